Background: an optimization exercise with open tools, aiming at small area, a short achievable clock period and few clock cycles per item. Do not read the settings as production practice. Where RTL was checked, it was by simulation tests only, not by an equivalence proof against the original. Runs are listed by start time; runs that overlapped did not see each other's results, and the first one shown may already differ from the original design. Not every run is shown, and edits may drop behaviour that the tests do not exercise. For run 9, only the layout was checked, not whether the RTL still works.

[flow/run.sh]
#!/bin/bash
# synth_recipe.tcl (not shown) runs the flow's synth.tcl, then flattens the netlist and writes it again
# the make line also repeats each setting of config.mk as NAME=value (left out here)
make -C /OpenROAD-flow-scripts/flow DESIGN_CONFIG=/design/flow/config.mk WORK_HOME=/design/flow/orfs CLKGATE_MAP_FILE= SYNTH_SCRIPT=/design/flow/synth_recipe.tcl finish
[flow/config.mk]
export PLATFORM = sky130hd
export DESIGN_NAME = mpx_enc
export DESIGN_NICKNAME = mpx_enc
export VERILOG_FILES = /design/flow/design.v
export SDC_FILE = /design/flow/constraint.sdc
export NUM_CORES = 4
export LEC_CHECK = 0
export CAP_MARGIN = 20
export CORE_MARGIN = 2
export CORE_UTILIZATION = 40
export SLEW_MARGIN = 20
[flow/constraint.sdc]
create_clock -name core_clock -period 40.0 [get_ports {clk}]
set_input_delay 8.0000 -clock core_clock [delete_from_list [all_inputs] [get_ports {clk}]]
set_output_delay 8.0000 -clock core_clock [all_outputs]
set_load 0.01 [all_outputs]
[flow/design.v]
module fp32_add (
    input  wire [31:0] a,
    input  wire [31:0] b,
    output reg  [31:0] z
);
    wire        sa = a[31];
    wire        sb = b[31];
    wire [7:0]  ea = a[30:23];
    wire [7:0]  eb = b[30:23];
    wire [22:0] fa = a[22:0];
    wire [22:0] fb = b[22:0];
    wire a_nan = (ea == 8'hFF) && (fa != 0);
    wire b_nan = (eb == 8'hFF) && (fb != 0);
    wire a_inf = (ea == 8'hFF) && (fa == 0);
    wire b_inf = (eb == 8'hFF) && (fb == 0);
    wire        swap = (b[30:0] > a[30:0]);
    wire        sx   = swap ? sb : sa;
    wire        sy   = swap ? sa : sb;
    wire [7:0]  ex_f = swap ? eb : ea;
    wire [7:0]  ey_f = swap ? ea : eb;
    wire [22:0] fx   = swap ? fb : fa;
    wire [22:0] fy   = swap ? fa : fb;
    wire [7:0]  ex = (ex_f == 0) ? 8'd1 : ex_f;
    wire [7:0]  ey = (ey_f == 0) ? 8'd1 : ey_f;
    wire [26:0] mx = {(ex_f != 0), fx, 3'b000};
    wire [26:0] my = {(ey_f != 0), fy, 3'b000};
    wire [7:0]  dexp = ex - ey;
    reg  [26:0] my_sh;
    reg         sticky;
    reg  [27:0] sum;
    reg  [26:0] norm;
    reg  [9:0]  exp_n;
    reg  [4:0]  lz;
    reg  [4:0]  shl;
    reg         found;
    reg  [23:0] mant;
    reg         rnd_up;
    reg  [24:0] mant_r;
    reg  [9:0]  exp_r;
    reg  [7:0]  exp_field;
    reg         zero_diff;
    integer     i;
    always @* begin
        if (dexp >= 8'd27) begin
            my_sh  = 27'd0;
            sticky = (my != 0);
        end else begin
            my_sh  = my >> dexp;
            sticky = 1'b0;
            for (i = 0; i < 27; i = i + 1)
                if (i < dexp && my[i]) sticky = 1'b1;
        end
        my_sh[0] = my_sh[0] | sticky;
        zero_diff = 1'b0;
        lz    = 5'd0;
        shl   = 5'd0;
        found = 1'b0;
        if (sx == sy) begin
            sum = {1'b0, mx} + {1'b0, my_sh};
            if (sum[27]) begin
                norm  = {sum[27:2], sum[1] | sum[0]};
                exp_n = {2'b00, ex} + 10'd1;
            end else begin
                norm  = sum[26:0];
                exp_n = {2'b00, ex};
            end
        end else begin
            sum = {1'b0, mx} - {1'b0, my_sh};
            zero_diff = (sum[26:0] == 0);
            for (i = 26; i >= 0; i = i - 1) begin
                if (!found) begin
                    if (sum[i]) found = 1'b1;
                    else        lz = lz + 5'd1;
                end
            end
            if ({5'd0, lz} > (ex - 8'd1)) shl = ex[4:0] - 5'd1;
            else                         shl = lz;
            norm  = sum[26:0] << shl;
            exp_n = {2'b00, ex} - {5'd0, shl};
        end
        mant   = norm[26:3];
        rnd_up = norm[2] & (norm[1] | norm[0] | mant[0]);
        mant_r = {1'b0, mant} + {24'd0, rnd_up};
        if (mant_r[24])      exp_r = exp_n + 10'd1;
        else if (mant_r[23]) exp_r = exp_n;
        else                 exp_r = 10'd0;
        exp_field = exp_r[7:0];
        if (a_nan || b_nan || (a_inf && b_inf && (sa != sb)))
            z = 32'h7FC00000;
        else if (a_inf)
            z = a;
        else if (b_inf)
            z = b;
        else if (zero_diff)
            z = 32'h00000000;
        else if (exp_r >= 10'd255)
            z = {sx, 8'hFF, 23'd0};
        else
            z = {sx, exp_field, mant_r[24] ? mant_r[23:1] : mant_r[22:0]};
    end
endmodule
module fp32_mul (
    input  wire [31:0] a,
    input  wire [31:0] b,
    output reg  [31:0] z
);
    wire        sz = a[31] ^ b[31];
    wire [7:0]  ea = a[30:23];
    wire [7:0]  eb = b[30:23];
    wire [22:0] fa = a[22:0];
    wire [22:0] fb = b[22:0];
    wire a_nan  = (ea == 8'hFF) && (fa != 0);
    wire b_nan  = (eb == 8'hFF) && (fb != 0);
    wire a_inf  = (ea == 8'hFF) && (fa == 0);
    wire b_inf  = (eb == 8'hFF) && (fb == 0);
    wire a_zero = (a[30:0] == 0);
    wire b_zero = (b[30:0] == 0);
    wire [23:0] ma = {(ea != 0), fa};
    wire [23:0] mb = {(eb != 0), fb};
    wire [9:0]  xa = (ea == 0) ? 10'd1 : {2'b00, ea};
    wire [9:0]  xb = (eb == 0) ? 10'd1 : {2'b00, eb};
    wire [47:0] prod = ma * mb;
    reg  [5:0]  lz;
    reg         found;
    reg  signed [11:0] exp_n;    
    reg  signed [11:0] shift;    
    reg  [47:0] p;
    reg         sticky;
    reg  signed [11:0] ex;
    reg  [23:0] mant;
    reg         rnd_up;
    reg  [24:0] mant_r;
    reg  signed [11:0] exp_r;
    integer     i;
    always @* begin
        lz    = 6'd0;
        found = 1'b0;
        for (i = 47; i >= 0; i = i - 1) begin
            if (!found) begin
                if (prod[i]) found = 1'b1;
                else         lz = lz + 6'd1;
            end
        end
        exp_n  = $signed({2'b00, xa}) + $signed({2'b00, xb}) - 12'sd126 - $signed({6'd0, lz});
        shift  = $signed({2'b00, xa}) + $signed({2'b00, xb}) - 12'sd127;
        sticky = 1'b0;
        if (exp_n >= 12'sd1) begin
            p  = prod << lz;
            ex = exp_n;
        end else if (shift >= 12'sd0) begin
            p  = prod << shift[5:0];
            ex = 12'sd1;
        end else begin
            if (shift <= -12'sd48) begin
                p = 48'd0;
                sticky = (prod != 0);
            end else begin
                p = prod >> (-shift);
                for (i = 0; i < 48; i = i + 1)
                    if (i < -shift && prod[i]) sticky = 1'b1;
            end
            ex = 12'sd1;
        end
        mant   = p[47:24];
        rnd_up = p[23] & ((p[22:0] != 0) | sticky | mant[0]);
        mant_r = {1'b0, mant} + {24'd0, rnd_up};
        if (mant_r[24])      exp_r = ex + 12'sd1;
        else if (mant_r[23]) exp_r = ex;
        else                 exp_r = 12'sd0;
        if (a_nan || b_nan || (a_inf && b_zero) || (b_inf && a_zero))
            z = 32'h7FC00000;
        else if (a_inf || b_inf)
            z = {sz, 8'hFF, 23'd0};
        else if (a_zero || b_zero)
            z = {sz, 31'd0};
        else if (exp_r >= 12'sd255)
            z = {sz, 8'hFF, 23'd0};
        else
            z = {sz, exp_r[7:0], mant_r[24] ? mant_r[23:1] : mant_r[22:0]};
    end
endmodule
module mpx_enc (
    input  wire        clk,
    input  wire        rst,
    input  wire        in_valid,
    output wire        in_ready,
    input  wire        in_stereo,
    input  wire [31:0] in_left,
    input  wire [31:0] in_right,
    input  wire [31:0] in_slot,
    output reg         out_valid,
    output reg  [31:0] out_contrib,
    output reg  [31:0] out_obuf
);
    localparam [31:0] K405 = 32'h4081999A;    
    localparam [31:0] K09  = 32'h3F666666;    
    localparam [31:0] K9   = 32'h41100000;    
    localparam [3:0] ST_IDLE = 4'd0,
                     ST_S1   = 4'd1,
                     ST_S2   = 4'd2,
                     ST_S3   = 4'd3,
                     ST_S4   = 4'd4,
                     ST_S5   = 4'd5,
                     ST_S6   = 4'd6,
                     ST_M1   = 4'd7,
                     ST_M2   = 4'd8;
    reg  [3:0]  state;
    reg  [3:0]  ph19;
    reg  [31:0] left, right, slot;
    reg  [31:0] s, d, m, t1, t2, t3, a, c;
    assign in_ready = (state == ST_IDLE);
    reg [31:0] c19, c38;
    always @* begin
        case (ph19)
            4'd0:  c19 = 32'h00000000;
            4'd1:  c19 = 32'h3F000000;
            4'd2:  c19 = 32'h3F5DB3D7;
            4'd3:  c19 = 32'h3F800000;
            4'd4:  c19 = 32'h3F5DB3D7;
            4'd5:  c19 = 32'h3F000000;
            4'd6:  c19 = 32'h00000000;
            4'd7:  c19 = 32'hBF000000;
            4'd8:  c19 = 32'hBF5DB3D7;
            4'd9:  c19 = 32'hBF800000;
            4'd10: c19 = 32'hBF5DB3D7;
            default: c19 = 32'hBF000000;
        endcase
        case (ph19)
            4'd0, 4'd3, 4'd6, 4'd9:   c38 = 32'h00000000;
            4'd1, 4'd2, 4'd7, 4'd8:   c38 = 32'h3F5DB3D7;
            default:                  c38 = 32'hBF5DB3D7;
        endcase
    end
    reg  [31:0] add_a, add_b, mul_a, mul_b;
    wire [31:0] add_z, mul_z;
    fp32_add u_add (.a(add_a), .b(add_b), .z(add_z));
    fp32_mul u_mul (.a(mul_a), .b(mul_b), .z(mul_z));
    always @* begin
        add_a = 32'd0; add_b = 32'd0;
        mul_a = 32'd0; mul_b = 32'd0;
        case (state)
            ST_S1: begin add_a = left; add_b = right;              mul_a = K405; mul_b = c38; end
            ST_S2: begin add_a = left; add_b = {~right[31], right[30:0]}; mul_a = K405; mul_b = s; end
            ST_S3: begin                                           mul_a = m;    mul_b = d;   end
            ST_S4: begin add_a = t1;   add_b = t2;                 mul_a = K09;  mul_b = c19; end
            ST_S5: begin add_a = a;    add_b = t3;                                            end
            ST_S6: begin add_a = slot; add_b = c;                                             end
            ST_M1: begin                                           mul_a = K9;   mul_b = left; end
            ST_M2: begin add_a = slot; add_b = c;                                             end
            default: ;
        endcase
    end
    always @(posedge clk) begin
        if (rst) begin
            state     <= ST_IDLE;
            ph19      <= 4'd0;
            out_valid <= 1'b0;
        end else begin
            out_valid <= 1'b0;
            case (state)
                ST_IDLE: if (in_valid) begin
                    left  <= in_left;
                    right <= in_right;
                    slot  <= in_slot;
                    state <= in_stereo ? ST_S1 : ST_M1;
                end
                ST_S1: begin s  <= add_z; m  <= mul_z; state <= ST_S2; end
                ST_S2: begin d  <= add_z; t1 <= mul_z; state <= ST_S3; end
                ST_S3: begin t2 <= mul_z;              state <= ST_S4; end
                ST_S4: begin a  <= add_z; t3 <= mul_z; state <= ST_S5; end
                ST_S5: begin c  <= add_z;              state <= ST_S6; end
                ST_S6: begin
                    out_contrib <= c;
                    out_obuf    <= add_z;
                    out_valid   <= 1'b1;
                    ph19        <= (ph19 == 4'd11) ? 4'd0 : ph19 + 4'd1;
                    state       <= ST_IDLE;
                end
                ST_M1: begin c <= mul_z; state <= ST_M2; end
                ST_M2: begin
                    out_contrib <= c;
                    out_obuf    <= add_z;
                    out_valid   <= 1'b1;
                    state       <= ST_IDLE;
                end
                default: state <= ST_IDLE;
            endcase
        end
    end
endmodule
==> flow_summary.toml, run 1 <==
[critical_path]
cpPeakStageDelay_ns = 0.97
cp.required_ns = 40.24
cp-end-kind = "flop"
crit_top_cell = "ha_1"
crit_type = "flop to flop"
cpMaxStageDelayCell = "a221oi_1"
critPathMaxFanout = 39
critPathLaunchType = "flop"
arrival_ns = 38.38

[cts]
clock-sinks = 431
insertion_delay_ns = 0.61
cts-htree-levels = 2
cts_buffer_depth = 3
cts_root_buf = "clkbuf_16"
tritoncts = "done"
cts_inserted_buffers = 46
cts.clk_slew.worst_paths_ns = 0.06

[placement]
dp_worst_setup_slack_ns = 1.100
dp_hpwl_mm = 261.0
io_buffers = 165
placedCellCount = 11310
finalWeightedCongestion = 1.061

[sta]
fin_crit_sh = 0.9535
clock_skew_ns = 0.02887
tightest_slew_ns = 1.285
fin_crit_ns = 38.14
setup_viol = 0
maxSlewHeadroom = 0.1431
finalHoldViolCount = 0
fin_ws_ns = 1.860
fin_setup_tns_ns = 0
max_freq_mhz = 26.22
final_max_slew_viol_count = 0

[route]
vias = 71800
dr.pass1.iters = 7
drcViolationCount = 0
drt.antenna.violating_nets = 0
vias_per_cell = 6.292
drt_wl_total_mm = 321.0
wire_per_inst_um = 28.13
drt_iter0_drc = 10230

[global_routing]
grt_pass1_vias = 67500
grt_start_max_net_pins = 86
overflow = 0
track_usage = 0.3536
grt_first_pass_wirelength_mm = 462.2
antenna_found_initial = 10

[synth]
yosysUniqueCellTypes = 132
synth_seq_cells = 431
yosysSeqAreaShare = 0.1857
synthCells = 8813
synth_area_um2 = 68890
yosysWarnings = 3
avgSynthCellArea_um2 = 7.817
synth_ff_type = "edfxtp_1"
ys_async_sr_fraction = 0
synth_edf_count = 416

[run_status]
status = "timing/DRC/antenna clean"

[floorplanning]
dieArea_um2 = 175600
num_rows = 152
start_util = 0.4021
die_height_um = 419.0
dieWidth_um = 419.0
core-area_um2 = 171400
io-pin-count = 166

[final_layout]
fillCellCount = 17230
syn_to_final_growth_pct = 12.95
drive_gt1_frac = 0.1074
nets = 10030
final_common_cell = "nand2_1"
fin_cells = 11410
final_core_util = 0.4541
layout_common_cells = "1263 x nand2_1, 929 x nor2_1, 726 x inv_1"

[job]
maxCapViolations = 0

[hold_path]
holdCritPathClass = "flop to flop"
repair_timing:
item                       4_1_cts  5_1_grt
setup endpoints to repair        0      183
setup buffers                    0       11
hold buffers                     0        0
gates resized for setup          0       70
cell type report:
| class | count | area (um^2) | share of cell area |
|---|---|---|---|
| Multi-Input combinational cell | 7141 | 51930 | 0.6674 |
| Timing Repair Buffer | 709 | 5832 | 0.07495 |
| Antenna cell | 5 | 12.51 | 0.0001608 |
| Clock inverter | 32 | 399.1 | 0.005129 |
| Sequential cell | 431 | 12800 | 0.1646 |
| Tap cell | 2310 | 2890 | 0.03714 |
| Inverter | 736 | 2763 | 0.03550 |
| Clock buffer | 48 | 1180 | 0.01516 |
state kept, by name, summed over array words and instances (netlist names):
name	count
c38	2
s	32
left	32
state	4
d	32
right	32
t1	32
a	32
c19	4
m	32
out_obuf	32
out_valid	1
t2	32
c	32
t3	32
ph19	4
out_contrib	32
slot	32
metal layers:
layer  vias up  share of wire  global-route usage
li1      31790              -                   -
met1     35120           0.42              0.5013
met2      4220           0.42              0.5198
met3       664           0.11             0.06895
met4        14          0.052              0.1539
met5         -        0.00031                   0
kinds of logic after synthesis:
kind of cell / share of synthesized area
compound gates: 0.2134
xor+xnor: 0.04702
fa+ha+maj: 0.2116
buf+inv: 0.06972
flops: 0.1857
mux: 0.04798
simple gates: 0.2246
stage by stage:
step | hold slack, ns | instance area, um^2
global route | 0.4641 | 77800
finish | 0.4553 | 77810
global placement | 0.4468 | 75830
CTS | 0.4540 | 77430
detailed placement | 0.4400 | 75860
floorplan | 0.4195 | 68890
synth_stat cells, types with 76 or more instances:
master | count | area [um^2]
nand3_1 | 213 | 1066
a31oi_1 | 86 | 538.0
edfxtp_1 | 416 | 12490
inv_1 | 726 | 2725
nor3_1 | 207 | 1036
xnor2_1 | 202 | 1769
a21oi_1 | 667 | 3338
mux2_2 | 76 | 855.8
and3_1 | 78 | 488.0
fa_1 | 487 | 9749
nor4_1 | 81 | 506.7
a211oi_1 | 104 | 780.8
o211ai_1 | 87 | 653.1
and2_1 | 87 | 544.3
a21o_1 | 95 | 713.2
xor2_1 | 96 | 840.8
clkbuf_1 | 382 | 1434
o21ai_0 | 481 | 2407
nand4_1 | 101 | 631.9
ha_1 | 382 | 4780
nand2_1 | 1280 | 4805
mux2i_1 | 217 | 2172
nor2_1 | 934 | 3506
final timing paths:
check | start | endpoint | slack, ns | cells past startpoint
setup reg to reg | state[0] | out_obuf[21] | 1.86 | 159
hold / removal | c[8] | out_contrib[8] | 0.46 | 0
setup / recovery | state[0] | out_obuf[21] | 1.86 | 159
hold reg to reg | c[8] | out_contrib[8] | 0.46 | 0
critical path: cells and delay by family, from the launching register on:
| kind | cells | cell delay (ns) |
|---|---|---|
| and+or+nand+nor | 45 | 9.40 |
| adders and majority gates | 29 | 8.77 |
| AOI/OAI and AO/OA | 55 | 13.73 |
| buffers and inverters | 18 | 3.06 |
| xor gates and xnor gates | 3 | 0.56 |
| DFF | 1 | 0.56 |
| muxes | 9 | 1.54 |
Testbench counts, summed over its fixed seeds: cycles 49,608, items 8,000.
Power of run 1 is not shown: default switching activity piles up to over one toggle a cycle in this logic, so the estimate is an artifact.
==> run 2: changes to the inputs <==
==> flow/design.v (replaced) <==
module padd #(parameter W = 8) (
    input  wire [W-1:0] a,
    input  wire [W-1:0] b,
    input  wire         ci,
    output wire [W-1:0] s,
    output wire         co
);
    localparam L = (W > 32) ? 6 : (W > 16) ? 5 : (W > 8) ? 4 : (W > 4) ? 3 : (W > 2) ? 2 : 1;
    wire [W-1:0] g [0:L];
    wire [W-1:0] p [0:L];
    wire [W-1:0] x = a ^ b;
    assign g[0] = (a & b) | {{(W-1){1'b0}}, x[0] & ci};
    assign p[0] = x;
    genvar l, i;
    generate
        for (l = 0; l < L; l = l + 1) begin : lv
            for (i = 0; i < W; i = i + 1) begin : bt
                if ((i >> l) & 1) begin : cb
                    localparam integer J = ((i >> l) << l) - 1;
                    assign g[l+1][i] = g[l][i] | (p[l][i] & g[l][J]);
                    assign p[l+1][i] = p[l][i] & p[l][J];
                end else begin : ps
                    assign g[l+1][i] = g[l][i];
                    assign p[l+1][i] = p[l][i];
                end
            end
        end
    endgenerate
    assign s  = x ^ {g[L][W-2:0], ci};
    assign co = g[L][W-1];
endmodule
module pinc #(parameter W = 8) (
    input  wire [W-1:0] a,
    input  wire         ci,
    output wire [W-1:0] s
);
    localparam L = (W > 32) ? 6 : (W > 16) ? 5 : (W > 8) ? 4 : (W > 4) ? 3 : (W > 2) ? 2 : 1;
    wire [W-1:0] p [0:L];
    assign p[0] = a;
    genvar l, i;
    generate
        for (l = 0; l < L; l = l + 1) begin : lv
            for (i = 0; i < W; i = i + 1) begin : bt
                if ((i >> l) & 1) begin : cb
                    localparam integer J = ((i >> l) << l) - 1;
                    assign p[l+1][i] = p[l][i] & p[l][J];
                end else begin : ps
                    assign p[l+1][i] = p[l][i];
                end
            end
        end
    endgenerate
    assign s = a ^ ({p[L][W-2:0], 1'b1} & {W{ci}});
endmodule
module pgt #(parameter W = 8) (
    input  wire [W-1:0] a,
    input  wire [W-1:0] b,
    output wire         gt
);
    wire [W-1:0] s;
    padd #(.W(W)) u (.a(a), .b(~b), .ci(1'b0), .s(s), .co(gt));
endmodule
module tz24 (
    input  wire [23:0] f,
    output reg  [4:0]  n
);
    integer i;
    always @* begin
        n = 5'd24;
        for (i = 23; i >= 0; i = i - 1)
            if (f[i]) n = i[4:0];
    end
endmodule
module lz27 (
    input  wire [26:0] f,
    output reg  [4:0]  n
);
    integer i;
    always @* begin
        n = 5'd26;
        for (i = 0; i <= 26; i = i + 1)
            if (f[i]) n = 5'd26 - i[4:0];
    end
endmodule
module fp32_align (
    input  wire [31:0] a,
    input  wire [31:0] b,
    output wire        swap,
    output wire [7:0]  exe,
    output wire [23:0] fx,
    output wire [26:0] my
);
    wire        anz  = |a[30:23];
    wire        bnz  = |b[30:23];
    wire [7:0]  eae  = {a[30:24], a[23] | ~anz};
    wire [7:0]  ebe  = {b[30:24], b[23] | ~bnz};
    pgt #(.W(31)) u_gt (.a(b[30:0]), .b(a[30:0]), .gt(swap));
    wire [8:0]  dab  = {1'b0, eae} - {1'b0, ebe};
    wire [7:0]  dba  = ebe - eae;
    wire [7:0]  dexp = dab[8] ? dba : dab[7:0];      
    assign exe = swap ? ebe : eae;
    assign fx  = swap ? {bnz, b[22:0]} : {anz, a[22:0]};
    wire [23:0] fy   = swap ? {anz, a[22:0]} : {bnz, b[22:0]};
    wire [4:0]  tz;
    tz24 u_tz (.f(fy), .n(tz));
    wire        sticky = (dexp > {3'b000, tz} + 8'd3) & (|fy);
    wire        far    = (|dexp[7:5]) | (dexp[4:0] > 5'd26);
    assign my = (far ? 27'd0 : ({fy, 3'b000} >> dexp[4:0])) | {26'd0, sticky};
endmodule
module fp32_round (
    input  wire [7:0]  e,
    input  wire [26:0] n,
    output wire [30:0] m
);
    wire        rnd = n[2] & (n[1] | n[0] | n[3]);
    wire [8:0]  eh  = {1'b0, e} + {8'd0, n[26]};
    wire [31:0] pk;
    pinc #(.W(32)) u_inc (.a({eh, n[25:3]}), .ci(rnd), .s(pk));
    wire        ovf = pk[31] | (&pk[30:23]);
    assign m = ovf ? {8'hFF, 23'd0} : pk[30:0];
endmodule
module fp32_add (
    input  wire [31:0] a,
    input  wire [31:0] b,
    output wire [31:0] z
);
    wire        swap;
    wire [7:0]  exe;
    wire [23:0] fx;
    wire [26:0] my;
    fp32_align u_al (.a(a), .b(b), .swap(swap), .exe(exe), .fx(fx), .my(my));
    wire        sx   = swap ? b[31] : a[31];
    wire        sub  = a[31] ^ b[31];
    wire a_nan = (&a[30:23]) & (|a[22:0]);
    wire b_nan = (&b[30:23]) & (|b[22:0]);
    wire a_inf = (&a[30:23]) & ~(|a[22:0]);
    wire b_inf = (&b[30:23]) & ~(|b[22:0]);
    wire nan   = a_nan | b_nan | (a_inf & b_inf & sub);
    wire inf   = a_inf | b_inf;
    wire same  = (a[30:0] == b[30:0]);
    wire [27:0] r;
    padd #(.W(28)) u_add (.a({1'b0, fx, 3'b000}), .b({sub, my ^ {27{sub}}}), .ci(sub), .s(r), .co());
    wire [26:0] lim  = (exe > 8'd26) ? 27'd0 : (27'h4000000 >> (exe - 8'd1));
    wire [4:0]  lz;
    lz27 u_lz (.f(r[26:0] | lim), .n(lz));
    wire [26:0] n    = r[27] ? {r[27:2], r[1] | r[0]} : (r[26:0] << lz);
    wire [7:0]  e    = r[27] ? exe : (exe - 8'd1 - {3'd0, lz});    
    wire [30:0] m;
    fp32_round u_rd (.e(e), .n(n), .m(m));
    assign z = nan          ? 32'h7FC00000 :
               inf          ? {sx, 8'hFF, 23'd0} :
               (sub & same) ? 32'h00000000 :
                              {sx, m};
endmodule
module fp32_addsub (
    input  wire [31:0] l,
    input  wire [31:0] r,
    output wire [31:0] s,
    output wire [31:0] d
);
    wire        swap;
    wire [7:0]  exe;
    wire [23:0] fx;
    wire [26:0] my;
    fp32_align u_al (.a(l), .b(r), .swap(swap), .exe(exe), .fx(fx), .my(my));
    wire        ss   = swap ? r[31] : l[31];     
    wire        ds   = swap ? ~r[31] : l[31];    
    wire        sub  = l[31] ^ r[31];             
    wire l_nan = (&l[30:23]) & (|l[22:0]);
    wire r_nan = (&r[30:23]) & (|r[22:0]);
    wire l_inf = (&l[30:23]) & ~(|l[22:0]);
    wire r_inf = (&r[30:23]) & ~(|r[22:0]);
    wire inf   = l_inf | r_inf;
    wire same  = (l[30:0] == r[30:0]);
    wire [27:0] sa;
    padd #(.W(28)) u_sa (.a({1'b0, fx, 3'b000}), .b({1'b0, my}), .ci(1'b0), .s(sa), .co());
    wire [26:0] na = sa[27] ? {sa[27:2], sa[1] | sa[0]} : sa[26:0];
    wire [7:0]  ea = sa[27] ? exe : exe - 8'd1;
    wire [30:0] madd;
    fp32_round u_ra (.e(ea), .n(na), .m(madd));
    wire [26:0] sd;
    padd #(.W(27)) u_sd (.a({fx, 3'b000}), .b(~my), .ci(1'b1), .s(sd), .co());
    wire [26:0] lim  = (exe > 8'd26) ? 27'd0 : (27'h4000000 >> (exe - 8'd1));
    wire [4:0]  lz;
    lz27 u_lz (.f(sd | lim), .n(lz));
    wire [26:0] nd = sd << lz;
    wire [7:0]  ed = exe - 8'd1 - {3'd0, lz};
    wire [30:0] msub;
    fp32_round u_rs (.e(ed), .n(nd), .m(msub));
    wire [30:0] ms = sub ? msub : madd;
    wire [30:0] md = sub ? madd : msub;
    assign s = (l_nan | r_nan | (l_inf & r_inf & sub))  ? 32'h7FC00000 :
               inf                                       ? {ss, 8'hFF, 23'd0} :
               (sub & same)                              ? 32'h00000000 :
                                                           {ss, ms};
    assign d = (l_nan | r_nan | (l_inf & r_inf & ~sub)) ? 32'h7FC00000 :
               inf                                       ? {ds, 8'hFF, 23'd0} :
               (~sub & same)                             ? 32'h00000000 :
                                                           {ds, md};
endmodule
module csa #(parameter W = 48) (
    input  wire [W-1:0] x,
    input  wire [W-1:0] y,
    input  wire [W-1:0] z,
    output wire [W-1:0] s,
    output wire [W-1:0] c
);
    assign s = x ^ y ^ z;
    assign c = {(x[W-2:0] & y[W-2:0]) | (x[W-2:0] & z[W-2:0]) | (y[W-2:0] & z[W-2:0]), 1'b0};
endmodule
module fp32_mround (
    input  wire [47:0] p,
    input  wire [4:0]  q,
    input  wire [9:0]  em1,
    output wire [30:0] m,
    output wire        ovf
);
    wire [28:0] w    = p[47:19] >> (q - 5'd20);    
    wire [23:0] mant = w[24:1];
    wire        g    = w[0];
    wire        st20 = |p[18:0];
    reg         st;
    always @* begin
        case (q)
            5'd20:   st = st20;
            5'd21:   st = st20 | p[19];
            5'd22:   st = st20 | (|p[20:19]);
            5'd23:   st = st20 | (|p[21:19]);
            default: st = st20 | (|p[22:19]);
        endcase
    end
    wire        rnd  = g & (st | mant[0]);
    wire [10:0] eh   = {1'b0, em1} + {10'd0, mant[23]};
    wire [33:0] pk;
    pinc #(.W(34)) u_inc (.a({eh, mant[22:0]}), .ci(rnd), .s(pk));
    assign ovf = (|pk[33:31]) | (&pk[30:23]);
    assign m   = pk[30:0];
endmodule
module fp32_mul_k (
    input  wire [31:0] a,
    input  wire        mono,
    output wire [31:0] z
);
    wire        anz  = |a[30:23];
    wire [23:0] ma   = {anz, a[22:0]};
    wire [7:0]  ea   = {a[30:24], a[23] | ~anz};
    wire        a_nan  = (&a[30:23]) & (|a[22:0]);
    wire        a_inf  = (&a[30:23]) & ~(|a[22:0]);
    wire        a_zero = ~(|a[30:0]);
    wire [23:0] mst = ma & {24{~mono}};
    wire [25:0] t;                                      
    padd #(.W(26)) u_t (.a({2'b00, mst}), .b({1'b0, mst, 1'b0}), .ci(1'b0), .s(t), .co());
    wire [47:0] r0 = {1'b0, ma, 23'd0};
    wire [47:0] r1 = {23'd0, mst, 1'b0} | {4'd0, ma & {24{mono}}, 20'd0};
    wire [47:0] r2 = {19'd0, t, 3'd0};
    wire [47:0] r3 = {15'd0, t, 7'd0};
    wire [47:0] r4 = {11'd0, t, 11'd0};
    wire [47:0] r5 = {7'd0, t, 15'd0};
    wire [47:0] s1, c1, s2, c2, s3, c3, s4, c4;
    csa u_c1 (.x(r0), .y(r1), .z(r2), .s(s1), .c(c1));
    csa u_c2 (.x(r3), .y(r4), .z(r5), .s(s2), .c(c2));
    csa u_c3 (.x(s1), .y(c1), .z(s2), .s(s3), .c(c3));
    csa u_c4 (.x(s3), .y(c3), .z(c2), .s(s4), .c(c4));
    wire [47:0] p;
    padd #(.W(48)) u_p (.a(s4), .b(c4), .ci(1'b0), .s(p), .co());
    reg  [4:0]  q;
    always @* begin
        if (anz)             q = p[47] ? 5'd24 : 5'd23;
        else if (mono)       q = p[46] ? 5'd23 : p[45] ? 5'd22 : p[44] ? 5'd21 : 5'd20;
        else                 q = p[46] ? 5'd23 : p[45] ? 5'd22 : 5'd21;
    end
    wire [9:0]  em1  = {2'b00, ea} + {5'd0, q} + (mono ? 10'd0 : 10'h3FF) - 10'd21;
    wire [30:0] m;
    wire        ovf;
    fp32_mround u_rd (.p(p), .q(q), .em1(em1), .m(m), .ovf(ovf));
    assign z = a_nan  ? 32'h7FC00000 :
               (a_inf | ovf) ? {a[31], 8'hFF, 23'd0} :
               a_zero ? {a[31], 31'd0} :
                        {a[31], m};
endmodule
module fp32_mul_m (
    input  wire [31:0] a,
    input  wire        zero,
    input  wire        neg,
    output wire [31:0] z
);
    wire        anz  = |a[30:23];
    wire [23:0] ma   = {anz, a[22:0]};
    wire [7:0]  ea   = {a[30:24], a[23] | ~anz};
    wire        a_nan  = (&a[30:23]) & (|a[22:0]);
    wire        a_inf  = (&a[30:23]) & ~(|a[22:0]);
    wire        a_zero = ~(|a[30:0]);
    wire        sz   = a[31] ^ neg;
    wire [47:0] m48 = {24'd0, ma};
    wire [47:0] r0 = m48 << 24;
    wire [47:0] r1 = ~(m48 << 21);
    wire [47:0] r2 = m48 << 15;
    wire [47:0] r3 = ~(m48 << 11);
    wire [47:0] r4 = m48 << 8;
    wire [47:0] r5 = m48 << 6;
    wire [47:0] r6 = (m48 << 3) | 48'd2;    
    wire [47:0] r7 = m48 << 1;
    wire [47:0] s1, c1, s2, c2, s3, c3, s4, c4, s5, c5, s6, c6;
    csa u_c1 (.x(r0), .y(r1), .z(r2), .s(s1), .c(c1));
    csa u_c2 (.x(r3), .y(r4), .z(r5), .s(s2), .c(c2));
    csa u_c3 (.x(s1), .y(c1), .z(s2), .s(s3), .c(c3));
    csa u_c4 (.x(c2), .y(r6), .z(r7), .s(s4), .c(c4));
    csa u_c5 (.x(s3), .y(c3), .z(s4), .s(s5), .c(c5));
    csa u_c6 (.x(s5), .y(c5), .z(c4), .s(s6), .c(c6));
    wire [47:0] p;
    padd #(.W(48)) u_p (.a(s6), .b(c6), .ci(1'b0), .s(p), .co());
    reg  [4:0]  q;
    always @* begin
        if (anz)  q = p[47] ? 5'd24 : 5'd23;
        else      q = p[46] ? 5'd23 : 5'd22;
    end
    wire [9:0]  em1  = {2'b00, ea} + {5'd0, q} - 10'd23;
    wire [30:0] m;
    wire        ovf;
    fp32_mround u_rd (.p(p), .q(q), .em1(em1), .m(m), .ovf(ovf));
    assign z = (a_nan | (zero & a_inf)) ? 32'h7FC00000 :
               (zero | a_zero)          ? {sz, 31'd0} :
               (a_inf | ovf)            ? {sz, 8'hFF, 23'd0} :
                                          {sz, m};
endmodule
module mpx_enc (
    input  wire        clk,
    input  wire        rst,
    input  wire        in_valid,
    output wire        in_ready,
    input  wire        in_stereo,
    input  wire [31:0] in_left,
    input  wire [31:0] in_right,
    input  wire [31:0] in_slot,
    output reg         out_valid,
    output reg  [31:0] out_contrib,
    output reg  [31:0] out_obuf
);
    reg         rdy;
    reg  [3:0]  ph;
    assign in_ready = rdy;
    wire take = in_valid & rdy;
    reg         v0, mono0;
    reg  [3:0]  ph0;
    reg  [31:0] l0, r0, slot0;
    reg         v1, mono1;
    reg  [3:0]  ph1;
    reg  [31:0] s1, d1, slot1;
    reg         v2, mono2;
    reg  [3:0]  ph2;
    reg  [31:0] t1_2, t2_2, slot2;
    reg         v3, mono3;
    reg  [3:0]  ph3;
    reg  [31:0] a3, slot3;
    reg         v4;
    reg  [31:0] c4, slot4;
    wire [31:0] s_w, d_w, t1_w, t2_w, a_w, c_w, o_w;
    fp32_addsub u_sd (.l(l0), .r(r0), .s(s_w), .d(d_w));
    wire m_zero = (ph1 == 4'd0) | (ph1 == 4'd3) | (ph1 == 4'd6) | (ph1 == 4'd9);
    wire m_neg  = (ph1 == 4'd4) | (ph1 == 4'd5) | (ph1 == 4'd10) | (ph1 == 4'd11);
    wire [31:0] t2_m;
    fp32_mul_k u_t1 (.a(s1), .mono(mono1), .z(t1_w));
    fp32_mul_m u_t2 (.a(d1), .zero(m_zero), .neg(m_neg), .z(t2_m));
    assign t2_w = mono1 ? 32'h80000000 : t2_m;
    fp32_add u_a (.a(t1_2), .b(t2_2), .z(a_w));
    reg [31:0] t3;
    always @* begin
        if (mono3) t3 = 32'h80000000;
        else case (ph3)
            4'd1, 4'd5:   t3 = 32'h3EE66666;
            4'd2, 4'd4:   t3 = 32'h3F478841;
            4'd3:         t3 = 32'h3F666666;
            4'd7, 4'd11:  t3 = 32'hBEE66666;
            4'd8, 4'd10:  t3 = 32'hBF478841;
            4'd9:         t3 = 32'hBF666666;
            default:      t3 = 32'h00000000;
        endcase
    end
    fp32_add u_c (.a(a3), .b(t3), .z(c_w));
    fp32_add u_o (.a(slot4), .b(c4), .z(o_w));
    always @(posedge clk) begin
        rdy <= ~rst;
        if (rst) begin
            ph        <= 4'd0;
            v0        <= 1'b0;
            v1        <= 1'b0;
            v2        <= 1'b0;
            v3        <= 1'b0;
            v4        <= 1'b0;
            out_valid <= 1'b0;
        end else begin
            if (take & in_stereo) ph <= (ph == 4'd11) ? 4'd0 : ph + 4'd1;
            v0        <= take;
            v1        <= v0;
            v2        <= v1;
            v3        <= v2;
            v4        <= v3;
            out_valid <= v4;
        end
        mono0 <= ~in_stereo;
        ph0   <= ph;
        l0    <= in_left;
        r0    <= in_stereo ? in_right : 32'h80000000;
        slot0 <= in_slot;
        mono1 <= mono0; ph1 <= ph0; s1 <= s_w; d1 <= d_w; slot1 <= slot0;
        mono2 <= mono1; ph2 <= ph1; t1_2 <= t1_w; t2_2 <= t2_w; slot2 <= slot1;
        mono3 <= mono2; ph3 <= ph2; a3 <= a_w; slot3 <= slot2;
        c4 <= c_w; slot4 <= slot3;
        out_contrib <= c4;
        out_obuf    <= o_w;
    end
endmodule
--- a/flow/config.mk
+++ b/flow/config.mk
@@ -6,4 +6,5 @@
 export NUM_CORES = 4
 export LEC_CHECK = 0
+export ABC_AREA = 1
 export CAP_MARGIN = 20
 export CORE_MARGIN = 2
==> flow_summary.toml, run 2 <==
[critical_path]
crit_top_cell = "nand2_1"
cpPeakStageDelay_ns = 0.56
cp.required_ns = 40.58
rrSetupSlack_ns = 24.80
critPathTopFamily = "simple AND/OR/NAND/NOR gates"
critPathLaunchType = "flop"
critPathMaxFanout = 56
cp_num_buf_inv = 15
cpMaxStageDelayCell = "clkinv_1"
cp-end-kind = "flop"
crit_type = "flop to flop"
arrival_ns = 15.78

[global_routing]
grt_start_max_net_pins = 104
track_usage = 0.2634
antenna_found_initial = 8
grt_pass1_vias = 65980
grt_first_pass_wirelength_mm = 365.8
overflow = 0

[synth]
ys_async_sr_fraction = 0
synth_area_um2 = 68100
yosys.cell_count.top_type = "nand2_1"
yosysSeqAreaShare = 0.1508
synth_area_leaders = "dfxtp_1 15%, nand2_1 15%, ha_1 12%"
avgSynthCellArea_um2 = 6.296
synthCells = 10820
yosysWarnings = 13
synth_seq_cells = 513
yosysUniqueCellTypes = 96
netlist_top_cells_count = "2730 x nand2_1, 1732 x inv_1, 1079 x nand3_1"
synth.largest_area_cell = "dfxtp_1"
synth_ff_type = "dfxtp_1"
synth_edf_count = 0
yosysTopAreaCellShare = 0.1508

[route]
drt.antenna.violating_nets = 0
vias = 69010
wire_per_inst_um = 17.92
drt_iter0_drc = 5159
drt_wl_total_mm = 233.5
vias_per_cell = 5.295
dr.pass1.iters = 6
drcViolationCount = 0

[job]
maxCapViolations = 0

[final_layout]
final_common_cell = "nand2_1"
drive_gt1_frac = 0.05512
fin_cells = 13030
nets = 11740
syn_to_final_growth_pct = 7.430
layout_common_cells = "2730 x nand2_1, 1732 x inv_1, 1079 x nand3_1"
diodes = 0

[floorplanning]
core-area_um2 = 169300
num_rows = 151
dieWidth_um = 416.6
io-pin-count = 166
die_height_um = 416.6
dieArea_um2 = 173600
start_util = 0.4023

[sta]
fin_crit_ns = 15.20
hold_ws_ns = 0.3238
fin_setup_tns_ns = 0
finalHoldViolCount = 0
fin_ws_ns = 24.80
maxSlewHeadroom = 0.2082
max_freq_mhz = 65.78
rsz0062_at_grt = "false"
setup_viol = 0
fin_crit_sh = 0.3800
tightest_slew_ns = 1.175
clock_skew_ns = 0.04956
final_max_slew_viol_count = 0

[placement]
dp_hpwl_mm = 194.9
io_buffers = 165
placedCellCount = 12920
finalWeightedCongestion = 0.9389
dp_worst_setup_slack_ns = 24.92

[cts]
cts.clk_slew.worst_paths_ns = 0.07
ctsResizeCount = 0
cts_inserted_buffers = 59
clock-sinks = 513
cts_root_buf = "clkbuf_16"
cts_setup_buffers = 0
insertion_delay_ns = 0.72
cts-htree-levels = 2
tritoncts = "done"
cts_buffer_depth = 3
cts_hold_buf = 0

[hold_path]
holdCritPathClass = "flop to flop"

[run_status]
status = "timing/DRC/antenna clean"
[run 2: layout make-up]
class / instances / area (um^2)
repair buffers: 212 / 2012
well taps: 2218 / 2775
multi-input cells: 8164 / 49240
clock buffers: 74 / 1593
inverters: 1814 / 6812
fillers: 18170 / 96120
clock inverters: 36 / 459.2
flip-flops and latches: 513 / 10270
[run 2: worst paths after layout]
check,start,endpoint,cells after the start
hold reg to reg,slot3[2],slot4[2],0
setup reg to reg,mono1,t1_2[24],94
setup / recovery,mono1,t1_2[24],94
hold / removal,slot3[2],slot4[2],0
[run 2: per-layer routing]
metal	vias up	track usage	part of all wire
met2	1920	0.4726	0.49
met4	2	0.1197	0.050
met1	32010	0.3162	0.42
met5	-	0	0.000064
met3	457	0.02496	0.047
li1	34620	-	-
[run 2: cells by family (layout without fill, tap and decap cells)]
| family | after synthesis | count (layout) | share of synthesized area |
|---|---|---|---|
| xor gates and xnor gates | 416 | 416 | 0.05433 |
| buffers and inverters | 2142 | 2136 | 0.1271 |
| muxes | 13 | 13 | 0.001911 |
| AOI/OAI and AO/OA | 1465 | 1465 | 0.1269 |
| and+or+nand+nor | 5390 | 5390 | 0.3508 |
| adders and majority gates | 876 | 876 | 0.1882 |
| DFF | 513 | 513 | 0.1508 |
| other | 1 | 4 | 0.00005507 |
[run 2: per-stage QoR]
step                instance area, um^2    util
global placement                  71090  0.4200
finish                            73160  0.4322
CTS                               73150  0.4321
global route                      73160  0.4322
detailed placement                71090  0.4200
floorplan                         68110       -
Testbench counts for the RTL of run 2, summed over its fixed seeds: cycles 8,048, items 8,000.
Power of run 2 is left out for the same reason.
==> run 3: changes to the inputs <==
==> flow/design.v (replaced) <==
module padd #(parameter W = 8) (
    input  wire [W-1:0] a,
    input  wire [W-1:0] b,
    input  wire         ci,
    output wire [W-1:0] s,
    output wire         co
);
    localparam L = (W > 32) ? 6 : (W > 16) ? 5 : (W > 8) ? 4 : (W > 4) ? 3 : (W > 2) ? 2 : 1;
    wire [W-1:0] g [0:L];
    wire [W-1:0] p [0:L];
    wire [W-1:0] x = a ^ b;
    assign g[0] = (a & b) | {{(W-1){1'b0}}, x[0] & ci};
    assign p[0] = x;
    genvar l, i;
    generate
        for (l = 0; l < L; l = l + 1) begin : lv
            for (i = 0; i < W; i = i + 1) begin : bt
                if ((i >> l) & 1) begin : cb
                    localparam integer J = ((i >> l) << l) - 1;
                    assign g[l+1][i] = g[l][i] | (p[l][i] & g[l][J]);
                    assign p[l+1][i] = p[l][i] & p[l][J];
                end else begin : ps
                    assign g[l+1][i] = g[l][i];
                    assign p[l+1][i] = p[l][i];
                end
            end
        end
    endgenerate
    assign s  = x ^ {g[L][W-2:0], ci};
    assign co = g[L][W-1];
endmodule
module pinc #(parameter W = 8) (
    input  wire [W-1:0] a,
    input  wire         ci,
    output wire [W-1:0] s
);
    localparam L = (W > 32) ? 6 : (W > 16) ? 5 : (W > 8) ? 4 : (W > 4) ? 3 : (W > 2) ? 2 : 1;
    wire [W-1:0] p [0:L];
    assign p[0] = a;
    genvar l, i;
    generate
        for (l = 0; l < L; l = l + 1) begin : lv
            for (i = 0; i < W; i = i + 1) begin : bt
                if ((i >> l) & 1) begin : cb
                    localparam integer J = ((i >> l) << l) - 1;
                    assign p[l+1][i] = p[l][i] & p[l][J];
                end else begin : ps
                    assign p[l+1][i] = p[l][i];
                end
            end
        end
    endgenerate
    assign s = a ^ ({p[L][W-2:0], 1'b1} & {W{ci}});
endmodule
module pgt #(parameter W = 8) (
    input  wire [W-1:0] a,
    input  wire [W-1:0] b,
    output wire         gt
);
    wire [W-1:0] s;
    padd #(.W(W)) u (.a(a), .b(~b), .ci(1'b0), .s(s), .co(gt));
endmodule
module tz24 (
    input  wire [23:0] f,
    output reg  [4:0]  n
);
    integer i;
    always @* begin
        n = 5'd24;
        for (i = 23; i >= 0; i = i - 1)
            if (f[i]) n = i[4:0];
    end
endmodule
module lz27 (
    input  wire [26:0] f,
    output reg  [4:0]  n
);
    integer i;
    always @* begin
        n = 5'd26;
        for (i = 0; i <= 26; i = i + 1)
            if (f[i]) n = 5'd26 - i[4:0];
    end
endmodule
module fp32_align (
    input  wire [31:0] a,
    input  wire [31:0] b,
    output wire        swap,
    output wire [7:0]  exe,
    output wire [23:0] fx,
    output wire [26:0] my
);
    wire        anz  = |a[30:23];
    wire        bnz  = |b[30:23];
    wire [7:0]  eae  = {a[30:24], a[23] | ~anz};
    wire [7:0]  ebe  = {b[30:24], b[23] | ~bnz};
    pgt #(.W(31)) u_gt (.a(b[30:0]), .b(a[30:0]), .gt(swap));
    wire [8:0]  dab  = {1'b0, eae} - {1'b0, ebe};
    wire [7:0]  dba  = ebe - eae;
    wire [7:0]  dexp = dab[8] ? dba : dab[7:0];      
    assign exe = swap ? ebe : eae;
    assign fx  = swap ? {bnz, b[22:0]} : {anz, a[22:0]};
    wire [23:0] fy   = swap ? {anz, a[22:0]} : {bnz, b[22:0]};
    wire [4:0]  tz;
    tz24 u_tz (.f(fy), .n(tz));
    wire        sticky = (dexp > {3'b000, tz} + 8'd3) & (|fy);
    wire        far    = (|dexp[7:5]) | (dexp[4:0] > 5'd26);
    assign my = (far ? 27'd0 : ({fy, 3'b000} >> dexp[4:0])) | {26'd0, sticky};
endmodule
module fp32_add_front (
    input  wire [31:0] a,
    input  wire [31:0] b,
    output wire [27:0] r,
    output wire [7:0]  exe,
    output wire        sx,
    output wire        nan,
    output wire        inf,
    output wire        zero
);
    wire        swap;
    wire [23:0] fx;
    wire [26:0] my;
    fp32_align u_al (.a(a), .b(b), .swap(swap), .exe(exe), .fx(fx), .my(my));
    wire        sub  = a[31] ^ b[31];
    assign sx = swap ? b[31] : a[31];
    wire a_nan = (&a[30:23]) & (|a[22:0]);
    wire b_nan = (&b[30:23]) & (|b[22:0]);
    wire a_inf = (&a[30:23]) & ~(|a[22:0]);
    wire b_inf = (&b[30:23]) & ~(|b[22:0]);
    assign nan  = a_nan | b_nan | (a_inf & b_inf & sub);
    assign inf  = a_inf | b_inf;
    assign zero = sub & (a[30:0] == b[30:0]);
    padd #(.W(28)) u_add (.a({1'b0, fx, 3'b000}), .b({sub, my ^ {27{sub}}}), .ci(sub), .s(r), .co());
endmodule
module fp32_add_back (
    input  wire [27:0] r,
    input  wire [7:0]  exe,
    input  wire        sx,
    input  wire        nan,
    input  wire        inf,
    input  wire        zero,
    output wire [31:0] z
);
    wire [26:0] lim  = (exe > 8'd26) ? 27'd0 : (27'h4000000 >> (exe - 8'd1));
    wire [4:0]  lz;
    lz27 u_lz (.f(r[26:0] | lim), .n(lz));
    wire [26:0] n    = r[27] ? {r[27:2], r[1] | r[0]} : (r[26:0] << lz);
    wire [7:0]  e    = r[27] ? exe : (exe - 8'd1 - {3'd0, lz});    
    wire [30:0] m;
    fp32_round u_rd (.e(e), .n(n), .m(m));
    assign z = nan  ? 32'h7FC00000 :
               inf  ? {sx, 8'hFF, 23'd0} :
               zero ? 32'h00000000 :
                      {sx, m};
endmodule
module fp32_round (
    input  wire [7:0]  e,
    input  wire [26:0] n,
    output wire [30:0] m
);
    wire        rnd = n[2] & (n[1] | n[0] | n[3]);
    wire [8:0]  eh  = {1'b0, e} + {8'd0, n[26]};
    wire [31:0] pk;
    pinc #(.W(32)) u_inc (.a({eh, n[25:3]}), .ci(rnd), .s(pk));
    wire        ovf = pk[31] | (&pk[30:23]);
    assign m = ovf ? {8'hFF, 23'd0} : pk[30:0];
endmodule
module fp32_pack (
    input  wire [7:0]  e,
    input  wire [26:0] n,
    output wire [30:0] w,
    output wire        rnd
);
    wire [8:0]  eh  = {1'b0, e} + {8'd0, n[26]};
    wire        ovf = eh[8] | (&eh[7:0]);
    assign rnd = n[2] & (n[1] | n[0] | n[3]) & ~ovf;
    assign w   = ovf ? {8'hFF, 23'd0} : {eh[7:0], n[25:3]};
endmodule
module fp32_addsub_front (
    input  wire [31:0] l,
    input  wire [31:0] r,
    output wire [27:0] sa,       
    output wire [26:0] sd,       
    output wire [7:0]  exe,
    output wire        ss,       
    output wire        ds,       
    output wire        sub,      
    output wire        s_nan,
    output wire        d_nan,
    output wire        inf,
    output wire        same
);
    wire        swap;
    wire [23:0] fx;
    wire [26:0] my;
    fp32_align u_al (.a(l), .b(r), .swap(swap), .exe(exe), .fx(fx), .my(my));
    assign ss  = swap ? r[31] : l[31];
    assign ds  = swap ? ~r[31] : l[31];
    assign sub = l[31] ^ r[31];
    wire l_nan = (&l[30:23]) & (|l[22:0]);
    wire r_nan = (&r[30:23]) & (|r[22:0]);
    wire l_inf = (&l[30:23]) & ~(|l[22:0]);
    wire r_inf = (&r[30:23]) & ~(|r[22:0]);
    assign s_nan = l_nan | r_nan | (l_inf & r_inf & sub);
    assign d_nan = l_nan | r_nan | (l_inf & r_inf & ~sub);
    assign inf   = l_inf | r_inf;
    assign same  = (l[30:0] == r[30:0]);
    padd #(.W(28)) u_sa (.a({1'b0, fx, 3'b000}), .b({1'b0, my}), .ci(1'b0), .s(sa), .co());
    padd #(.W(27)) u_sd (.a({fx, 3'b000}), .b(~my), .ci(1'b1), .s(sd), .co());
endmodule
module fp32_addsub_back (
    input  wire [27:0] sa,
    input  wire [26:0] sd,
    input  wire [7:0]  exe,
    input  wire        ss,
    input  wire        ds,
    input  wire        sub,
    input  wire        s_nan,
    input  wire        d_nan,
    input  wire        inf,
    input  wire        same,
    output wire [31:0] s,
    output wire        s_rnd,
    output wire [31:0] d,
    output wire        d_rnd
);
    wire [26:0] na = sa[27] ? {sa[27:2], sa[1] | sa[0]} : sa[26:0];
    wire [7:0]  ea = sa[27] ? exe : exe - 8'd1;
    wire [30:0] wa;
    wire        ra;
    fp32_pack u_pa (.e(ea), .n(na), .w(wa), .rnd(ra));
    wire [26:0] lim  = (exe > 8'd26) ? 27'd0 : (27'h4000000 >> (exe - 8'd1));
    wire [4:0]  lz;
    lz27 u_lz (.f(sd | lim), .n(lz));
    wire [26:0] nd = sd << lz;
    wire [7:0]  ed = exe - 8'd1 - {3'd0, lz};
    wire [30:0] wd;
    wire        rd;
    fp32_pack u_pd (.e(ed), .n(nd), .w(wd), .rnd(rd));
    wire s_zero = sub & same;
    wire d_zero = ~sub & same;
    assign s = s_nan ? 32'h7FC00000 : inf ? {ss, 8'hFF, 23'd0} : s_zero ? 32'h00000000 :
               {ss, sub ? wd : wa};
    assign d = d_nan ? 32'h7FC00000 : inf ? {ds, 8'hFF, 23'd0} : d_zero ? 32'h00000000 :
               {ds, sub ? wa : wd};
    assign s_rnd = ~(s_nan | inf | s_zero) & (sub ? rd : ra);
    assign d_rnd = ~(d_nan | inf | d_zero) & (sub ? ra : rd);
endmodule
module csa #(parameter W = 48) (
    input  wire [W-1:0] x,
    input  wire [W-1:0] y,
    input  wire [W-1:0] z,
    output wire [W-1:0] s,
    output wire [W-1:0] c
);
    assign s = x ^ y ^ z;
    assign c = {(x[W-2:0] & y[W-2:0]) | (x[W-2:0] & z[W-2:0]) | (y[W-2:0] & z[W-2:0]), 1'b0};
endmodule
module fp32_mdec (
    input  wire [31:0] a,
    input  wire        a_rnd,
    output wire [23:0] ma,
    output wire [7:0]  ea,
    output wire        anz,
    output wire        nan,
    output wire        inf,
    output wire        zero
);
    assign anz  = |a[30:23];
    assign ma   = {anz, a[22:0]};
    assign ea   = {a[30:24], a[23] | ~anz};
    assign nan  = (&a[30:23]) & (|a[22:0]);
    assign inf  = ((&a[30:23]) & ~(|a[22:0])) | ((a[30:0] == 31'h7F7FFFFF) & a_rnd);
    assign zero = ~(|a[30:0]);
endmodule
module fp32_mround (
    input  wire [28:0] ph,
    input  wire        st,
    input  wire [4:0]  q,
    input  wire [9:0]  em1,
    output wire [30:0] m,
    output wire        ovf
);
    wire [28:0] w    = ph >> (q - 5'd20);    
    wire [23:0] mant = w[24:1];
    wire        g    = w[0];
    reg         sq;
    always @* begin
        case (q)
            5'd20:   sq = st;
            5'd21:   sq = st | ph[0];
            5'd22:   sq = st | (|ph[1:0]);
            5'd23:   sq = st | (|ph[2:0]);
            default: sq = st | (|ph[3:0]);
        endcase
    end
    wire        rnd  = g & (sq | mant[0]);
    wire [10:0] eh   = {1'b0, em1} + {10'd0, mant[23]};
    wire [33:0] pk;
    pinc #(.W(34)) u_inc (.a({eh, mant[22:0]}), .ci(rnd), .s(pk));
    assign ovf = (|pk[33:31]) | (&pk[30:23]);
    assign m   = pk[30:0];
endmodule
module fp32_mul_k_p (
    input  wire [23:0] ma,
    input  wire        a_rnd,
    input  wire        mono,
    output wire [28:0] ph,
    output wire        st
);
    wire [25:0] t;                                      
    padd #(.W(26)) u_t (.a({2'b00, ma}), .b({1'b0, ma, 1'b0}), .ci(1'b0), .s(t), .co());
    wire [25:0] tg = t & {26{~mono}};
    wire [24:0] mi;
    pinc #(.W(25)) u_mi (.a({1'b0, ma}), .ci(a_rnd), .s(mi));
    wire [22:0] kl = mono ? 23'h100000 : 23'h01999A;
    wire [47:0] r0 = {mi, kl & {23{a_rnd}}};
    wire [47:0] r1 = {23'd0, ma & {24{~mono}}, 1'b0} | {4'd0, ma & {24{mono}}, 20'd0};
    wire [47:0] r2 = {19'd0, tg, 3'd0};
    wire [47:0] r3 = {15'd0, tg, 7'd0};
    wire [47:0] r4 = {11'd0, tg, 11'd0};
    wire [47:0] r5 = {7'd0, tg, 15'd0};
    wire [47:0] s1, c1, s2, c2, s3, c3, s4, c4;
    csa u_c1 (.x(r2), .y(r3), .z(r4), .s(s1), .c(c1));
    csa u_c2 (.x(r0), .y(r1), .z(r5), .s(s2), .c(c2));
    csa u_c3 (.x(s1), .y(c1), .z(s2), .s(s3), .c(c3));
    csa u_c4 (.x(s3), .y(c3), .z(c2), .s(s4), .c(c4));
    wire [47:0] p;
    padd #(.W(48)) u_p (.a(s4), .b(c4), .ci(1'b0), .s(p), .co());
    assign ph = p[47:19];
    assign st = |p[18:0];
endmodule
module fp32_mul_k_r (
    input  wire [28:0] ph,
    input  wire        st,
    input  wire [7:0]  ea,
    input  wire        anz,
    input  wire        mono,
    input  wire        sgn,
    input  wire        nan,
    input  wire        inf,
    input  wire        zero,
    output wire [31:0] z
);
    reg  [4:0]  q;
    always @* begin
        if (anz)             q = ph[28] ? 5'd24 : 5'd23;
        else if (mono)       q = ph[27] ? 5'd23 : ph[26] ? 5'd22 : ph[25] ? 5'd21 : 5'd20;
        else                 q = ph[27] ? 5'd23 : ph[26] ? 5'd22 : 5'd21;
    end
    wire [9:0]  em1  = {2'b00, ea} + {5'd0, q} + (mono ? 10'd0 : 10'h3FF) - 10'd21;
    wire [30:0] m;
    wire        ovf;
    fp32_mround u_rd (.ph(ph), .st(st), .q(q), .em1(em1), .m(m), .ovf(ovf));
    assign z = nan  ? 32'h7FC00000 :
               (inf | ovf) ? {sgn, 8'hFF, 23'd0} :
               zero ? {sgn, 31'd0} :
                      {sgn, m};
endmodule
module fp32_mul_m_p (
    input  wire [23:0] ma,
    input  wire        a_rnd,
    output wire [28:0] ph,
    output wire        st
);
    wire [47:0] m48 = {24'd0, ma};
    wire [47:0] r0 = (m48 << 24) | (48'hE0794A & {48{a_rnd}});    
    wire [47:0] r1 = ~(m48 << 21);
    wire [47:0] r2 = m48 << 15;
    wire [47:0] r3 = ~(m48 << 11);
    wire [47:0] r4 = m48 << 8;
    wire [47:0] r5 = m48 << 6;
    wire [47:0] r6 = (m48 << 3) | 48'd2;    
    wire [47:0] r7 = m48 << 1;
    wire [47:0] s1, c1, s2, c2, s3, c3, s4, c4, s5, c5, s6, c6;
    csa u_c1 (.x(r0), .y(r1), .z(r2), .s(s1), .c(c1));
    csa u_c2 (.x(r3), .y(r4), .z(r5), .s(s2), .c(c2));
    csa u_c3 (.x(s1), .y(c1), .z(s2), .s(s3), .c(c3));
    csa u_c4 (.x(c2), .y(r6), .z(r7), .s(s4), .c(c4));
    csa u_c5 (.x(s3), .y(c3), .z(s4), .s(s5), .c(c5));
    csa u_c6 (.x(s5), .y(c5), .z(c4), .s(s6), .c(c6));
    wire [47:0] p;
    padd #(.W(48)) u_p (.a(s6), .b(c6), .ci(1'b0), .s(p), .co());
    assign ph = p[47:19];
    assign st = |p[18:0];
endmodule
module fp32_mul_m_r (
    input  wire [28:0] ph,
    input  wire        st,
    input  wire [7:0]  ea,
    input  wire        anz,
    input  wire        sgn,
    input  wire        nan,
    input  wire        inf,
    input  wire        zero,
    input  wire        mzero,
    output wire [31:0] z
);
    reg  [4:0]  q;
    always @* begin
        if (anz)  q = ph[28] ? 5'd24 : 5'd23;
        else      q = ph[27] ? 5'd23 : 5'd22;
    end
    wire [9:0]  em1  = {2'b00, ea} + {5'd0, q} - 10'd23;
    wire [30:0] m;
    wire        ovf;
    fp32_mround u_rd (.ph(ph), .st(st), .q(q), .em1(em1), .m(m), .ovf(ovf));
    assign z = (nan | (mzero & inf)) ? 32'h7FC00000 :
               (mzero | zero)        ? {sgn, 31'd0} :
               (inf | ovf)           ? {sgn, 8'hFF, 23'd0} :
                                       {sgn, m};
endmodule
module mpx_enc (
    input  wire        clk,
    input  wire        rst,
    input  wire        in_valid,
    output wire        in_ready,
    input  wire        in_stereo,
    input  wire [31:0] in_left,
    input  wire [31:0] in_right,
    input  wire [31:0] in_slot,
    output reg         out_valid,
    output reg  [31:0] out_contrib,
    output reg  [31:0] out_obuf
);
    reg         rdy;
    reg  [3:0]  ph;
    assign in_ready = rdy;
    wire take = in_valid & rdy;
    reg  [9:0]  v;
    reg         mono0;
    reg  [3:0]  ph0;
    reg  [31:0] l0, r0, slot0;
    wire [27:0] sa_w;
    wire [26:0] sd_w;
    wire [7:0]  sde_w;
    wire        ss_w, ds_w, sub_w, snan_w, dnan_w, sdinf_w, same_w;
    fp32_addsub_front u_sd1 (.l(l0), .r(r0), .sa(sa_w), .sd(sd_w), .exe(sde_w),
        .ss(ss_w), .ds(ds_w), .sub(sub_w), .s_nan(snan_w), .d_nan(dnan_w),
        .inf(sdinf_w), .same(same_w));
    reg  [27:0] sa1;
    reg  [26:0] sd1;
    reg  [7:0]  sde1;
    reg         ss1, ds1, sub1, snan1, dnan1, sdinf1, same1;
    reg         mono1;
    reg  [3:0]  ph1;
    reg  [31:0] slot1;
    wire [31:0] s_w, d_w;
    wire        srnd_w, drnd_w;
    fp32_addsub_back u_sd2 (.sa(sa1), .sd(sd1), .exe(sde1), .ss(ss1), .ds(ds1),
        .sub(sub1), .s_nan(snan1), .d_nan(dnan1), .inf(sdinf1), .same(same1),
        .s(s_w), .s_rnd(srnd_w), .d(d_w), .d_rnd(drnd_w));
    reg  [31:0] s2, d2;
    reg         srnd2, drnd2;
    reg         mono2;
    reg  [3:0]  ph2;
    reg  [31:0] slot2;
    wire [23:0] ms_w, md_w;
    wire [7:0]  es_w, ed_w;
    wire        snz_w, snan3_w, sinf3_w, szero3_w;
    wire        dnz_w, dnan3_w, dinf3_w, dzero3_w;
    fp32_mdec u_ds (.a(s2), .a_rnd(srnd2), .ma(ms_w), .ea(es_w), .anz(snz_w),
        .nan(snan3_w), .inf(sinf3_w), .zero(szero3_w));
    fp32_mdec u_dd (.a(d2), .a_rnd(drnd2), .ma(md_w), .ea(ed_w), .anz(dnz_w),
        .nan(dnan3_w), .inf(dinf3_w), .zero(dzero3_w));
    wire [28:0] p1h_w, p2h_w;
    wire        p1st_w, p2st_w;
    fp32_mul_k_p u_t1p (.ma(ms_w), .a_rnd(srnd2), .mono(mono2), .ph(p1h_w), .st(p1st_w));
    fp32_mul_m_p u_t2p (.ma(md_w), .a_rnd(drnd2), .ph(p2h_w), .st(p2st_w));
    wire mzero_w = (ph2 == 4'd0) | (ph2 == 4'd3) | (ph2 == 4'd6) | (ph2 == 4'd9);
    wire mneg_w  = (ph2 == 4'd4) | (ph2 == 4'd5) | (ph2 == 4'd10) | (ph2 == 4'd11);
    reg  [28:0] p1h3, p2h3;
    reg         p1st3, p2st3;
    reg  [7:0]  es3, ed3;
    reg         snz3, snan3, sinf3, szero3, ssg3;
    reg         dnz3, dnan3, dinf3, dzero3, dsg3, mzero3;
    reg         mono3;
    reg  [3:0]  ph3;
    reg  [31:0] slot3;
    wire [31:0] t1_w, t2m_w;
    fp32_mul_k_r u_t1r (.ph(p1h3), .st(p1st3), .ea(es3), .anz(snz3), .mono(mono3),
        .sgn(ssg3), .nan(snan3), .inf(sinf3), .zero(szero3), .z(t1_w));
    fp32_mul_m_r u_t2r (.ph(p2h3), .st(p2st3), .ea(ed3), .anz(dnz3), .sgn(dsg3),
        .nan(dnan3), .inf(dinf3), .zero(dzero3), .mzero(mzero3), .z(t2m_w));
    wire [31:0] t2_w = mono3 ? 32'h80000000 : t2m_w;
    reg  [31:0] t1_4, t2_4;
    reg         mono4;
    reg  [3:0]  ph4;
    reg  [31:0] slot4;
    wire [27:0] ar_w;
    wire [7:0]  ae_w;
    wire        asx_w, anan_w, ainf_w, azero_w;
    fp32_add_front u_a1 (.a(t1_4), .b(t2_4), .r(ar_w), .exe(ae_w), .sx(asx_w),
        .nan(anan_w), .inf(ainf_w), .zero(azero_w));
    reg  [27:0] ar5;
    reg  [7:0]  ae5;
    reg         asx5, anan5, ainf5, azero5;
    reg         mono5;
    reg  [3:0]  ph5;
    reg  [31:0] slot5;
    wire [31:0] a_w;
    fp32_add_back u_a2 (.r(ar5), .exe(ae5), .sx(asx5), .nan(anan5), .inf(ainf5),
        .zero(azero5), .z(a_w));
    reg  [31:0] a6;
    reg         mono6;
    reg  [3:0]  ph6;
    reg  [31:0] slot6;
    reg  [31:0] t3_w;
    always @* begin
        if (mono6) t3_w = 32'h80000000;
        else case (ph6)
            4'd1, 4'd5:   t3_w = 32'h3EE66666;
            4'd2, 4'd4:   t3_w = 32'h3F478841;
            4'd3:         t3_w = 32'h3F666666;
            4'd7, 4'd11:  t3_w = 32'hBEE66666;
            4'd8, 4'd10:  t3_w = 32'hBF478841;
            4'd9:         t3_w = 32'hBF666666;
            default:      t3_w = 32'h00000000;
        endcase
    end
    wire [27:0] cr_w;
    wire [7:0]  ce_w;
    wire        csx_w, cnan_w, cinf_w, czero_w;
    fp32_add_front u_c1 (.a(a6), .b(t3_w), .r(cr_w), .exe(ce_w), .sx(csx_w),
        .nan(cnan_w), .inf(cinf_w), .zero(czero_w));
    reg  [27:0] cr7;
    reg  [7:0]  ce7;
    reg         csx7, cnan7, cinf7, czero7;
    reg  [31:0] slot7;
    wire [31:0] c_w;
    fp32_add_back u_c2 (.r(cr7), .exe(ce7), .sx(csx7), .nan(cnan7), .inf(cinf7),
        .zero(czero7), .z(c_w));
    reg  [31:0] c8;
    reg  [31:0] slot8;
    wire [27:0] or_w;
    wire [7:0]  oe_w;
    wire        osx_w, onan_w, oinf_w, ozero_w;
    fp32_add_front u_o1 (.a(slot8), .b(c8), .r(or_w), .exe(oe_w), .sx(osx_w),
        .nan(onan_w), .inf(oinf_w), .zero(ozero_w));
    reg  [27:0] or9;
    reg  [7:0]  oe9;
    reg         osx9, onan9, oinf9, ozero9;
    reg  [31:0] c9;
    wire [31:0] o_w;
    fp32_add_back u_o2 (.r(or9), .exe(oe9), .sx(osx9), .nan(onan9), .inf(oinf9),
        .zero(ozero9), .z(o_w));
    always @(posedge clk) begin
        rdy <= ~rst;
        if (rst) begin
            ph        <= 4'd0;
            v         <= 10'd0;
            out_valid <= 1'b0;
        end else begin
            if (take & in_stereo) ph <= (ph == 4'd11) ? 4'd0 : ph + 4'd1;
            v         <= {v[8:0], take};
            out_valid <= v[9];
        end
        mono0 <= ~in_stereo;
        ph0   <= ph;
        l0    <= in_left;
        r0    <= in_stereo ? in_right : 32'h80000000;
        slot0 <= in_slot;
        sa1 <= sa_w; sd1 <= sd_w; sde1 <= sde_w;
        ss1 <= ss_w; ds1 <= ds_w; sub1 <= sub_w; snan1 <= snan_w; dnan1 <= dnan_w;
        sdinf1 <= sdinf_w; same1 <= same_w;
        mono1 <= mono0; ph1 <= ph0; slot1 <= slot0;
        s2 <= s_w; d2 <= d_w; srnd2 <= srnd_w; drnd2 <= drnd_w;
        mono2 <= mono1; ph2 <= ph1; slot2 <= slot1;
        p1h3 <= p1h_w; p1st3 <= p1st_w; p2h3 <= p2h_w; p2st3 <= p2st_w;
        es3 <= es_w; snz3 <= snz_w; snan3 <= snan3_w; sinf3 <= sinf3_w; szero3 <= szero3_w;
        ssg3 <= s2[31];
        ed3 <= ed_w; dnz3 <= dnz_w; dnan3 <= dnan3_w; dinf3 <= dinf3_w; dzero3 <= dzero3_w;
        dsg3 <= d2[31] ^ mneg_w; mzero3 <= mzero_w;
        mono3 <= mono2; ph3 <= ph2; slot3 <= slot2;
        t1_4 <= t1_w; t2_4 <= t2_w;
        mono4 <= mono3; ph4 <= ph3; slot4 <= slot3;
        ar5 <= ar_w; ae5 <= ae_w; asx5 <= asx_w; anan5 <= anan_w; ainf5 <= ainf_w; azero5 <= azero_w;
        mono5 <= mono4; ph5 <= ph4; slot5 <= slot4;
        a6 <= a_w; mono6 <= mono5; ph6 <= ph5; slot6 <= slot5;
        cr7 <= cr_w; ce7 <= ce_w; csx7 <= csx_w; cnan7 <= cnan_w; cinf7 <= cinf_w; czero7 <= czero_w;
        slot7 <= slot6;
        c8 <= c_w; slot8 <= slot7;
        or9 <= or_w; oe9 <= oe_w; osx9 <= osx_w; onan9 <= onan_w; oinf9 <= oinf_w; ozero9 <= ozero_w;
        c9 <= c8;
        out_contrib <= c9;
        out_obuf    <= o_w;
    end
endmodule
--- a/flow/config.mk
+++ b/flow/config.mk
@@ -9,4 +9,4 @@
 export CAP_MARGIN = 20
 export CORE_MARGIN = 2
-export CORE_UTILIZATION = 40
+export CORE_UTILIZATION = 55
 export SLEW_MARGIN = 20
==> flow_summary.toml, run 3 <==
[sta]
final_max_slew_viol_count = 0
max_freq_mhz = 100.2
clock_skew_ns = 0.06937
maxSlewHeadroom = 0.2730
fin_setup_tns_ns = 0
finalHoldViolCount = 0
rsz0062_at_grt = "false"
fin_crit_sh = 0.2494
fin_crit_ns = 9.975
setup_viol = 0
tightest_slew_ns = 1.082

[hold_path]
min_from = "slot4[4]"
min_path_cells = 0
holdPathEnd = "slot5[4]"
holdCritPathClass = "flop to flop"

[job]
maxCapViolations = 0

[run_status]
status = "timing/DRC/antenna clean"

[floorplanning]
dieWidth_um = 369.6
dieArea_um2 = 136600
io-pin-count = 166
die_height_um = 369.6
num_rows = 134
core-area_um2 = 133100
start_util = 0.5521

[cts]
cts_hold_buf = 0
cts-htree-levels = 3
cts_buffer_depth = 3
cts.clk_slew.worst_paths_ns = 0.06
cts_setup_buffers = 0
tritoncts = "done"
insertion_delay_ns = 0.74
cts_root_buf = "clkbuf_16"
clock-sinks = 971
ctsResizeCount = 0
cts_inserted_buffers = 102

[global_routing]
overflow = 0
antenna_found_initial = 9
grt_start_max_net_pins = 114
grt_first_pass_wirelength_mm = 334.9
grt_pass1_vias = 62940
track_usage = 0.3042

[synth]
synth-simple-area-share = 0.2578
synthCells = 10540
synth_xor_area_frac = 0.05015
synth_ff_type = "dfxtp_1"
synthAdderAreaFrac = 0.1809
synth_comb_area_leader = "simple AND/OR/NAND/NOR gates"
synth.area.mux_share = 0.003983
yosysUniqueCellTypes = 91
synth_area_leaders = "dfxtp_1 26%, nand2_1 12%, ha_1 11%"
synth.largest_area_cell = "dfxtp_1"
yosys.cell_count.top_type = "nand2_1"
synth_seq_cells = 971
yosysSeqAreaShare = 0.2645
synth_area_um2 = 73500
netlist_top_cells_count = "2296 x nand2_1, 1729 x inv_1, 971 x dfxtp_1"
yosysTopAreaCellShare = 0.2645
avgSynthCellArea_um2 = 6.973
synth_compound_area_frac = 0.1324
ys_async_sr_fraction = 0
synth_edf_count = 0
yosysWarnings = 14

[route]
vias_per_cell = 5.434
drt_iter0_drc = 5660
dr.pass1.iters = 8
drt.antenna.violating_nets = 0
vias = 67420
drcViolationCount = 0
wire_per_inst_um = 17.16
drt_wl_total_mm = 212.9

[critical_path]
cp.required_ns = 40.63
cp-end-kind = "flop"
critPathTopFamily = "compound AO/OA/AOI/OAI gates"
path_depth = 54
crit_type = "flop to flop"
arrival_ns = 10.61
r2r-start = "mono6"
crit_top_cell = "nand2_1"
critPathMaxFanout = 36
cp_num_buf_inv = 2
ff2ff_path_depth = 54
critPathLaunchType = "flop"
cpMaxStageDelayCell = "inv_1"
rrSetupSlack_ns = 30.02
r2r-end = "cr7[22]"
cpPeakStageDelay_ns = 1.07

[placement]
finalWeightedCongestion = 0.9998
dpl_cell_area_um2 = 76390
placedCellCount = 12210
io_buffers = 165
dp_hpwl_mm = 171.9

[final_layout]
design_area_um2 = 80070
nets = 11550
layout_common_cells = "2293 x nand2_1, 1729 x inv_1, 969 x dfxtp_1"
final_common_cell = "nand2_1"
fin_cells = 12410
drive_gt1_frac = 0.04523
syn_to_final_growth_pct = 8.944
==> run 3: changes by cell type after synthesis, sizes merged, moves of 20 or more <==
cell / previous run / this run
clkbuf: 128 / 229
xor2: 303 / 323
inv: 1797 / 1761
o21ai: 735 / 953
nor3b: 5 / 27
buf: 200 / 91
or2: 65 / 39
nand3: 1105 / 764
dfxtp: 513 / 971
a21oi: 373 / 441
nand4: 182 / 141
nor2: 973 / 867
nand2: 2798 / 2325
==> run 3: stage by stage <==
stage,setup slack (ns),utilization,hold slack (ns)
after floorplan,31.06,-,0.3096
after detailed placement,29.16,0.5738,0.3121
after CTS,29.93,0.6014,0.3185
after global placement,29.25,0.5738,0.3098
after global routing,28.80,0.6015,0.3182
final,30.02,0.6015,0.3128
==> run 3: worst max-delay path by stage <==
stage                         start       to  slack [ns]
after detailed placement  in_stereo    ph[3]       29.16
after CTS                 in_stereo    ph[3]       29.93
final                         mono6  cr7[22]       30.02
after floorplan            in_valid    ph[3]       31.06
after global placement    in_stereo    ph[3]       29.25
after global routing         r0[27]  sa1[27]       28.80
==> run 3: cells by family after synthesis <==
logic type,count (synthesis)
AO/OA/AOI/OAI,1747
XOR/XNOR,420
adder cells (fa/ha/maj),907
buffers and inverters,2096
flip-flops,971
multiplexers,29
other,1
AND/OR/NAND/NOR,4370
==> run 3: layout make-up <==
type	count	area, um^2
repair buffers	219	2059
inverters	1776	6674
diodes	4	10.01
flip-flops and latches	971	19440
clock buffers	121	2755
well taps	1768	2212
multi-input cells	7477	46010
clock inverters	71	909.6
fillers	12710	53050
==> run 3: layer usage <==
layer  vias to the layer above  GRT usage  wire length, um
li1                      33830          -                -
met1                     31040     0.4154            96100
met2                      2136     0.4972            96560
met3                       410    0.03486            12860
met4                         2     0.1057             7336
met5                         -          0               13
Testbench counts for the RTL of run 3, summed over its fixed seeds: cycles 8,088, items 8,000.
Power of run 3 is left out for the same reason.
==> run 4: changes to the inputs <==
--- a/flow/design.v
+++ b/flow/design.v
@@ -53,4 +53,26 @@
     assign s = a ^ ({p[L][W-2:0], 1'b1} & {W{ci}});
 endmodule
+module csadd #(parameter W = 28, parameter B = 7) (
+    input  wire [W-1:0] a,
+    input  wire [W-1:0] b,
+    input  wire         ci,
+    output wire [W-1:0] s
+);
+    localparam NB = (W + B - 1) / B;
+    wire [NB:0] c;
+    assign c[0] = ci;
+    genvar k;
+    generate
+        for (k = 0; k < NB; k = k + 1) begin : blk
+            localparam integer LO = k * B;
+            localparam integer HI = (LO + B > W) ? W - 1 : LO + B - 1;
+            localparam integer N  = HI - LO + 1;
+            wire [N:0] s0 = {1'b0, a[HI:LO]} + {1'b0, b[HI:LO]};
+            wire [N:0] s1 = {1'b0, a[HI:LO]} + {1'b0, b[HI:LO]} + {{N{1'b0}}, 1'b1};
+            assign s[HI:LO] = c[k] ? s1[N-1:0] : s0[N-1:0];
+            assign c[k+1]   = c[k] ? s1[N] : s0[N];
+        end
+    endgenerate
+endmodule
 module pgt #(parameter W = 8) (
     input  wire [W-1:0] a,
@@ -131,5 +153,5 @@
     assign inf  = a_inf | b_inf;
     assign zero = sub & (a[30:0] == b[30:0]);
-    padd #(.W(28)) u_add (.a({1'b0, fx, 3'b000}), .b({sub, my ^ {27{sub}}}), .ci(sub), .s(r), .co());
+    csadd #(.W(28), .B(7)) u_add (.a({1'b0, fx, 3'b000}), .b({sub, my ^ {27{sub}}}), .ci(sub), .s(r));
 endmodule
 module fp32_add_back (
@@ -206,6 +228,6 @@
     assign inf   = l_inf | r_inf;
     assign same  = (l[30:0] == r[30:0]);
-    padd #(.W(28)) u_sa (.a({1'b0, fx, 3'b000}), .b({1'b0, my}), .ci(1'b0), .s(sa), .co());
-    padd #(.W(27)) u_sd (.a({fx, 3'b000}), .b(~my), .ci(1'b1), .s(sd), .co());
+    csadd #(.W(28), .B(7)) u_sa (.a({1'b0, fx, 3'b000}), .b({1'b0, my}), .ci(1'b0), .s(sa));
+    csadd #(.W(27), .B(7)) u_sd (.a({fx, 3'b000}), .b(~my), .ci(1'b1), .s(sd));
 endmodule
 module fp32_addsub_back (
@@ -310,5 +332,5 @@
 );
     wire [25:0] t;                                      
-    padd #(.W(26)) u_t (.a({2'b00, ma}), .b({1'b0, ma, 1'b0}), .ci(1'b0), .s(t), .co());
+    csadd #(.W(26), .B(7)) u_t (.a({2'b00, ma}), .b({1'b0, ma, 1'b0}), .ci(1'b0), .s(t));
     wire [25:0] tg = t & {26{~mono}};
     wire [24:0] mi;
@@ -327,5 +349,5 @@
     csa u_c4 (.x(s3), .y(c3), .z(c2), .s(s4), .c(c4));
     wire [47:0] p;
-    padd #(.W(48)) u_p (.a(s4), .b(c4), .ci(1'b0), .s(p), .co());
+    csadd #(.W(48), .B(8)) u_p (.a(s4), .b(c4), .ci(1'b0), .s(p));
     assign ph = p[47:19];
     assign st = |p[18:0];
@@ -381,5 +403,5 @@
     csa u_c6 (.x(s5), .y(c5), .z(c4), .s(s6), .c(c6));
     wire [47:0] p;
-    padd #(.W(48)) u_p (.a(s6), .b(c6), .ci(1'b0), .s(p), .co());
+    csadd #(.W(48), .B(8)) u_p (.a(s6), .b(c6), .ci(1'b0), .s(p));
     assign ph = p[47:19];
     assign st = |p[18:0];
--- a/flow/config.mk
+++ b/flow/config.mk
@@ -9,4 +9,4 @@
 export CAP_MARGIN = 20
 export CORE_MARGIN = 2
-export CORE_UTILIZATION = 55
+export CORE_UTILIZATION = 45
 export SLEW_MARGIN = 20
==> flow_summary.toml, run 4 <==
[placement]
io_buffers = 165
dp_hpwl_mm = 183.9
finalWeightedCongestion = 0.9620
dpl_cell_area_um2 = 80210

[cts]
cts.clk_slew.worst_paths_ns = 0.07
ctsResizeCount = 0
cts_root_buf = "clkbuf_16"
cts_hold_buf = 0
clock-sinks = 971
cts_buffer_depth = 3
cts_inserted_buffers = 108
cts_setup_buffers = 0
cts-htree-levels = 3
tritoncts = "done"
insertion_delay_ns = 0.80

[synth]
synth_edf_count = 0
synth_area_um2 = 76690
avgSynthCellArea_um2 = 6.906
yosys.cell_count.top_type = "nand2_1"
yosysTopAreaCellShare = 0.2535
synth_ff_type = "dfxtp_1"
synth_seq_cells = 971
synthCells = 11110
yosysWarnings = 10
yosysUniqueCellTypes = 88
synth.largest_area_cell = "dfxtp_1"
synth_area_leaders = "dfxtp_1 25%, nand2_1 12%, ha_1 11%"
yosysSeqAreaShare = 0.2535
ys_async_sr_fraction = 0
netlist_top_cells_count = "2386 x nand2_1, 1812 x inv_1, 971 x dfxtp_1"

[final_layout]
final_common_cell = "nand2_1"
final_core_util = 0.4965
nets = 12160
layout_common_cells = "2383 x nand2_1, 1811 x inv_1, 969 x dfxtp_1"
multi_input_area_um2 = 48960
design_area_um2 = 84050
seq_area_um2 = 19440
drive_gt1_frac = 0.04197
fillCellCount = 17170
syn_to_final_growth_pct = 9.603

[critical_path]
crit_type = "flop to output port"
rrSetupSlack_ns = 30.69
cp.required_ns = 32.00
cpPeakStageDelay_ns = 0.69
cpMaxStageDelayCell = "dfxtp_1"
cp_num_buf_inv = 1
critPathLaunchType = "flop"
worstPathCellList = "clkdlybuf4s50_1"
arrival_ns = 2.09
cp-end-kind = "output port"
critPathTopFamily = "flip-flops"
critPathMaxFanout = 1

[route]
dr.pass1.iters = 7
vias = 70320
drcViolationCount = 0
wire_per_inst_um = 16.69
drt_wl_total_mm = 224.3
vias_per_cell = 5.232
drt_iter0_drc = 5900
drt.antenna.violating_nets = 0

[floorplanning]
num_rows = 151
core-area_um2 = 169300
dieArea_um2 = 173700
io-pin-count = 166
dieWidth_um = 416.8
start_util = 0.4530
die_height_um = 416.8

[sta]
maxSlewHeadroom = 0.1697
max_freq_mhz = 99.11
fin_crit_ns = 10.09
finalHoldViolCount = 0
tightest_slew_ns = 1.232
setup_viol = 0
fin_crit_sh = 0.2522
rsz0062_at_grt = "false"
clock_skew_ns = 0.08539
fin_setup_tns_ns = 0
final_max_slew_viol_count = 0

[global_routing]
grt_pass1_vias = 66150
grt_first_pass_wirelength_mm = 355.9
antenna_found_initial = 8
track_usage = 0.2532
grt_start_max_net_pins = 110
overflow = 0

[job]
maxCapViolations = 0

[run_status]
status = "timing/DRC/antenna clean"

[hold_path]
holdCritPathClass = "flop to flop"
-- run 4: cell types whose count changed after synthesis, sizes merged, moves of 24 or more --
cell	delta
nor2	+123
xnor2	+82
nand2	+81
inv	+78
xor2	+77
a21oi	+44
nor3	+44
nand3	-32
o21ai	+24
-- run 4: logic make-up after synthesis --
logic type               Yosys count  synth area share
flip-flops                       971            0.2535
XOR/XNOR                         579           0.06632
buffers and inverters           2164            0.1088
AND/OR/NAND/NOR                 4661            0.2627
multiplexers                      26          0.003475
other                              1        0.00004890
AO/OA/AOI/OAI                   1774            0.1274
adder cells (fa/ha/maj)          929            0.1777
-- run 4: per-stage QoR --
stage                     setup slack [ns]  std cells  hold WS, ns
after CTS                            29.78      13440       0.2971
after global routing                 29.58      13440       0.3185
after floorplan                      31.13      11110       0.3096
final                                29.91      13440       0.3009
after detailed placement             29.70      13240       0.3121
after global placement               29.71      13240       0.3097
-- run 4: cell type report --
| cell class | instances | share of cell area |
|---|---|---|
| inverter | 1854 | 0.08279 |
| multi-input combinational | 7973 | 0.5825 |
| clock inverter | 67 | 0.01079 |
| antenna | 1 | 0.00002977 |
| sequential | 971 | 0.2313 |
| timing repair buffer | 221 | 0.02465 |
| clock buffer | 136 | 0.03495 |
| tap | 2218 | 0.03302 |
-- run 4: metal layers --
metal,share of wire,wire (um),GRT usage,up-vias
met5,0,0,0,-
met4,0.029,6404,0.07357,0
met3,0.053,11990,0.02857,337
met2,0.46,103100,0.4208,1887
met1,0.46,102800,0.3453,32470
li1,-,-,-,35620
-- run 4: path summary, 6_finish.rpt --
kind,endpoint,start,cells after the start
setup / recovery,out_valid,out_valid,1
hold / removal,mono2,mono1,0
setup reg to reg,cr7[27],mono6,50
hold reg to reg,mono2,mono1,0
Testbench counts for the RTL of run 4, summed over its fixed seeds: cycles 8,088, items 8,000.
Power of run 4 is left out for the same reason.
==> run 5: changes to the inputs <==
--- a/flow/design.v
+++ b/flow/design.v
@@ -331,21 +331,30 @@
     output wire        st
 );
-    wire [25:0] t;                                      
-    csadd #(.W(26), .B(7)) u_t (.a({2'b00, ma}), .b({1'b0, ma, 1'b0}), .ci(1'b0), .s(t));
-    wire [25:0] tg = t & {26{~mono}};
+    wire [23:0] mst = ma & {24{~mono}};
     wire [24:0] mi;
     pinc #(.W(25)) u_mi (.a({1'b0, ma}), .ci(a_rnd), .s(mi));
     wire [22:0] kl = mono ? 23'h100000 : 23'h01999A;
     wire [47:0] r0 = {mi, kl & {23{a_rnd}}};
-    wire [47:0] r1 = {23'd0, ma & {24{~mono}}, 1'b0} | {4'd0, ma & {24{mono}}, 20'd0};
-    wire [47:0] r2 = {19'd0, tg, 3'd0};
-    wire [47:0] r3 = {15'd0, tg, 7'd0};
-    wire [47:0] r4 = {11'd0, tg, 11'd0};
-    wire [47:0] r5 = {7'd0, tg, 15'd0};
-    wire [47:0] s1, c1, s2, c2, s3, c3, s4, c4;
-    csa u_c1 (.x(r2), .y(r3), .z(r4), .s(s1), .c(c1));
-    csa u_c2 (.x(r0), .y(r1), .z(r5), .s(s2), .c(c2));
-    csa u_c3 (.x(s1), .y(c1), .z(s2), .s(s3), .c(c3));
-    csa u_c4 (.x(s3), .y(c3), .z(c2), .s(s4), .c(c4));
+    wire [47:0] m48 = {24'd0, mst};
+    wire [47:0] r1a = m48 << 16;
+    wire [47:0] r9 = {4'd0, ma & {24{mono}}, 20'd0};
+    wire [47:0] r2 = m48 << 15;
+    wire [47:0] r3 = m48 << 12;
+    wire [47:0] r4 = m48 << 11;
+    wire [47:0] r5 = m48 << 8;
+    wire [47:0] r6 = m48 << 7;
+    wire [47:0] r7 = m48 << 4;
+    wire [47:0] r8 = m48 << 3;
+    wire [47:0] r10 = m48 << 1;
+    wire [47:0] s1, c1, s2, c2, s3, c3, s4a, c4a, s5, c5, s6, c6, s7, c7, s8, c8, s4, c4;
+    csa u_c1 (.x(r1a), .y(r2), .z(r3), .s(s1), .c(c1));
+    csa u_c2 (.x(r4), .y(r5), .z(r6), .s(s2), .c(c2));
+    csa u_c3 (.x(r7), .y(r8), .z(r10), .s(s3), .c(c3));
+    csa u_c4 (.x(r0), .y(r9), .z(s1), .s(s4a), .c(c4a));
+    csa u_c5 (.x(c1), .y(s2), .z(c2), .s(s5), .c(c5));
+    csa u_c6 (.x(s3), .y(c3), .z(s4a), .s(s6), .c(c6));
+    csa u_c7 (.x(c4a), .y(s5), .z(c5), .s(s7), .c(c7));
+    csa u_c8 (.x(s6), .y(c6), .z(s7), .s(s8), .c(c8));
+    csa u_c9 (.x(s8), .y(c8), .z(c7), .s(s4), .c(c4));
     wire [47:0] p;
     csadd #(.W(48), .B(8)) u_p (.a(s4), .b(c4), .ci(1'b0), .s(p));
@@ -452,5 +461,4 @@
     reg  [9:0]  v;
     reg         mono0;
-    reg  [3:0]  ph0;
     reg  [31:0] l0, r0, slot0;
     wire [27:0] sa_w;
@@ -574,10 +582,9 @@
             out_valid <= 1'b0;
         end else begin
-            if (take & in_stereo) ph <= (ph == 4'd11) ? 4'd0 : ph + 4'd1;
+            if (v[0] & ~mono0) ph <= (ph == 4'd11) ? 4'd0 : ph + 4'd1;
             v         <= {v[8:0], take};
             out_valid <= v[9];
         end
         mono0 <= ~in_stereo;
-        ph0   <= ph;
         l0    <= in_left;
         r0    <= in_stereo ? in_right : 32'h80000000;
@@ -586,5 +593,5 @@
         ss1 <= ss_w; ds1 <= ds_w; sub1 <= sub_w; snan1 <= snan_w; dnan1 <= dnan_w;
         sdinf1 <= sdinf_w; same1 <= same_w;
-        mono1 <= mono0; ph1 <= ph0; slot1 <= slot0;
+        mono1 <= mono0; ph1 <= ph; slot1 <= slot0;
         s2 <= s_w; d2 <= d_w; srnd2 <= srnd_w; drnd2 <= drnd_w;
         mono2 <= mono1; ph2 <= ph1; slot2 <= slot1;
==> flow_summary.toml, run 5 <==
[run_status]
status = "timing/DRC/antenna clean"

[floorplanning]
num_rows = 152
start_util = 0.4528
core-area_um2 = 171500
dieWidth_um = 419.5
die_height_um = 419.5
io-pin-count = 166
dieArea_um2 = 175900

[route]
drcViolationCount = 0
drt.antenna.violating_nets = 0
drt_iter0_drc = 5691
vias = 71050
wire_per_inst_um = 17.07
dr.pass1.iters = 6
vias_per_cell = 5.215
drt_wl_total_mm = 232.6

[critical_path]
critPathLaunchType = "flop"
arrival_ns = 11.06
cp.required_ns = 40.60
critPathMaxFanout = 38
cp-end-kind = "flop"
ff2ff_path_depth = 55
crit_type = "flop to flop"
cpPeakStageDelay_ns = 0.89
crit_top_cell = "nand2_1"
cpMaxStageDelayCell = "nor2_1"

[synth]
yosysUniqueCellTypes = 73
avgSynthCellArea_um2 = 6.942
synthCells = 11190
yosysWarnings = 10
synth_area_um2 = 77670
synth.largest_area_cell = "dfxtp_1"
synth_ff_type = "dfxtp_1"
yosysTopAreaCellShare = 0.2492
synth_area_leaders = "dfxtp_1 25%, nand2_1 12%, ha_1 11%"
ys_async_sr_fraction = 0
yosysSeqAreaShare = 0.2492
netlist_top_cells_count = "2399 x nand2_1, 1923 x inv_1, 967 x dfxtp_1"
synth_seq_cells = 967
yosys.cell_count.top_type = "nand2_1"
synth_edf_count = 0

[sta]
rsz0062_at_grt = "false"
final_max_slew_viol_count = 0
fin_setup_tns_ns = 0
fin_crit_ns = 10.46
max_freq_mhz = 95.59
fin_crit_sh = 0.2615
finalHoldViolCount = 0
maxSlewHeadroom = 0.2389
tightest_slew_ns = 1.138
clock_skew_ns = 0.07932
setup_viol = 0

[global_routing]
track_usage = 0.2612
grt_first_pass_wirelength_mm = 367.2
grt_pass1_vias = 66910
grt_start_max_net_pins = 114
overflow = 0
antenna_found_initial = 1

[cts]
ctsResizeCount = 0
cts.clk_slew.worst_paths_ns = 0.06
clock-sinks = 967
cts_setup_buffers = 0
tritoncts = "done"
cts_hold_buf = 0
insertion_delay_ns = 0.79
cts_root_buf = "clkbuf_16"
cts_inserted_buffers = 102
cts_buffer_depth = 3
cts-htree-levels = 3

[placement]
dp_hpwl_mm = 190.1
io_buffers = 165
finalWeightedCongestion = 0.9600

[final_layout]
drive_gt1_frac = 0.03617
syn_to_final_growth_pct = 9.715
layout_common_cells = "2396 x nand2_1, 1923 x inv_1, 966 x dfxtp_1"
nets = 12340
final_common_cell = "nand2_1"

[hold_path]
min_path_cells = 0
holdCritPathClass = "flop to flop"

[job]
maxCapViolations = 0
## run 5: worst paths after layout
kind / start / end / slack [ns]
setup / recovery: mono6 / cr7[27] / 29.54
hold / removal: slot1[16] / slot2[16] / 0.30
setup reg to reg: mono6 / cr7[27] / 29.54
hold reg to reg: slot1[16] / slot2[16] / 0.30
## run 5: routing by layer
| metal | wire length, um | up-vias | GRT usage | part of all wire |
|---|---|---|---|---|
| li1 | - | 35770 | - | - |
| met1 | 107000 | 33100 | 0.3615 | 0.46 |
| met2 | 108200 | 1879 | 0.4362 | 0.47 |
| met3 | 11620 | 299 | 0.02515 | 0.050 |
| met4 | 5680 | 0 | 0.06396 | 0.024 |
| met5 | 0 | - | 0 | 0 |
## run 5: critical path: cells and delay by family, from the launching register on
kind                     cells  cell delay (ns)
AND/OR/NAND/NOR             26             4.12
AO/OA/AOI/OAI               19             3.44
buffers and inverters        6             1.35
adder cells (fa/ha/maj)      3             0.86
flip-flops                   1             0.38
XOR/XNOR                     1             0.15
## run 5: cells by family after synthesis
family | share of synthesized area
AO/OA/AOI/OAI | 0.1198
XOR/XNOR | 0.06315
adder cells (fa/ha/maj) | 0.1972
buffers and inverters | 0.1109
flip-flops | 0.2492
multiplexers | 0.003592
other | 0.00004828
AND/OR/NAND/NOR | 0.2561
## run 5: through the flow
| stage | utilization | setup WS (ns) | hold WS, ns | instance area, um^2 | cells |
|---|---|---|---|---|---|
| floorplan | - | 31.56 | 0.3096 | 77680 | 11190 |
| finish | 0.4968 | 29.54 | 0.2952 | 85220 | 13620 |
| global route | 0.4967 | 28.20 | 0.3166 | 85210 | 13620 |
| global placement | 0.4756 | 29.81 | 0.3101 | 81580 | 13430 |
| detailed placement | 0.4756 | 29.76 | 0.3121 | 81580 | 13430 |
| CTS | 0.4967 | 29.74 | 0.3045 | 85200 | 13620 |
## run 5: area by class of cell
type                            count  area, um^2
Inverter                         1957        7346
Multi-Input combinational cell   7954       49760
Fill cell                       17440       86330
Sequential cell                   967       19360
Timing Repair Buffer              243        2237
Clock buffer                      128        2800
Clock inverter                     60       818.3
Antenna cell                        5       12.51
Tap cell                         2310        2890
Testbench counts for the RTL of run 5, summed over its fixed seeds: cycles 8,088, items 8,000.
Power of run 5 is left out for the same reason.
==> run 6: changes to the inputs <==
--- a/flow/design.v
+++ b/flow/design.v
@@ -331,30 +331,21 @@
     output wire        st
 );
-    wire [23:0] mst = ma & {24{~mono}};
+    wire [25:0] t;                                      
+    csadd #(.W(26), .B(7)) u_t (.a({2'b00, ma}), .b({1'b0, ma, 1'b0}), .ci(1'b0), .s(t));
+    wire [25:0] tg = t & {26{~mono}};
     wire [24:0] mi;
     pinc #(.W(25)) u_mi (.a({1'b0, ma}), .ci(a_rnd), .s(mi));
     wire [22:0] kl = mono ? 23'h100000 : 23'h01999A;
     wire [47:0] r0 = {mi, kl & {23{a_rnd}}};
-    wire [47:0] m48 = {24'd0, mst};
-    wire [47:0] r1a = m48 << 16;
-    wire [47:0] r9 = {4'd0, ma & {24{mono}}, 20'd0};
-    wire [47:0] r2 = m48 << 15;
-    wire [47:0] r3 = m48 << 12;
-    wire [47:0] r4 = m48 << 11;
-    wire [47:0] r5 = m48 << 8;
-    wire [47:0] r6 = m48 << 7;
-    wire [47:0] r7 = m48 << 4;
-    wire [47:0] r8 = m48 << 3;
-    wire [47:0] r10 = m48 << 1;
-    wire [47:0] s1, c1, s2, c2, s3, c3, s4a, c4a, s5, c5, s6, c6, s7, c7, s8, c8, s4, c4;
-    csa u_c1 (.x(r1a), .y(r2), .z(r3), .s(s1), .c(c1));
-    csa u_c2 (.x(r4), .y(r5), .z(r6), .s(s2), .c(c2));
-    csa u_c3 (.x(r7), .y(r8), .z(r10), .s(s3), .c(c3));
-    csa u_c4 (.x(r0), .y(r9), .z(s1), .s(s4a), .c(c4a));
-    csa u_c5 (.x(c1), .y(s2), .z(c2), .s(s5), .c(c5));
-    csa u_c6 (.x(s3), .y(c3), .z(s4a), .s(s6), .c(c6));
-    csa u_c7 (.x(c4a), .y(s5), .z(c5), .s(s7), .c(c7));
-    csa u_c8 (.x(s6), .y(c6), .z(s7), .s(s8), .c(c8));
-    csa u_c9 (.x(s8), .y(c8), .z(c7), .s(s4), .c(c4));
+    wire [47:0] r1 = {23'd0, ma & {24{~mono}}, 1'b0} | {4'd0, ma & {24{mono}}, 20'd0};
+    wire [47:0] r2 = {19'd0, tg, 3'd0};
+    wire [47:0] r3 = {15'd0, tg, 7'd0};
+    wire [47:0] r4 = {11'd0, tg, 11'd0};
+    wire [47:0] r5 = {7'd0, tg, 15'd0};
+    wire [47:0] s1, c1, s2, c2, s3, c3, s4, c4;
+    csa u_c1 (.x(r2), .y(r3), .z(r4), .s(s1), .c(c1));
+    csa u_c2 (.x(r0), .y(r1), .z(r5), .s(s2), .c(c2));
+    csa u_c3 (.x(s1), .y(c1), .z(s2), .s(s3), .c(c3));
+    csa u_c4 (.x(s3), .y(c3), .z(c2), .s(s4), .c(c4));
     wire [47:0] p;
     csadd #(.W(48), .B(8)) u_p (.a(s4), .b(c4), .ci(1'b0), .s(p));
@@ -533,20 +524,29 @@
         .zero(azero5), .z(a_w));
     reg  [31:0] a6;
-    reg         mono6;
-    reg  [3:0]  ph6;
+    reg  [2:0]  t3c6;
     reg  [31:0] slot6;
-    reg  [31:0] t3_w;
+    reg  [2:0]  t3c_w;
+    always @* begin
+        if (mono5) t3c_w = 3'b100;
+        else case (ph5)
+            4'd1, 4'd5:   t3c_w = 3'b001;
+            4'd2, 4'd4:   t3c_w = 3'b010;
+            4'd3:         t3c_w = 3'b011;
+            4'd7, 4'd11:  t3c_w = 3'b101;
+            4'd8, 4'd10:  t3c_w = 3'b110;
+            4'd9:         t3c_w = 3'b111;
+            default:      t3c_w = 3'b000;
+        endcase
+    end
+    reg  [30:0] t3m;
     always @* begin
-        if (mono6) t3_w = 32'h80000000;
-        else case (ph6)
-            4'd1, 4'd5:   t3_w = 32'h3EE66666;
-            4'd2, 4'd4:   t3_w = 32'h3F478841;
-            4'd3:         t3_w = 32'h3F666666;
-            4'd7, 4'd11:  t3_w = 32'hBEE66666;
-            4'd8, 4'd10:  t3_w = 32'hBF478841;
-            4'd9:         t3_w = 32'hBF666666;
-            default:      t3_w = 32'h00000000;
+        case (t3c6[1:0])
+            2'd1:    t3m = 31'h3EE66666;
+            2'd2:    t3m = 31'h3F478841;
+            2'd3:    t3m = 31'h3F666666;
+            default: t3m = 31'h00000000;
         endcase
     end
+    wire [31:0] t3_w = {t3c6[2], t3m};
     wire [27:0] cr_w;
     wire [7:0]  ce_w;
@@ -606,5 +606,5 @@
         ar5 <= ar_w; ae5 <= ae_w; asx5 <= asx_w; anan5 <= anan_w; ainf5 <= ainf_w; azero5 <= azero_w;
         mono5 <= mono4; ph5 <= ph4; slot5 <= slot4;
-        a6 <= a_w; mono6 <= mono5; ph6 <= ph5; slot6 <= slot5;
+        a6 <= a_w; t3c6 <= t3c_w; slot6 <= slot5;
         cr7 <= cr_w; ce7 <= ce_w; csx7 <= csx_w; cnan7 <= cnan_w; cinf7 <= cinf_w; czero7 <= czero_w;
         slot7 <= slot6;
--- a/flow/config.mk
+++ b/flow/config.mk
@@ -9,4 +9,6 @@
 export CAP_MARGIN = 20
 export CORE_MARGIN = 2
-export CORE_UTILIZATION = 45
+export CORE_UTILIZATION = 60
+export CTS_CLUSTER_DIAMETER = 100
+export CTS_CLUSTER_SIZE = 30
 export SLEW_MARGIN = 20
==> flow_summary.toml, run 6 <==
[final_layout]
layout_common_cells = "2400 x nand2_1, 1819 x inv_1, 961 x dfxtp_1"
syn_to_final_growth_pct = 6.027
nets = 12070
final_common_cell = "nand2_1"
drive_gt1_frac = 0.02945
fillCellCount = 11500

[critical_path]
cpPeakStageDelay_ns = 0.70
cp.required_ns = 40.58
r2r-start = "t3c6[0]"
cpMaxStageDelayCell = "inv_1"
critPathMaxFanout = 38
crit_type = "flop to flop"
critPathLaunchType = "flop"
crit_start = "t3c6[0]"
crit_top_cell = "nand2_1"
arrival_ns = 11.16
cp-end-kind = "flop"

[sta]
finalHoldViolCount = 0
max_freq_mhz = 94.45
maxSlewHeadroom = 0.2883
fin_ws_ns = 29.41
tightest_slew_ns = 1.064
rsz0062_at_grt = "false"
fin_setup_tns_ns = 0
final_max_slew_viol_count = 0
fin_crit_ns = 10.59
setup_viol = 0
clock_skew_ns = 0.05879
fin_crit_sh = 0.2647

[cts]
cts_setup_buffers = 0
cts_hold_buf = 0
ctsResizeCount = 0
tritoncts = "done"
clock-sinks = 963
cts_inserted_buffers = 47
cts.clk_slew.worst_paths_ns = 0.11
cts_buffer_depth = 3
cts_root_buf = "clkbuf_16"
insertion_delay_ns = 0.71
cts-htree-levels = 2

[hold_path]
holdCritPathClass = "flop to flop"
min_from = "ph4[3]"

[synth]
synth_seq_cells = 963
yosysSeqAreaShare = 0.2530
yosysWarnings = 10
netlist_top_cells_count = "2403 x nand2_1, 1819 x inv_1, 963 x dfxtp_1"
ys_async_sr_fraction = 0
yosys.cell_count.top_type = "nand2_1"
avgSynthCellArea_um2 = 6.875
synth_edf_count = 0
synth_ff_type = "dfxtp_1"
synth_area_leaders = "dfxtp_1 25%, nand2_1 12%, ha_1 11%"
synth_area_um2 = 76190
yosysTopAreaCellShare = 0.2530
synthCells = 11080
yosysUniqueCellTypes = 72
synth.largest_area_cell = "dfxtp_1"

[route]
drt.antenna.violating_nets = 0
vias_per_cell = 5.581
drt_iter0_drc = 6449
drt_wl_total_mm = 219.1
dr.pass1.iters = 9
drcViolationCount = 0
wire_per_inst_um = 17.22
vias = 71000

[global_routing]
grt_pass1_vias = 66790
antenna_found_initial = 8
overflow = 0
grt_start_max_net_pins = 114
track_usage = 0.3283
grt_first_pass_wirelength_mm = 348.1

[floorplanning]
io-pin-count = 166
start_util = 0.6052
dieArea_um2 = 129900
core-area_um2 = 125900
die_height_um = 360.4
num_rows = 130
dieWidth_um = 360.4

[placement]
dp_worst_setup_slack_ns = 29.56
finalWeightedCongestion = 1.001
dp_hpwl_mm = 178.4
io_buffers = 165

[job]
maxCapViolations = 0

[run_status]
status = "timing/DRC/antenna clean"
run 6: cell types whose count changed in the layout (fill, tap and decap cells not counted), moves of 17 or more:
cell	delta
clkinv_2	-22
buf_4	-21
nand4_1	-17
nand3_1	-37
o21ai_0	+22
nor2_1	+18
inv_1	-104
clkbuf_16	-55
fa_1	-88
run 6: critical path, delay by kind of cell (launching register included):
| kind | cells | cell delay, ns |
|---|---|---|
| XOR/XNOR | 2 | 0.35 |
| adder cells (fa/ha/maj) | 3 | 0.92 |
| AO/OA/AOI/OAI | 20 | 3.69 |
| AND/OR/NAND/NOR | 21 | 3.51 |
| flip-flops | 1 | 0.51 |
| buffers and inverters | 7 | 1.48 |
run 6: area by class of cell:
cell class	count	area (um^2)	area share
Sequential cell	963	19280	0.2387
Multi-Input combinational cell	7954	48680	0.6026
Inverter	1857	6970	0.08629
Antenna cell	1	2.502	0.00003098
Clock buffer	47	1176	0.01456
Tap cell	1650	2064	0.02556
Clock inverter	27	529.3	0.006552
Timing Repair Buffer	222	2079	0.02574
run 6: worst paths after layout:
check / slack (ns) / endpoint / depth (start not counted)
max: 29.41 / cr7[27] / 53
min: 0.33 / ph5[3] / 0
max reg2reg: 29.41 / cr7[27] / 53
min reg2reg: 0.33 / ph5[3] / 0
run 6: cells by family (layout without fill, tap and decap cells):
| logic type | count (synthesis) | in the layout | share of synthesized area |
|---|---|---|---|
| AO/OA/AOI/OAI | 1760 | 1760 | 0.1274 |
| XOR/XNOR | 571 | 571 | 0.06574 |
| adder cells (fa/ha/maj) | 929 | 929 | 0.1789 |
| buffers and inverters | 2168 | 2153 | 0.1087 |
| flip-flops | 963 | 963 | 0.2530 |
| multiplexers | 28 | 28 | 0.003761 |
| other | 1 | 5 | 0.00004922 |
| AND/OR/NAND/NOR | 4662 | 4662 | 0.2625 |
run 6: per-layer routing:
layer | global-route usage | part of all wire
met5 | 0 | 0
met4 | 0.1143 | 0.039
met3 | 0.04214 | 0.074
met2 | 0.5450 | 0.46
met1 | 0.4395 | 0.43
run 6: through the flow:
stage / utilization / std cells / cell area [um^2] / hold WS, ns
global placement: 0.6281 / 12650 / 79080 / 0.3100
detailed placement: 0.6281 / 12650 / 79080 / 0.3121
floorplan: - / 11090 / 76200 / 0.3096
global route: 0.6417 / 12720 / 80780 / 0.3376
finish: 0.6417 / 12720 / 80780 / 0.3285
CTS: 0.6417 / 12720 / 80780 / 0.3312
Testbench counts for the RTL of run 6, summed over its fixed seeds: cycles 8,088, items 8,000.
Power of run 6 is left out for the same reason.
==> run 7: changes to the inputs <==
--- a/flow/design.v
+++ b/flow/design.v
@@ -53,26 +53,4 @@
     assign s = a ^ ({p[L][W-2:0], 1'b1} & {W{ci}});
 endmodule
-module csadd #(parameter W = 28, parameter B = 7) (
-    input  wire [W-1:0] a,
-    input  wire [W-1:0] b,
-    input  wire         ci,
-    output wire [W-1:0] s
-);
-    localparam NB = (W + B - 1) / B;
-    wire [NB:0] c;
-    assign c[0] = ci;
-    genvar k;
-    generate
-        for (k = 0; k < NB; k = k + 1) begin : blk
-            localparam integer LO = k * B;
-            localparam integer HI = (LO + B > W) ? W - 1 : LO + B - 1;
-            localparam integer N  = HI - LO + 1;
-            wire [N:0] s0 = {1'b0, a[HI:LO]} + {1'b0, b[HI:LO]};
-            wire [N:0] s1 = {1'b0, a[HI:LO]} + {1'b0, b[HI:LO]} + {{N{1'b0}}, 1'b1};
-            assign s[HI:LO] = c[k] ? s1[N-1:0] : s0[N-1:0];
-            assign c[k+1]   = c[k] ? s1[N] : s0[N];
-        end
-    endgenerate
-endmodule
 module pgt #(parameter W = 8) (
     input  wire [W-1:0] a,
@@ -153,5 +131,5 @@
     assign inf  = a_inf | b_inf;
     assign zero = sub & (a[30:0] == b[30:0]);
-    csadd #(.W(28), .B(7)) u_add (.a({1'b0, fx, 3'b000}), .b({sub, my ^ {27{sub}}}), .ci(sub), .s(r));
+    padd #(.W(28)) u_add (.a({1'b0, fx, 3'b000}), .b({sub, my ^ {27{sub}}}), .ci(sub), .s(r), .co());
 endmodule
 module fp32_add_back (
@@ -228,6 +206,6 @@
     assign inf   = l_inf | r_inf;
     assign same  = (l[30:0] == r[30:0]);
-    csadd #(.W(28), .B(7)) u_sa (.a({1'b0, fx, 3'b000}), .b({1'b0, my}), .ci(1'b0), .s(sa));
-    csadd #(.W(27), .B(7)) u_sd (.a({fx, 3'b000}), .b(~my), .ci(1'b1), .s(sd));
+    padd #(.W(28)) u_sa (.a({1'b0, fx, 3'b000}), .b({1'b0, my}), .ci(1'b0), .s(sa), .co());
+    padd #(.W(27)) u_sd (.a({fx, 3'b000}), .b(~my), .ci(1'b1), .s(sd), .co());
 endmodule
 module fp32_addsub_back (
@@ -332,5 +310,5 @@
 );
     wire [25:0] t;                                      
-    csadd #(.W(26), .B(7)) u_t (.a({2'b00, ma}), .b({1'b0, ma, 1'b0}), .ci(1'b0), .s(t));
+    padd #(.W(26)) u_t (.a({2'b00, ma}), .b({1'b0, ma, 1'b0}), .ci(1'b0), .s(t), .co());
     wire [25:0] tg = t & {26{~mono}};
     wire [24:0] mi;
@@ -349,5 +327,5 @@
     csa u_c4 (.x(s3), .y(c3), .z(c2), .s(s4), .c(c4));
     wire [47:0] p;
-    csadd #(.W(48), .B(8)) u_p (.a(s4), .b(c4), .ci(1'b0), .s(p));
+    padd #(.W(48)) u_p (.a(s4), .b(c4), .ci(1'b0), .s(p), .co());
     assign ph = p[47:19];
     assign st = |p[18:0];
@@ -403,5 +381,5 @@
     csa u_c6 (.x(s5), .y(c5), .z(c4), .s(s6), .c(c6));
     wire [47:0] p;
-    csadd #(.W(48), .B(8)) u_p (.a(s6), .b(c6), .ci(1'b0), .s(p));
+    padd #(.W(48)) u_p (.a(s6), .b(c6), .ci(1'b0), .s(p), .co());
     assign ph = p[47:19];
     assign st = |p[18:0];
==> flow_summary.toml, run 7 <==
[sta]
final_max_slew_viol_count = 0
setup_viol = 0
fin_setup_tns_ns = 0
clock_skew_ns = 0.04655
maxSlewHeadroom = 0.2266
finalHoldViolCount = 0
fin_crit_ns = 10.39
max_freq_mhz = 96.27
fin_crit_sh = 0.2597
rsz0062_at_grt = "false"
tightest_slew_ns = 1.151

[synth]
synth_ff_type = "dfxtp_1"
synthCells = 10360
synth_seq_cells = 963
avgSynthCellArea_um2 = 6.991
yosysSeqAreaShare = 0.2662
synth_area_leaders = "dfxtp_1 27%, nand2_1 12%, ha_1 11%"
yosysUniqueCellTypes = 90
yosysWarnings = 14
yosys.cell_count.top_type = "nand2_1"
netlist_top_cells_count = "2269 x nand2_1, 1582 x inv_1, 963 x dfxtp_1"
ys_async_sr_fraction = 0
synth_edf_count = 0
yosysTopAreaCellShare = 0.2662
synth.largest_area_cell = "dfxtp_1"
synth_area_um2 = 72420

[cts]
cts.clk_slew.worst_paths_ns = 0.10
clock-sinks = 963
cts_hold_buf = 0
insertion_delay_ns = 0.73
ctsResizeCount = 0
cts_setup_buffers = 0
cts_inserted_buffers = 46
cts_root_buf = "clkbuf_16"
cts-htree-levels = 2
tritoncts = "done"
cts_buffer_depth = 3

[final_layout]
drive_gt1_frac = 0.03522
design_area_um2 = 76850
final_common_cell = "nand2_1"
fin_cells = 11950
syn_to_final_growth_pct = 6.114
nets = 11310
layout_common_cells = "2266 x nand2_1, 1582 x inv_1, 961 x dfxtp_1"

[floorplanning]
dieArea_um2 = 123500
dieWidth_um = 351.4
num_rows = 127
die_height_um = 351.4
start_util = 0.6045
core-area_um2 = 119800
io-pin-count = 166

[critical_path]
crit_top_cell = "inv_1"
arrival_ns = 10.98
cpPeakStageDelay_ns = 0.52
cp.required_ns = 40.59
ff2ff_path_depth = 61
critPathLaunchType = "flop"
critPathMaxFanout = 24
cp-end-kind = "flop"
cpMaxStageDelayCell = "nor4_1"
crit_start = "r0[27]"
r2r-start = "r0[27]"
crit_type = "flop to flop"

[global_routing]
overflow = 0
grt_pass1_vias = 62640
track_usage = 0.3291
grt_first_pass_wirelength_mm = 327.0
antenna_found_initial = 8
grt_start_max_net_pins = 114

[route]
dr.pass1.iters = 6
drt_wl_total_mm = 208.5
vias = 67120
drt.antenna.violating_nets = 0
drcViolationCount = 0
vias_per_cell = 5.616
wire_per_inst_um = 17.44
drt_iter0_drc = 6108

[hold_path]
min_from = "slot0[8]"
min_path_cells = 0
holdCritPathClass = "flop to flop"

[placement]
io_buffers = 165
dp_hpwl_mm = 168.7
finalWeightedCongestion = 1.049
dpl_cell_area_um2 = 75220
placedCellCount = 11880

[job]
maxCapViolations = 0

[run_status]
status = "timing/DRC/antenna clean"
==> run 7: cell types whose count changed after synthesis, moves of 36 or more <==
cell     delta
xnor2_1    -75
nand3_1    -52
inv_2      +36
inv_1     -237
xor2_1     -81
nand2_1   -134
o21ai_0   -177
nor2_1    -100
o21ai_1   +119
==> run 7: stage by stage <==
stage                     hold slack (ns)  utilization  setup WS [ns]
after floorplan                    0.3096            -          31.48
after global placement             0.3097       0.6278          29.97
after detailed placement           0.3121       0.6278          29.77
after CTS                          0.3210       0.6413          29.73
after global routing               0.3337       0.6414          28.55
final                              0.3169       0.6414          29.61
==> run 7: cell families (layout without fill, tap and decap cells) <==
group	count (synthesis)	in the layout	synth area share
other cells	1	8	0.00005178
simple gates	4332	4332	0.2586
xor+xnor	414	414	0.05007
fa+ha+maj	899	899	0.1822
buf+inv	1972	1945	0.1046
flops	963	963	0.2662
compound gates	1755	1755	0.1350
mux	24	24	0.003351
==> run 7: cell type report <==
cell class,count,area [um^2]
timing repair buffer,218,2049
fill,10930,42960
antenna,4,10.01
inverter,1655,6220
multi-input combinational,7428,45660
sequential,963,19280
clock inverter,22,417.9
tap,1612,2017
clock buffer,50,1196
==> run 7: worst paths after layout <==
| kind | endpoint | slack (ns) |
|---|---|---|
| max | sa1[26] | 29.61 |
| min | slot1[8] | 0.32 |
| max reg2reg | sa1[26] | 29.61 |
| min reg2reg | slot1[8] | 0.32 |
==> run 7: critical path: cells and delay by family (launching register included) <==
family | cells | cell delay, ns
xor+xnor | 1 | 0.16
fa+ha+maj | 3 | 0.87
compound gates | 26 | 4.55
flops | 1 | 0.36
buf+inv | 17 | 1.86
simple gates | 14 | 2.46
==> run 7: per-layer routing <==
| metal | up-vias | GRT usage | routed length [um] |
|---|---|---|---|
| met1 | 30870 | 0.4325 | 88340 |
| met4 | 6 | 0.1164 | 7849 |
| met2 | 2526 | 0.5533 | 97030 |
| li1 | 33280 | - | - |
| met3 | 443 | 0.04478 | 15220 |
| met5 | - | 0 | 39 |
Testbench counts for the RTL of run 7, summed over its fixed seeds: cycles 8,088, items 8,000.
Power of run 7 is left out for the same reason.
==> run 8: changes to the inputs <==
--- a/flow/design.v
+++ b/flow/design.v
@@ -53,4 +53,26 @@
     assign s = a ^ ({p[L][W-2:0], 1'b1} & {W{ci}});
 endmodule
+module csadd #(parameter W = 28, parameter B = 7) (
+    input  wire [W-1:0] a,
+    input  wire [W-1:0] b,
+    input  wire         ci,
+    output wire [W-1:0] s
+);
+    localparam NB = (W + B - 1) / B;
+    wire [NB:0] c;
+    assign c[0] = ci;
+    genvar k;
+    generate
+        for (k = 0; k < NB; k = k + 1) begin : blk
+            localparam integer LO = k * B;
+            localparam integer HI = (LO + B > W) ? W - 1 : LO + B - 1;
+            localparam integer N  = HI - LO + 1;
+            wire [N:0] s0 = {1'b0, a[HI:LO]} + {1'b0, b[HI:LO]};
+            wire [N:0] s1 = {1'b0, a[HI:LO]} + {1'b0, b[HI:LO]} + {{N{1'b0}}, 1'b1};
+            assign s[HI:LO] = c[k] ? s1[N-1:0] : s0[N-1:0];
+            assign c[k+1]   = c[k] ? s1[N] : s0[N];
+        end
+    endgenerate
+endmodule
 module pgt #(parameter W = 8) (
     input  wire [W-1:0] a,
@@ -131,5 +153,5 @@
     assign inf  = a_inf | b_inf;
     assign zero = sub & (a[30:0] == b[30:0]);
-    padd #(.W(28)) u_add (.a({1'b0, fx, 3'b000}), .b({sub, my ^ {27{sub}}}), .ci(sub), .s(r), .co());
+    csadd #(.W(28), .B(7)) u_add (.a({1'b0, fx, 3'b000}), .b({sub, my ^ {27{sub}}}), .ci(sub), .s(r));
 endmodule
 module fp32_add_back (
@@ -206,6 +228,6 @@
     assign inf   = l_inf | r_inf;
     assign same  = (l[30:0] == r[30:0]);
-    padd #(.W(28)) u_sa (.a({1'b0, fx, 3'b000}), .b({1'b0, my}), .ci(1'b0), .s(sa), .co());
-    padd #(.W(27)) u_sd (.a({fx, 3'b000}), .b(~my), .ci(1'b1), .s(sd), .co());
+    csadd #(.W(28), .B(7)) u_sa (.a({1'b0, fx, 3'b000}), .b({1'b0, my}), .ci(1'b0), .s(sa));
+    csadd #(.W(27), .B(7)) u_sd (.a({fx, 3'b000}), .b(~my), .ci(1'b1), .s(sd));
 endmodule
 module fp32_addsub_back (
@@ -310,5 +332,5 @@
 );
     wire [25:0] t;                                      
-    padd #(.W(26)) u_t (.a({2'b00, ma}), .b({1'b0, ma, 1'b0}), .ci(1'b0), .s(t), .co());
+    csadd #(.W(26), .B(7)) u_t (.a({2'b00, ma}), .b({1'b0, ma, 1'b0}), .ci(1'b0), .s(t));
     wire [25:0] tg = t & {26{~mono}};
     wire [24:0] mi;
@@ -327,5 +349,5 @@
     csa u_c4 (.x(s3), .y(c3), .z(c2), .s(s4), .c(c4));
     wire [47:0] p;
-    padd #(.W(48)) u_p (.a(s4), .b(c4), .ci(1'b0), .s(p), .co());
+    csadd #(.W(48), .B(8)) u_p (.a(s4), .b(c4), .ci(1'b0), .s(p));
     assign ph = p[47:19];
     assign st = |p[18:0];
@@ -381,5 +403,5 @@
     csa u_c6 (.x(s5), .y(c5), .z(c4), .s(s6), .c(c6));
     wire [47:0] p;
-    padd #(.W(48)) u_p (.a(s6), .b(c6), .ci(1'b0), .s(p), .co());
+    csadd #(.W(48), .B(8)) u_p (.a(s6), .b(c6), .ci(1'b0), .s(p));
     assign ph = p[47:19];
     assign st = |p[18:0];
@@ -502,29 +524,20 @@
         .zero(azero5), .z(a_w));
     reg  [31:0] a6;
-    reg  [2:0]  t3c6;
+    reg         mono6;
+    reg  [3:0]  ph6;
     reg  [31:0] slot6;
-    reg  [2:0]  t3c_w;
-    always @* begin
-        if (mono5) t3c_w = 3'b100;
-        else case (ph5)
-            4'd1, 4'd5:   t3c_w = 3'b001;
-            4'd2, 4'd4:   t3c_w = 3'b010;
-            4'd3:         t3c_w = 3'b011;
-            4'd7, 4'd11:  t3c_w = 3'b101;
-            4'd8, 4'd10:  t3c_w = 3'b110;
-            4'd9:         t3c_w = 3'b111;
-            default:      t3c_w = 3'b000;
-        endcase
-    end
-    reg  [30:0] t3m;
+    reg  [31:0] t3_w;
     always @* begin
-        case (t3c6[1:0])
-            2'd1:    t3m = 31'h3EE66666;
-            2'd2:    t3m = 31'h3F478841;
-            2'd3:    t3m = 31'h3F666666;
-            default: t3m = 31'h00000000;
+        if (mono6) t3_w = 32'h80000000;
+        else case (ph6)
+            4'd1, 4'd5:   t3_w = 32'h3EE66666;
+            4'd2, 4'd4:   t3_w = 32'h3F478841;
+            4'd3:         t3_w = 32'h3F666666;
+            4'd7, 4'd11:  t3_w = 32'hBEE66666;
+            4'd8, 4'd10:  t3_w = 32'hBF478841;
+            4'd9:         t3_w = 32'hBF666666;
+            default:      t3_w = 32'h00000000;
         endcase
     end
-    wire [31:0] t3_w = {t3c6[2], t3m};
     wire [27:0] cr_w;
     wire [7:0]  ce_w;
@@ -584,5 +597,5 @@
         ar5 <= ar_w; ae5 <= ae_w; asx5 <= asx_w; anan5 <= anan_w; ainf5 <= ainf_w; azero5 <= azero_w;
         mono5 <= mono4; ph5 <= ph4; slot5 <= slot4;
-        a6 <= a_w; t3c6 <= t3c_w; slot6 <= slot5;
+        a6 <= a_w; mono6 <= mono5; ph6 <= ph5; slot6 <= slot5;
         cr7 <= cr_w; ce7 <= ce_w; csx7 <= csx_w; cnan7 <= cnan_w; cinf7 <= cinf_w; czero7 <= czero_w;
         slot7 <= slot6;
==> flow_summary.toml, run 8 <==
[critical_path]
cp_num_buf_inv = 1
r2r-start = "l0[19]"
crit_type = "flop to output port"
cp.required_ns = 32.00
critPathMaxFanout = 1
cpMaxStageDelayCell = "clkdlybuf4s50_1"
critPathTopFamily = "buffers and inverters"
rrSetupSlack_ns = 30.68
critPathLaunchType = "flop"
worstPathCellList = "clkdlybuf4s50_1"
arrival_ns = 1.61
cpPeakStageDelay_ns = 0.53
cp-end-kind = "output port"
ff2ff_path_depth = 45
r2r-end = "sd1[26]"

[final_layout]
fillCellCount = 11770
final_common_cell = "nand2_1"
seq_area_um2 = 19360
multi_input_area_um2 = 49460
drive_gt1_frac = 0.04464
nets = 12110
syn_to_final_growth_pct = 5.973
layout_common_cells = "2368 x nand2_1, 1784 x inv_1, 965 x dfxtp_1"

[global_routing]
antenna_found_initial = 8
grt_start_max_net_pins = 112
grt_pass1_vias = 66740
grtUsageMet3 = 0.03593
use_met1 = 0.4361
grt_first_pass_wirelength_mm = 347.5
gr-usage-met2 = 0.5432
track_usage = 0.3260
overflow = 0
grt.busiest_layer = "met2"

[cts]
cts_hold_buf = 0
insertion_delay_ns = 0.74
clock-sinks = 967
ctsResizeCount = 0
cts_setup_buffers = 0
cts_inserted_buffers = 49
tritoncts = "done"
cts-htree-levels = 2
cts.clk_slew.worst_paths_ns = 0.11
cts_buffer_depth = 3
cts_root_buf = "clkbuf_16"

[synth]
netlist_top_cells_count = "2371 x nand2_1, 1784 x inv_1, 967 x dfxtp_1"
synth_seq_cells = 967
ys_async_sr_fraction = 0
synth.largest_area_cell = "dfxtp_1"
synthCells = 11110
synth_ff_type = "dfxtp_1"
synth_area_um2 = 77150
synth_edf_count = 0
synth_area_leaders = "dfxtp_1 25%, nand2_1 12%, ha_1 11%"
yosysTopAreaCellShare = 0.2509
avgSynthCellArea_um2 = 6.943
yosysWarnings = 10
yosysSeqAreaShare = 0.2509
yosysUniqueCellTypes = 85
yosys.cell_count.top_type = "nand2_1"

[floorplanning]
start_util = 0.6050
num_rows = 131
dieWidth_um = 362.6
dieArea_um2 = 131500
io-pin-count = 166
core-area_um2 = 127500
die_height_um = 362.6

[route]
drt.antenna.violating_nets = 0
drcViolationCount = 0
dr.pass1.iters = 6
vias = 71250
wire_per_inst_um = 17.21
vias_per_cell = 5.576
drt_iter0_drc = 6473
drt_wl_total_mm = 219.9

[placement]
dp_hpwl_mm = 179.0
io_buffers = 165
finalWeightedCongestion = 1.012

[sta]
fin_crit_sh = 0.2403
final_max_slew_viol_count = 0
fin_crit_ns = 9.613
clock_skew_ns = 0.07020
finalHoldViolCount = 0
hold_ws_ns = 0.3043
tightest_slew_ns = 1.112
fin_setup_tns_ns = 0
max_freq_mhz = 104.0
rsz0062_at_grt = "false"
setup_viol = 0
maxSlewHeadroom = 0.2567

[hold_path]
holdPathEnd = "slot8[11]"
holdCritPathClass = "flop to flop"
min_path_cells = 0
min_from = "slot7[11]"

[run_status]
status = "timing/DRC/antenna clean"

[job]
maxCapViolations = 0
## run 8: cell count changes after synthesis, moves of 22 or more
cell,delta
inv_1,+202
o21ai_0,+161
o21ai_1,-106
nand2_1,+102
xnor2_1,+82
xor2_1,+81
nor2_1,+58
nor2_2,+50
nand3_1,+43
nor2_4,+31
clkbuf_1,-26
ha_1,+22
o21a_1,-22
## run 8: worst max path at each step
stage / from / to / slack (ns) / depth (start not counted)
2_1_floorplan: rst / out_valid / 31.56 / 2
3_3_place_gp: in_stereo / r0[31] / 30.72 / 4
3_5_place_dp: in_stereo / r0[31] / 30.68 / 4
4_1_cts: out_contrib[10] / out_contrib[10] / 30.34 / 1
5_1_grt: l0[19] / sd1[26] / 29.86 / 46
6_report: out_contrib[10] / out_contrib[10] / 30.39 / 1
## run 8: layout make-up
cell class,instances,area share
repair buffers,227,0.02589
inverters,1851,0.08507
clock buffers,53,0.01543
clock inverters,24,0.006244
multi-input cells,7989,0.6050
well taps,1662,0.02543
flip-flops and latches,967,0.2368
diodes,5,0.0001530
## run 8: stage by stage
stage	instance area [um^2]	cells	worst slack, ns	utilization
2_1_floorplan	77170	11120	31.56	-
3_3_place_gp	79980	12700	30.72	0.6272
3_5_place_dp	79980	12700	30.68	0.6272
4_1_cts	81750	12770	30.34	0.6411
5_1_grt	81750	12770	29.86	0.6411
6_report	81760	12780	30.39	0.6412
## run 8: layer usage
layer	part of all wire	wire, um	vias to the layer above
met2	0.46	101100	2433
met5	0.000055	12	-
li1	-	-	35470
met3	0.067	14750	458
met4	0.039	8591	2
met1	0.43	95480	32880
## run 8: kinds of logic after synthesis
| family | synth area share |
|---|---|
| simple gates | 0.2701 |
| buf+inv | 0.1085 |
| compound gates | 0.1245 |
| flops | 0.2509 |
| fa+ha+maj | 0.1766 |
| xor+xnor | 0.06613 |
| mux | 0.003065 |
| other cells | 0.00004860 |
Testbench counts for the RTL of run 8, summed over its fixed seeds: cycles 8,088, items 8,000.
Power of run 8 is left out for the same reason.
==> run 9: changes to the inputs <==
--- a/flow/design.v
+++ b/flow/design.v
@@ -75,4 +75,25 @@
     endgenerate
 endmodule
+module bgt #(parameter W = 31, parameter B = 8) (
+    input  wire [W-1:0] a,
+    input  wire [W-1:0] b,
+    output wire         gt
+);
+    localparam NB = (W + B - 1) / B;
+    wire [NB-1:0] g, e;
+    wire [NB:0]   r;                   
+    assign r[0] = 1'b0;
+    genvar k;
+    generate
+        for (k = 0; k < NB; k = k + 1) begin : blk
+            localparam integer LO = k * B;
+            localparam integer HI = (LO + B > W) ? W - 1 : LO + B - 1;
+            assign g[k]   = a[HI:LO] > b[HI:LO];
+            assign e[k]   = a[HI:LO] == b[HI:LO];
+            assign r[k+1] = g[k] | (e[k] & r[k]);
+        end
+    endgenerate
+    assign gt = r[NB];
+endmodule
 module pgt #(parameter W = 8) (
     input  wire [W-1:0] a,
@@ -117,5 +138,5 @@
     wire [7:0]  eae  = {a[30:24], a[23] | ~anz};
     wire [7:0]  ebe  = {b[30:24], b[23] | ~bnz};
-    pgt #(.W(31)) u_gt (.a(b[30:0]), .b(a[30:0]), .gt(swap));
+    bgt #(.W(31), .B(8)) u_gt (.a(b[30:0]), .b(a[30:0]), .gt(swap));
     wire [8:0]  dab  = {1'b0, eae} - {1'b0, ebe};
     wire [7:0]  dba  = ebe - eae;
==> flow_summary.toml, run 9 <==
[run_status]
status = "timing/DRC/antenna clean"

[synth]
yosysSeqAreaShare = 0.2540
synthCells = 11130
yosysUniqueCellTypes = 74
synth_ff_type = "dfxtp_1"
ys_async_sr_fraction = 0
synth_comb_area_leader = "simple AND/OR/NAND/NOR gates"
synth.largest_area_cell = "dfxtp_1"
netlist_top_cells_count = "2429 x nand2_1, 1730 x inv_1, 983 x nor2_1"
synth_area_leaders = "dfxtp_1 25%, nand2_1 12%, ha_1 11%"
synth_edf_count = 0
synth_xor_area_frac = 0.06632
synth_compound_area_frac = 0.1273
avgSynthCellArea_um2 = 6.844
synth_seq_cells = 967
yosysTopAreaCellShare = 0.2540
synth_area_um2 = 76210
yosysWarnings = 9
synth.area.mux_share = 0.002824
synth-simple-area-share = 0.2644
synthAdderAreaFrac = 0.1790
yosys.cell_count.top_type = "nand2_1"

[placement]
dp_hpwl_mm = 196.0
io_buffers = 165
dpl_cell_area_um2 = 79230
finalWeightedCongestion = 1.040

[route]
drt.antenna.violating_nets = 0
wire_per_inst_um = 18.77
vias = 72580
drt_wl_total_mm = 240.1
drcViolationCount = 0
dr.pass1.iters = 9
drt_iter0_drc = 7505
vias_per_cell = 5.676

[job]
maxCapViolations = 0

[sta]
rsz0062_at_grt = "false"
fin_crit_ns = 9.595
final_max_slew_viol_count = 0
max_freq_mhz = 104.2
maxSlewHeadroom = 0.1508
fin_setup_tns_ns = 0
clock_skew_ns = 0.04622
finalHoldViolCount = 0
setup_viol = 0
fin_crit_sh = 0.2399
tightest_slew_ns = 1.260

[critical_path]
crit_type = "flop to flop"
r2r-start = "mono6"
cp-end-kind = "flop"
ff2ff_path_depth = 48
critPathMaxFanout = 38
crit_top_cell = "nand2_1"
r2r-end = "cr7[27]"
critPathLaunchType = "flop"
rrSetupSlack_ns = 30.41
cp.required_ns = 40.56
arrival_ns = 10.16
cpPeakStageDelay_ns = 0.93
cpMaxStageDelayCell = "inv_1"

[floorplanning]
io-pin-count = 166
num_rows = 130
start_util = 0.6053
dieArea_um2 = 129900
die_height_um = 360.4
dieWidth_um = 360.4
core-area_um2 = 125900

[final_layout]
drive_gt1_frac = 0.03072
seq_area_um2 = 19360
syn_to_final_growth_pct = 6.308
design_area_um2 = 81010
final_common_cell = "nand2_1"
nets = 12140
fillCellCount = 11410
layout_common_cells = "2426 x nand2_1, 1730 x inv_1, 983 x nor2_1"
multi_input_area_um2 = 48820

[global_routing]
overflow = 0
antenna_found_initial = 16
grt_start_max_net_pins = 114
grt_first_pass_wirelength_mm = 373.1
track_usage = 0.3599
grt_pass1_vias = 68150

[hold_path]
holdPathEnd = "slot1[8]"
min_path_cells = 0
holdCritPathClass = "flop to flop"
min_from = "slot0[8]"

[cts]
tritoncts = "done"
cts_buffer_depth = 3
clock-sinks = 967
insertion_delay_ns = 0.71
ctsResizeCount = 0
cts_hold_buf = 0
cts_inserted_buffers = 48
cts_root_buf = "clkbuf_16"
cts_setup_buffers = 0
cts.clk_slew.worst_paths_ns = 0.10
cts-htree-levels = 2
[run 9: changes by cell type in the layout (fill, tap and decap cells not counted), moves of 20 or more]
| cell | previous run | this run |
|---|---|---|
| nor2_4 | 41 | 11 |
| inv_1 | 1784 | 1730 |
| nand2_2 | 33 | 11 |
| o21ai_0 | 916 | 833 |
| nor2_1 | 872 | 983 |
| nand3_1 | 751 | 771 |
| a21oi_1 | 480 | 509 |
| o21ai_1 | 42 | 138 |
| nand2_1 | 2368 | 2426 |
| nor2_2 | 82 | 21 |
[run 9: critical path: cells and delay by family, from the launching register on]
family | cells | cell delay, ns
AOI/OAI and AO/OA | 17 | 3.13
buffers and inverters | 5 | 1.25
xor gates and xnor gates | 2 | 0.32
adders and majority gates | 3 | 0.72
DFF | 1 | 0.39
and+or+nand+nor | 21 | 3.69
[run 9: how the worst max path moves through the flow]
stage / startpoint / end / slack [ns] / depth (start not counted)
floorplan: rst / out_valid / 31.56 / 2
global placement: in_stereo / r0[31] / 30.76 / 4
detailed placement: mono6 / cr7[27] / 30.66 / 48
CTS: out_contrib[9] / out_contrib[9] / 30.36 / 1
global route: mono6 / cr7[27] / 29.24 / 48
finish: mono6 / cr7[27] / 30.41 / 48
[run 9: logic make-up after synthesis]
kind of cell             after synthesis
AND/OR/NAND/NOR                     4732
adder cells (fa/ha/maj)              930
flip-flops                           967
AO/OA/AOI/OAI                       1775
XOR/XNOR                             577
buffers and inverters               2131
other                                  1
multiplexers                          21
[run 9: layout make-up]
cell class | instances | share of cell area
Clock buffer | 49 | 0.01500
Antenna cell | 6 | 0.0001853
Timing Repair Buffer | 235 | 0.02712
Inverter | 1816 | 0.08416
Sequential cell | 967 | 0.2390
Clock inverter | 26 | 0.006394
Tap cell | 1650 | 0.02548
Multi-Input combinational cell | 8039 | 0.6027
[run 9: per-layer routing]
layer / wire length (um) / global-route usage / up-vias
met5: 92 / 0 / -
met4: 10140 / 0.1405 / 14
met3: 22020 / 0.06052 / 503
met2: 104500 / 0.5699 / 3114
met1: 103300 / 0.4897 / 33380
li1: - / - / 35570
[run 9: stage by stage]
step / setup slack, ns / utilization / hold slack, ns / instances
floorplan: 31.56 / - / 0.3096 / 11140
global placement: 30.76 / 0.6293 / 0.3096 / 12710
detailed placement: 30.66 / 0.6293 / 0.3121 / 12710
CTS: 30.36 / 0.6431 / 0.3232 / 12780
global route: 29.24 / 0.6434 / 0.3196 / 12780
finish: 30.41 / 0.6435 / 0.3260 / 12790
Power of run 9 is left out for the same reason.
==> run 10: changes to the inputs <==
--- a/flow/design.v
+++ b/flow/design.v
@@ -75,25 +75,4 @@
     endgenerate
 endmodule
-module bgt #(parameter W = 31, parameter B = 8) (
-    input  wire [W-1:0] a,
-    input  wire [W-1:0] b,
-    output wire         gt
-);
-    localparam NB = (W + B - 1) / B;
-    wire [NB-1:0] g, e;
-    wire [NB:0]   r;                   
-    assign r[0] = 1'b0;
-    genvar k;
-    generate
-        for (k = 0; k < NB; k = k + 1) begin : blk
-            localparam integer LO = k * B;
-            localparam integer HI = (LO + B > W) ? W - 1 : LO + B - 1;
-            assign g[k]   = a[HI:LO] > b[HI:LO];
-            assign e[k]   = a[HI:LO] == b[HI:LO];
-            assign r[k+1] = g[k] | (e[k] & r[k]);
-        end
-    endgenerate
-    assign gt = r[NB];
-endmodule
 module pgt #(parameter W = 8) (
     input  wire [W-1:0] a,
@@ -138,5 +117,5 @@
     wire [7:0]  eae  = {a[30:24], a[23] | ~anz};
     wire [7:0]  ebe  = {b[30:24], b[23] | ~bnz};
-    bgt #(.W(31), .B(8)) u_gt (.a(b[30:0]), .b(a[30:0]), .gt(swap));
+    pgt #(.W(31)) u_gt (.a(b[30:0]), .b(a[30:0]), .gt(swap));
     wire [8:0]  dab  = {1'b0, eae} - {1'b0, ebe};
     wire [7:0]  dba  = ebe - eae;
@@ -424,5 +403,5 @@
     csa u_c6 (.x(s5), .y(c5), .z(c4), .s(s6), .c(c6));
     wire [47:0] p;
-    csadd #(.W(48), .B(8)) u_p (.a(s6), .b(c6), .ci(1'b0), .s(p));
+    padd #(.W(48)) u_p (.a(s6), .b(c6), .ci(1'b0), .s(p), .co());
     assign ph = p[47:19];
     assign st = |p[18:0];
==> flow_summary.toml, run 10 <==
[cts]
cts-htree-levels = 2
cts_inserted_buffers = 48
cts_root_buf = "clkbuf_16"
cts_setup_buffers = 0
cts_buffer_depth = 3
cts.clk_slew.worst_paths_ns = 0.11
tritoncts = "done"
insertion_delay_ns = 0.71
clock-sinks = 967
cts_hold_buf = 0
ctsResizeCount = 0

[critical_path]
cpMaxStageDelayCell = "inv_1"
critPathMaxFanout = 36
rrSetupSlack_ns = 29.70
cpPeakStageDelay_ns = 0.72
crit_type = "flop to flop"
cp-end-kind = "flop"
arrival_ns = 10.90
ff2ff_path_depth = 54
r2r-end = "cr7[27]"
r2r-start = "mono6"
critPathLaunchType = "flop"
crit_top_cell = "nand2_1"
cp.required_ns = 40.60

[synth]
yosys.cell_count.top_type = "nand2_1"
yosysSeqAreaShare = 0.2553
yosysUniqueCellTypes = 81
synth_ff_type = "dfxtp_1"
yosysWarnings = 11
synth_seq_cells = 967
yosysTopAreaCellShare = 0.2553
netlist_top_cells_count = "2436 x nand2_1, 1793 x inv_1, 967 x dfxtp_1"
ys_async_sr_fraction = 0
avgSynthCellArea_um2 = 6.896
synth_area_um2 = 75830
synth_edf_count = 0
synth.largest_area_cell = "dfxtp_1"
synthCells = 11000
synth_area_leaders = "dfxtp_1 26%, nand2_1 12%, ha_1 11%"

[final_layout]
nets = 11980
fillCellCount = 11490
fin_cells = 12640
drive_gt1_frac = 0.03359
final_common_cell = "nand2_1"
layout_common_cells = "2434 x nand2_1, 1793 x inv_1, 965 x dfxtp_1"
syn_to_final_growth_pct = 5.953

[floorplanning]
start_util = 0.6039
num_rows = 130
die_height_um = 359.5
dieWidth_um = 359.5
core-area_um2 = 125600
dieArea_um2 = 129200
io-pin-count = 166

[route]
vias = 70420
vias_per_cell = 5.574
drcViolationCount = 0
dr.pass1.iters = 7
drt.antenna.violating_nets = 0
drt_wl_total_mm = 218.2
wire_per_inst_um = 17.27
drt_iter0_drc = 7530

[sta]
final_max_slew_viol_count = 0
fin_setup_tns_ns = 0
setup_viol = 0
fin_crit_sh = 0.2575
rsz0062_at_grt = "false"
max_freq_mhz = 97.07
tightest_slew_ns = 1.151
clock_skew_ns = 0.03514
fin_crit_ns = 10.30
finalHoldViolCount = 0
maxSlewHeadroom = 0.2298

[global_routing]
overflow = 0
grt_first_pass_wirelength_mm = 344.8
grt_pass1_vias = 65780
antenna_found_initial = 4
grt_start_max_net_pins = 107
track_usage = 0.3276

[hold_path]
holdCritPathClass = "flop to flop"
min_path_cells = 0
min_from = "slot2[22]"
holdPathEnd = "slot3[22]"

[job]
maxCapViolations = 0

[placement]
io_buffers = 165
placedCellCount = 12560
finalWeightedCongestion = 0.9971
dp_hpwl_mm = 177.3

[run_status]
status = "timing/DRC/antenna clean"
-- run 10: cell count changes in the layout (fill, tap and decap cells not counted), sizes merged, moves of 14 or more --
cell	before	now
nor3	134	119
xor2	399	379
nand2	2437	2471
nand4	157	143
inv	1803	1823
o21ai	973	987
a21oi	510	477
nor2	1015	947
nand3	772	736
buf	70	51
xnor2	178	149
-- run 10: critical path: cells and delay by family, from the launching register on --
family | cells | cell delay, ns
simple gates | 25 | 3.97
compound gates | 19 | 3.62
buf+inv | 5 | 1.11
fa+ha+maj | 3 | 0.81
flops | 1 | 0.39
xor+xnor | 2 | 0.28
-- run 10: per-stage QoR --
stage / utilization / instance area [um^2] / hold slack (ns) / setup slack [ns]
5_1_grt: 0.6398 / 80340 / 0.3398 / 28.57
3_3_place_gp: 0.6263 / 78640 / 0.3096 / 29.95
4_1_cts: 0.6398 / 80340 / 0.3332 / 29.86
2_1_floorplan: - / 75840 / 0.3096 / 31.56
6_report: 0.6398 / 80350 / 0.3316 / 29.70
3_5_place_dp: 0.6263 / 78640 / 0.3121 / 29.86
-- run 10: area by class of cell --
cell class,instances,area [um^2],share of cell area
multi-input combinational,7889,48280,0.6008
sequential,967,19360,0.2410
inverter,1838,6904,0.08593
tap,1650,2064,0.02569
timing repair buffer,216,2034,0.02532
clock buffer,48,1201,0.01495
clock inverter,26,503.0,0.006260
antenna,1,2.502,0.00003115
-- run 10: kinds of logic (layout without fill, tap and decap cells) --
group,count (synthesis),in the layout,synth area share
mux,22,22,0.002970
compound gates,1768,1768,0.1281
fa+ha+maj,922,922,0.1784
flops,967,967,0.2553
buf+inv,2143,2128,0.1087
simple gates,4645,4645,0.2654
xor+xnor,528,528,0.06108
other cells,1,5,0.00004945
-- run 10: how the worst max path moves through the flow --
stage	start	endpoint	slack, ns	cells after the start
2_1_floorplan	rst	out_valid	31.56	2
3_3_place_gp	mono6	cr7[27]	29.95	54
3_5_place_dp	mono6	cr7[27]	29.86	54
4_1_cts	mono6	cr7[27]	29.86	54
5_1_grt	mono6	cr7[27]	28.57	54
6_report	mono6	cr7[27]	29.70	54
-- run 10: routing by layer --
layer | GRT usage | wire [um] | vias up
met5 | 0 | 0 | -
met4 | 0.1033 | 7126 | 0
met3 | 0.04166 | 17210 | 396
met2 | 0.5350 | 98630 | 2689
met1 | 0.4503 | 95190 | 32280
li1 | - | - | 35060
Testbench counts for the RTL of run 10, summed over its fixed seeds: cycles 8,088, items 8,000.
Power of run 10 is left out for the same reason.

[re-timing with driven ports]
How much do the figures lean on ideal ports? The routed layouts below were timed once more, with nothing changed but the port constraints. Step 1, drivers: a clkbuf_16 drives clk and a buf_2 each remaining input, both assumed. Step 2 adds t to the input delays and takes it off the output delays; t is the mean of the earliest and latest rising clock arrival at the registers after step 1. Input paths then give back, and output paths get back, about the clock's delay inside the block. Three values: ideal, step 1, step 2; two values: the first two.
| run | shift t [ns] | setup WS [ns] | worst hold slack (ns) | clock arrival spread, ns | worst data-port slew with drivers (ns) |
|---|---|---|---|---|---|
| run 1 | 0.644 | 1.860 / 1.860 / 1.860 | 0.455 / 0.455 / 0.455 | 0.028 / 0.028 | 0.05 |
| run 2 | 0.787 | 24.798 / 24.798 / 24.798 | 0.324 / 0.324 / 0.324 | 0.058 / 0.059 | 0.08 |
| run 3 | 0.784 | 30.025 / 30.025 / 30.025 | 0.313 / 0.313 / 0.313 | 0.072 / 0.071 | 0.10 |
| run 4 | 0.837 | 29.911 / 29.826 / 29.712 | 0.301 / 0.301 / 0.301 | 0.106 / 0.106 | 0.06 |
| run 5 | 0.838 | 29.539 / 29.539 / 29.539 | 0.295 / 0.295 / 0.295 | 0.083 / 0.083 | 0.06 |
| run 6 | 0.770 | 29.412 / 29.412 / 29.412 | 0.328 / 0.328 / 0.328 | 0.071 / 0.071 | 0.07 |
| run 7 | 0.775 | 29.612 / 29.612 / 29.612 | 0.317 / 0.317 / 0.317 | 0.072 / 0.072 | 0.10 |
| run 8 | 0.779 | 30.387 / 30.304 / 30.677 | 0.304 / 0.304 / 0.304 | 0.081 / 0.081 | 0.06 |
| run 9 | 0.766 | 30.405 / 30.325 / 30.405 | 0.326 / 0.326 / 0.326 | 0.050 / 0.050 | 0.08 |
| run 10 | 0.776 | 29.699 / 29.699 / 29.699 | 0.332 / 0.332 / 0.332 | 0.050 / 0.050 | 0.06 |
After both steps every run listed still meets setup and hold. The setup slack of run 4, which loses most, moves by -0.085 ns with the drivers and by -0.199 ns with both steps.
